Context: an optimization exercise on an open-source flow, tuned for small area, a short achievable clock period and few clock cycles. The choices shown serve that exercise and are no tape-out recipe.
Only simulation tests tie the RTL to the original design; equivalence was not proved.
Runs are listed by start time; runs that overlapped did not see each other's results, and the first one shown may already differ from the original design.
Not every run is shown, and edits may drop behaviour that the tests do not exercise.
Power and IR drop assume default switching activity.

### flow/config.mk
export PLATFORM = sky130hd
export DESIGN_NAME = gpusim_bs
export DESIGN_NICKNAME = gpusim_bs
export VERILOG_FILES = /design/flow/design.v
export SDC_FILE = /design/flow/constraint.sdc
export NUM_CORES = 4
export LEC_CHECK = 0
export CAP_MARGIN = 20
export CORE_MARGIN = 2
export CORE_UTILIZATION = 25
export SLEW_MARGIN = 20
### flow/constraint.sdc
create_clock -name core_clock -period 10.0 [get_ports {clk}]
set_input_delay 2.0000 -clock core_clock [delete_from_list [all_inputs] [get_ports {clk}]]
set_output_delay 2.0000 -clock core_clock [all_outputs]
set_load 0.01 [all_outputs]
### flow/design.v
module gpusim_bs (
    input  wire        clk,
    input  wire        rst,           
    input  wire        cmd_valid,
    output wire        cmd_ready,
    input  wire [3:0]  cmd_op,
    input  wire [7:0]  cmd_a,
    input  wire [7:0]  cmd_b,
    input  wire [7:0]  cmd_c,
    output reg         rsp_valid,
    output reg  [3:0]  rsp_kind,
    output reg  [1:0]  rsp_space,
    output reg  [15:0] rsp_info,
    input  wire [7:0]  rd_addr,
    output wire [7:0]  rd_data,
    input  wire [2:0]  rd_reg,
    output wire [7:0]  rd_reg_data,
    output wire [7:0]  pc_o,
    output wire [7:0]  pend_o,
    output wire [1:0]  ctrl_o
);
    localparam MEM_SIZE  = 64;
    localparam REG_COUNT = 8;
    localparam OP_RESET  = 4'd0;
    localparam OP_LOAD   = 4'd1;
    localparam OP_STEP   = 4'd2;
    localparam OP_EXEI   = 4'd4;
    localparam OP_RUN    = 4'd5;
    localparam OP_PAUSE  = 4'd6;
    localparam OP_STOP   = 4'd7;
    localparam OP_WRMEM  = 4'd8;
    localparam K_OK      = 4'd0;
    localparam K_TOOBIG  = 4'd5;
    localparam K_BADCODE = 4'd7;
    localparam K_OOB     = 4'd9;
    localparam K_UNSUP   = 4'd10;
    localparam SP_NONE   = 2'd0;
    localparam SP_REG    = 2'd1;
    localparam SP_MEM    = 2'd2;
    localparam SP_FETCH  = 2'd3;
    localparam C_STOPPED = 2'd0;
    localparam C_RUNNING = 2'd1;
    localparam C_PAUSED  = 2'd2;
    localparam S_IDLE  = 3'd0;
    localparam S_LOAD  = 3'd1;
    localparam S_CHECK = 3'd2;
    localparam S_FETCH = 3'd3;
    localparam S_EXEC  = 3'd4;
    reg [7:0] mem  [0:MEM_SIZE-1];
    reg [7:0] regs [0:REG_COUNT-1];
    reg [7:0] pc;
    reg [7:0] pend;
    reg [1:0] ctrl;
    reg [2:0] state;
    reg [1:0] fk;         
    reg [7:0] ir_op;
    reg [7:0] ir_a;
    reg [7:0] ir_b;
    reg       in_run;     
    reg       is_exei;    
    reg [7:0] load_len;
    reg [5:0] load_w;     
    assign cmd_ready = (state == S_IDLE) || (state == S_LOAD);
    wire accept = cmd_valid && cmd_ready;
    wire [7:0] faddr = pc + {6'd0, fk};
    wire [7:0] fbyte = mem[faddr[5:0]];
    reg        d_fault;
    reg [3:0]  d_kind;
    reg [1:0]  d_space;
    reg [7:0]  d_info;
    reg        d_reg_we;
    reg [7:0]  d_reg_wd;
    reg        d_mem_we;
    wire [7:0] reg_a = regs[ir_a[2:0]];
    wire [7:0] reg_b = regs[ir_b[2:0]];
    always @(*) begin
        d_fault  = 1'b0;
        d_kind   = K_OK;
        d_space  = SP_NONE;
        d_info   = 8'd0;
        d_reg_we = 1'b0;
        d_reg_wd = 8'd0;
        d_mem_we = 1'b0;
        case (ir_op)
            8'h01, 8'h02, 8'h03: begin
                if (ir_a >= REG_COUNT) begin
                    d_fault = 1'b1;
                    d_kind  = K_OOB;
                    d_space = SP_REG;
                    d_info  = ir_a;
                end else begin
                    d_reg_we = 1'b1;
                    if (ir_op == 8'h01)
                        d_reg_wd = ir_b;
                    else if (ir_op == 8'h02)
                        d_reg_wd = reg_a + ir_b;
                    else
                        d_reg_wd = reg_a - ir_b;
                end
            end
            8'h04: begin
                if (ir_a >= MEM_SIZE) begin
                    d_fault = 1'b1;
                    d_kind  = K_OOB;
                    d_space = SP_MEM;
                    d_info  = ir_a;
                end else if (ir_b >= REG_COUNT) begin
                    d_fault = 1'b1;
                    d_kind  = K_OOB;
                    d_space = SP_REG;
                    d_info  = ir_b;
                end else begin
                    d_mem_we = 1'b1;
                end
            end
            default: begin
                d_fault = 1'b1;
                d_kind  = K_BADCODE;
                d_info  = ir_op;
            end
        endcase
    end
    wire load_beat = (state == S_LOAD) && cmd_valid;
    wire clear_all = rst || (state == S_IDLE && accept && cmd_op == OP_RESET);
    wire [7:0] load_base = {load_w, 1'b0} + {2'b0, load_w};    
    wire       wm_we = (state == S_IDLE) && accept && (cmd_op == OP_WRMEM) && (cmd_a < MEM_SIZE);
    wire       st_we = (state == S_EXEC) && d_mem_we;
    integer i;
    always @(posedge clk) begin
        for (i = 0; i < MEM_SIZE; i = i + 1) begin
            if (clear_all)
                mem[i] <= 8'd0;
            else if (load_beat && load_w == i / 3 && i < load_len)
                mem[i] <= (i % 3 == 0) ? cmd_a : (i % 3 == 1) ? cmd_b : cmd_c;
            else if (wm_we && cmd_a == i)
                mem[i] <= cmd_b;
            else if (st_we && ir_a == i)
                mem[i] <= reg_b;
        end
    end
    always @(posedge clk) begin
        for (i = 0; i < REG_COUNT; i = i + 1) begin
            if (clear_all)
                regs[i] <= 8'd0;
            else if (state == S_EXEC && d_reg_we && ir_a[2:0] == i)
                regs[i] <= d_reg_wd;
        end
    end
    always @(posedge clk) begin
        rsp_valid <= 1'b0;
        if (rst) begin
            state     <= S_IDLE;
            pc        <= 8'd0;
            pend      <= 8'd0;
            ctrl      <= C_STOPPED;
            fk        <= 2'd0;
            ir_op     <= 8'd0;
            ir_a      <= 8'd0;
            ir_b      <= 8'd0;
            in_run    <= 1'b0;
            is_exei   <= 1'b0;
            load_len  <= 8'd0;
            load_w    <= 6'd0;
            rsp_kind  <= K_OK;
            rsp_space <= SP_NONE;
            rsp_info  <= 16'd0;
        end else begin
            case (state)
                S_IDLE: begin
                    if (cmd_valid) begin
                        rsp_kind  <= K_OK;
                        rsp_space <= SP_NONE;
                        rsp_info  <= 16'd0;
                        in_run    <= 1'b0;
                        is_exei   <= 1'b0;
                        fk        <= 2'd0;
                        case (cmd_op)
                            OP_RESET: begin
                                pc        <= 8'd0;
                                pend      <= 8'd0;
                                ctrl      <= C_STOPPED;
                                rsp_valid <= 1'b1;
                            end
                            OP_LOAD: begin
                                if ({cmd_a, cmd_b} > MEM_SIZE) begin
                                    rsp_kind  <= K_TOOBIG;
                                    rsp_info  <= {cmd_a, cmd_b};
                                    rsp_valid <= 1'b1;
                                end else if ({cmd_a, cmd_b} == 16'd0) begin
                                    pend      <= 8'd0;
                                    pc        <= 8'd0;
                                    rsp_valid <= 1'b1;
                                end else begin
                                    load_len <= cmd_b;
                                    load_w   <= 6'd0;
                                    state    <= S_LOAD;
                                end
                            end
                            OP_STEP: begin
                                state <= S_FETCH;
                            end
                            OP_EXEI: begin
                                ir_op   <= cmd_a;
                                ir_a    <= cmd_b;
                                ir_b    <= cmd_c;
                                is_exei <= 1'b1;
                                state   <= S_EXEC;
                            end
                            OP_RUN: begin
                                ctrl   <= C_RUNNING;
                                in_run <= 1'b1;
                                state  <= S_CHECK;
                            end
                            OP_PAUSE: begin
                                ctrl      <= C_PAUSED;
                                rsp_valid <= 1'b1;
                            end
                            OP_STOP: begin
                                ctrl      <= C_STOPPED;
                                rsp_valid <= 1'b1;
                            end
                            OP_WRMEM: begin
                                if (cmd_a >= MEM_SIZE) begin
                                    rsp_kind  <= K_OOB;
                                    rsp_space <= SP_MEM;
                                    rsp_info  <= {8'd0, cmd_a};
                                end
                                rsp_valid <= 1'b1;
                            end
                            default: begin
                                rsp_kind  <= K_UNSUP;
                                rsp_info  <= {12'd0, cmd_op};
                                rsp_valid <= 1'b1;
                            end
                        endcase
                    end
                end
                S_LOAD: begin
                    if (cmd_valid) begin
                        load_w <= load_w + 6'd1;
                        if (load_base + 8'd3 >= load_len) begin
                            pend      <= load_len;
                            pc        <= 8'd0;
                            rsp_valid <= 1'b1;
                            state     <= S_IDLE;
                        end
                    end
                end
                S_CHECK: begin
                    if (pc >= pend) begin
                        ctrl      <= C_STOPPED;
                        rsp_valid <= 1'b1;
                        state     <= S_IDLE;
                    end else begin
                        fk    <= 2'd0;
                        state <= S_FETCH;
                    end
                end
                S_FETCH: begin
                    if (faddr >= MEM_SIZE) begin
                        rsp_kind  <= K_OOB;
                        rsp_space <= SP_FETCH;
                        rsp_info  <= {8'd0, faddr};
                        rsp_valid <= 1'b1;
                        state     <= S_IDLE;
                    end else begin
                        case (fk)
                            2'd0:    ir_op <= fbyte;
                            2'd1:    ir_a  <= fbyte;
                            default: ir_b  <= fbyte;
                        endcase
                        if (fk == 2'd2)
                            state <= S_EXEC;
                        else
                            fk <= fk + 2'd1;
                    end
                end
                S_EXEC: begin
                    if (d_fault) begin
                        rsp_kind  <= d_kind;
                        rsp_space <= d_space;
                        rsp_info  <= {8'd0, d_info};
                        rsp_valid <= 1'b1;
                        state     <= S_IDLE;
                    end else if (is_exei) begin
                        rsp_info  <= 16'd2;
                        rsp_valid <= 1'b1;
                        state     <= S_IDLE;
                    end else begin
                        pc <= pc + 8'd3;
                        if (in_run) begin
                            state <= S_CHECK;
                        end else begin
                            rsp_valid <= 1'b1;
                            state     <= S_IDLE;
                        end
                    end
                end
                default: state <= S_IDLE;
            endcase
        end
    end
    assign rd_data     = (rd_addr < MEM_SIZE) ? mem[rd_addr[5:0]] : 8'd0;
    assign rd_reg_data = regs[rd_reg];
    assign pc_o        = pc;
    assign pend_o      = pend;
    assign ctrl_o      = ctrl;
endmodule
### flow/run.sh
#!/bin/bash
# synth_recipe.tcl (not shown) runs the flow's synth.tcl, then flattens the netlist and writes it again
# the make line also repeats each setting of config.mk as NAME=value (left out here)
make -C /OpenROAD-flow-scripts/flow DESIGN_CONFIG=/design/flow/config.mk WORK_HOME=/design/flow/orfs CLKGATE_MAP_FILE= SYNTH_SCRIPT=/design/flow/synth_recipe.tcl finish
==> summary.md, run 1 <==
| Metric | Value |
|---|---|
| Status | `no timing/DRC/antenna violations` |
| Ordered list of cells on the worst path | `clkdlybuf4s50_1 -> nand2_1 -> nor2_2 -> a22o_1 -> a221oi_1 -> nand4_1 -> nor4_1 -> a21oi_1 -> clkdlybuf4s50_1` |
| Post-synthesis cell count | `6,019` |
| Synthesis-to-layout area growth | `19.0%` |
| Nets | `6,134` |
| Worst reg2reg setup slack | `3270 ps` |
| Starting DRC count in detailed routing | `11,400` |
| VDD IR max | `0.000145 V` |
| Maximum clock path buffer count | `3` |
| Mux cell area share after synthesis | `8.07%` |
| WP data required | `8000 ps` |
| TritonCTS clock tree | `done` |
| Startpoint Class | `input pin` |
| P per Cell Area | `128 nW/um^2` |
| R2r startpoint | `pc[1]` |
| LEAKAGE | `0.0170 uW` |
| CP Capture Type | `output port` |
| Endpoint, Worst Hold | `rsp_info[12]` |
| Slew HR | `13.1%` |
| Row count | `153` |
| Via count | `57,500` |
| Worst Hold Class | `reg -> reg` |
| Kind of critical path | `in -> out` |
| Worst-Margin Slew | `1290 ps` |
| Dpl hpwl | `344 mm` |
| Number of synthesis warnings | `3` |
| Unrepaired setup endpoints after global routing | `no` |
| Crit Path Max Fanout | `16` |
| Yosys cell types | `93` |
| CP max stage delay | `940 ps` |
| R2r worst-path depth | `11` |
| Mean Syn Cell Area | `7.30 um^2` |
| Io pins | `100` |
| Post-route setup TNS | `0 ps` |
| Die Y | `423 um` |
| HP Start | `rsp_info[12]` |
| Share of layout cells above drive strength 1 | `12.5%` |
| Routed wire per std cell | `52.3 um` |
| Most frequent cells in the layout | `nor2_1 (816), nand2_1 (744), a21oi_1 (668)` |
| Buffer count from post-CTS setup fixing | `0` |
| Critical R2R Capture | `ir_a[7]` |
| First-pass GRT wire length | `556 mm` |
| Hold_buf cts | `0` |
| Compound-gate portion of the synthesized area | `33.5%` |
| Hold path depth | `2` |
| Asr flop ratio synth | `0%` |
| Netlist Area Pre-Place | `43,900 um^2` |
| CP max stage cell | `nor4_1` |
| XOR/XNOR share of the synthesized area | `0.638%` |
| EDFF count, synth | `0` |
| Clk sinks | `662` |
| Adder-cell share of the synthesized area | `1.60%` |
| Critical Path Most Common Cell | `clkdlybuf4s50_1` |
| Ys flop type | `dfxtp_1` |
| Clock Pin Slew Worst Setup and Hold Paths | `60 ps` |
| Simple-Gate Fraction of Synth Area | `21.1%` |
| Maxcap violations | `0` |
| Core area | `174,000 um^2` |
| GP Congestion | `1.10` |
| Post-Layout Cell Count | `8,470` |
| Total congestion overflow | `0` |
| Max frequency | `117 MHz` |
| Post-route DRC | `0` |
| Largest cells by area after synthesis | `dfxtp_1 (30%), a21oi_1 (7.8%), nor2_1 (7.6%)` |
| Vias per cell | `6.79` |
| H-tree levels | `3` |
| Num CTS Buffers | `88` |
| Final wirelength | `443 mm` |
| Sequential fraction of the synthesis area | `30.2%` |
| Tot Pwr | `6680 uW` |
| Post-cts resize count | `0` |
| Starting Density | `25.2%` |
| TritonRoute pass-1 iters | `10` |
| Largest net degree at the start of global routing | `165` |
| Clk_skew | `49.7 ps` |
| Placed Cells | `8,270` |
| #FFs+latches synth | `662` |
| Die W | `423 um` |
| Global Route Usage Sum | `47.5%` |
| Cell taking the most area after synthesis | `dfxtp_1` |
| Max-slew violations | `0` |
| Post-synth top area share | `30.2%` |
| DIE AREA | `179,000 um^2` |
| Port Buffers | `99` |
| Clock Latency Late Sink | `810 ps` |
| Period minus WS final | `8540 ps` |
| Setup-failing EPs final | `0` |
| Commonest non-fill, non-tap cell in the layout | `nor2_1` |
| Fin. Hold Viols | `0` |
| Largest family of logic cells by synthesized area | `compound AO/OA/AOI/OAI gates` |
| Initial antenna violation count | `108` |
| ANT nets after route | `0` |
| Fin crit share | `85.4%` |
| Clock root cell | `clkbuf_16` |
| WP data arrival | `6540 ps` |
| Vias in the first global route | `50,300` |
-- per-stage QoR --
step	util [%]	setup slack, ps	instance area, um^2	hold slack (ps)
global placement	28.2	1720	49100	441
CTS	29.9	1700	52100	453
floorplan	-	4400	43900	441
detailed placement	28.2	1710	49200	445
finish	30.0	1460	52300	450
global route	29.9	1580	52200	486
-- kinds of logic (layout without fill, tap and decap cells) --
logic type                 Yosys count  after routing
AOI/OAI and AO/OA                 2215           2215
xor gates and xnor gates            32             32
adders and majority gates           55             55
buffers and inverters              565            647
DFF                                662            662
muxes                              332            332
other                                0             44
and+or+nand+nor                   2158           2158
-- worst max-delay path, delay by kind of cell --
kind            cells  cell delay, ps
compound gates      3            1060
buf+inv             2            1190
simple gates        4            2270
-- registers in the layout, indices dropped and copies added, names as in the netlist --
name / count
ctrl: 2
rsp_kind: 4
fk: 2
state: 3
rsp_info: 16
load_len: 8
ir_a: 8
mem: 512
load_w: 6
is_exei: 1
in_run: 1
rsp_space: 2
pend: 8
ir_op: 8
regs: 64
ir_b: 8
pc: 8
rsp_valid: 1
-- synth_stat cells (26+ instances only) --
cell type and count:
a211oi_1 210, a21oi_1 684, a221oi_1 101, a222oi_1 54, a22o_1 96, a22oi_1 392, a31oi_1 28, and3_1 30
clkbuf_1 467, dfxtp_1 662, ha_1 53, inv_1 58, mux2_2 36, mux2i_1 282, nand2_1 746, nand3_1 155
nand4_1 62, nor2_1 894, nor2b_1 30, nor3_1 83, o211ai_1 106, o21ai_0 275, o21ai_1 26, o22ai_1 28
-- cell type report --
cell class / instances / area [um^2]
antenna: 44 / 110
clock buffer: 124 / 2590
clock inverter: 30 / 379
fill: 18900 / 122000
inverter: 61 / 229
multi-input combinational: 4792 / 29300
sequential: 662 / 13300
tap: 2325 / 2910
timing repair buffer: 432 / 3460
-- how the worst max path moves through the flow --
stage                 endpoint        from  slack, ps  cells past startpoint
finish              rd_data[1]  rd_addr[5]       1460                      9
global route        rd_data[1]  rd_addr[4]       1580                      9
CTS                 rd_data[1]  rd_addr[5]       1700                      9
detailed placement  rd_data[1]  rd_addr[5]       1710                      9
global placement    rd_data[1]  rd_addr[4]       1720                      9
floorplan           rd_data[5]  rd_addr[5]       4400                      9
-- metal layers --
layer | vias to the layer above | global-route usage, % | routed length (um)
met3 | 1383 | 16.7 | 55300
li1 | 22500 | - | -
met5 | - | 0.134 | 397
met4 | 58 | 31.9 | 38100
met2 | 5158 | 67.2 | 176000
met1 | 28500 | 60.2 | 173000
-- power breakdown --
part	total (uW)	internal [uW]	switching, uW
logic	643	137	506
registers	2660	2650	10.2
clock network	3380	1920	1470
total	6680	4700	1980
Testbench counts, summed over its fixed seeds: cycles 50,792.
==> run 2, diff against run 1 <==
==> flow/design.v (replaced) <==
module gpusim_bs (
    input  wire        clk,
    input  wire        rst,           
    input  wire        cmd_valid,
    output wire        cmd_ready,
    input  wire [3:0]  cmd_op,
    input  wire [7:0]  cmd_a,
    input  wire [7:0]  cmd_b,
    input  wire [7:0]  cmd_c,
    output reg         rsp_valid,
    output reg  [3:0]  rsp_kind,
    output reg  [1:0]  rsp_space,
    output reg  [15:0] rsp_info,
    input  wire [7:0]  rd_addr,
    output wire [7:0]  rd_data,
    input  wire [2:0]  rd_reg,
    output wire [7:0]  rd_reg_data,
    output wire [7:0]  pc_o,
    output wire [7:0]  pend_o,
    output wire [1:0]  ctrl_o
);
    localparam MEM_SIZE  = 64;
    localparam REG_COUNT = 8;
    localparam NWORDS    = 21;        
    localparam OP_RESET  = 4'd0;
    localparam OP_LOAD   = 4'd1;
    localparam OP_STEP   = 4'd2;
    localparam OP_EXEI   = 4'd4;
    localparam OP_RUN    = 4'd5;
    localparam OP_PAUSE  = 4'd6;
    localparam OP_STOP   = 4'd7;
    localparam OP_WRMEM  = 4'd8;
    localparam K_OK      = 4'd0;
    localparam K_TOOBIG  = 4'd5;
    localparam K_BADCODE = 4'd7;
    localparam K_OOB     = 4'd9;
    localparam K_UNSUP   = 4'd10;
    localparam SP_NONE   = 2'd0;
    localparam SP_REG    = 2'd1;
    localparam SP_MEM    = 2'd2;
    localparam SP_FETCH  = 2'd3;
    localparam C_STOPPED = 2'd0;
    localparam C_RUNNING = 2'd1;
    localparam C_PAUSED  = 2'd2;
    reg [7:0] mem  [0:MEM_SIZE-1];
    reg [7:0] regs [0:REG_COUNT-1];
    reg [5:0] pc;         
    reg [4:0] k;          
    reg [6:0] pend;       
    reg [1:0] ctrl;
    reg       loading;    
    reg       running;    
    assign cmd_ready = !running;
    wire idle_cmd = cmd_valid && !loading && !running;
    wire is_op_step = (cmd_op == OP_STEP);
    wire is_op_exei = (cmd_op == OP_EXEI);
    wire is_op_run  = (cmd_op == OP_RUN);
    wire [7:0] pdist     = {1'b0, pend} - {2'b0, pc};
    wire       pc_lt_pend = !pdist[7] && (pdist != 8'd0);    
    wire       last3    = pdist[7] || (pdist[6:2] == 5'd0);    
    wire       lane1_ok = !pdist[7] && (pdist > 8'd1);       
    wire       lane2_ok = !pdist[7] && (pdist > 8'd2);       
    reg [23:0] fword;
    integer w;
    always @(*) begin
        fword = 24'd0;
        for (w = 0; w < NWORDS; w = w + 1)
            if (k == w) fword = {mem[3*w], mem[3*w+1], mem[3*w+2]};
    end
    wire fetch_oob = (k == 5'd21);
    wire       src_cmd = !running && is_op_exei;
    wire [7:0] x_op = src_cmd ? cmd_a : fword[23:16];
    wire [7:0] x_a  = src_cmd ? cmd_b : fword[15:8];
    wire [7:0] x_b  = src_cmd ? cmd_c : fword[7:0];
    wire [7:0] reg_a = regs[x_a[2:0]];
    wire [7:0] reg_b = regs[x_b[2:0]];
    wire op_alu   = (x_op == 8'h01) || (x_op == 8'h02) || (x_op == 8'h03);
    wire op_store = (x_op == 8'h04);
    wire a_reg_ok = (x_a[7:3] == 5'd0);
    wire a_mem_ok = (x_a[7:6] == 2'd0);
    wire b_reg_ok = (x_b[7:3] == 5'd0);
    reg        d_fault;
    reg [3:0]  d_kind;
    reg [1:0]  d_space;
    reg [7:0]  d_info;
    always @(*) begin
        d_fault = 1'b1;
        d_kind  = K_OOB;
        d_space = SP_REG;
        d_info  = x_a;
        if (!src_cmd && fetch_oob) begin
            d_space = SP_FETCH;
            d_info  = 8'd64;
        end else if (op_alu) begin
            d_fault = !a_reg_ok;
        end else if (op_store) begin
            if (!a_mem_ok) begin
                d_space = SP_MEM;
            end else if (!b_reg_ok) begin
                d_info  = x_b;
            end else begin
                d_fault = 1'b0;
            end
        end else begin
            d_kind  = K_BADCODE;
            d_space = SP_NONE;
            d_info  = x_op;
        end
    end
    wire [7:0] alu = (x_op[1:0] == 2'b01) ? x_b :
                     (x_op[1:0] == 2'b10) ? reg_a + x_b : reg_a - x_b;
    wire x_en = running || (idle_cmd && (is_op_step || is_op_exei || (is_op_run && pc_lt_pend)));
    wire x_ok = x_en && !d_fault;
    wire reg_we = x_ok && op_alu;
    wire st_we  = x_ok && op_store;
    wire clear_all = rst || (idle_cmd && cmd_op == OP_RESET);
    wire beat      = loading && cmd_valid;
    wire wm_we     = idle_cmd && (cmd_op == OP_WRMEM) && (cmd_a[7:6] == 2'd0);
    wire [5:0] waddr = wm_we ? cmd_a[5:0] : x_a[5:0];
    wire [7:0] wbyte = wm_we ? cmd_b : reg_b;
    wire       wsel  = wm_we || st_we;
    integer i;
    always @(posedge clk) begin
        for (i = 0; i < MEM_SIZE; i = i + 1) begin
            if (clear_all)
                mem[i] <= 8'd0;
            else if (beat && k == i / 3 && (i % 3 == 0 || (i % 3 == 1 && lane1_ok) || (i % 3 == 2 && lane2_ok)))
                mem[i] <= (i % 3 == 0) ? cmd_a : (i % 3 == 1) ? cmd_b : cmd_c;
            else if (wsel && waddr == i)
                mem[i] <= wbyte;
        end
    end
    always @(posedge clk) begin
        for (i = 0; i < REG_COUNT; i = i + 1) begin
            if (clear_all)
                regs[i] <= 8'd0;
            else if (reg_we && x_a[2:0] == i)
                regs[i] <= alu;
        end
    end
    always @(posedge clk) begin
        rsp_valid <= 1'b0;
        if (clear_all) begin
            pc       <= 6'd0;
            k        <= 5'd0;
            pend     <= 7'd0;
            ctrl     <= C_STOPPED;
            loading  <= 1'b0;
            running  <= 1'b0;
            rsp_kind <= K_OK;
            rsp_space <= SP_NONE;
            rsp_info <= 16'd0;
            rsp_valid <= !rst;
        end else if (beat) begin
            pc <= pc + 6'd3;
            k  <= k + 5'd1;
            if (last3) begin
                pc        <= 6'd0;
                k         <= 5'd0;
                loading   <= 1'b0;
                rsp_kind  <= K_OK;
                rsp_space <= SP_NONE;
                rsp_info  <= 16'd0;
                rsp_valid <= 1'b1;
            end
        end else if (x_en) begin
            rsp_kind  <= d_kind;
            rsp_space <= d_space;
            rsp_info  <= {8'd0, d_info};
            if (d_fault) begin
                running   <= 1'b0;
                rsp_valid <= 1'b1;
                if (idle_cmd && is_op_run)
                    ctrl <= C_RUNNING;
            end else begin
                rsp_kind  <= K_OK;
                rsp_space <= SP_NONE;
                rsp_info  <= (idle_cmd && is_op_exei) ? 16'd2 : 16'd0;
                if (!src_cmd) begin
                    pc <= pc + 6'd3;
                    k  <= k + 5'd1;
                end
                if (idle_cmd && !is_op_run) begin
                    rsp_valid <= 1'b1;
                end else if (last3) begin
                    ctrl      <= C_STOPPED;
                    running   <= 1'b0;
                    rsp_valid <= 1'b1;
                end else begin
                    ctrl      <= C_RUNNING;
                    running   <= 1'b1;
                end
            end
        end else if (idle_cmd) begin
            rsp_kind  <= K_OK;
            rsp_space <= SP_NONE;
            rsp_info  <= 16'd0;
            rsp_valid <= 1'b1;
            case (cmd_op)
                OP_LOAD: begin
                    if ({cmd_a, cmd_b} > MEM_SIZE) begin
                        rsp_kind <= K_TOOBIG;
                        rsp_info <= {cmd_a, cmd_b};
                    end else begin
                        pend <= cmd_b[6:0];
                        pc   <= 6'd0;
                        k    <= 5'd0;
                        if (cmd_b[6:0] != 7'd0) begin
                            loading   <= 1'b1;
                            rsp_valid <= 1'b0;
                        end
                    end
                end
                OP_RUN:   ctrl <= C_STOPPED;        
                OP_PAUSE: ctrl <= C_PAUSED;
                OP_STOP:  ctrl <= C_STOPPED;
                OP_WRMEM: begin
                    if (cmd_a[7:6] != 2'd0) begin
                        rsp_kind  <= K_OOB;
                        rsp_space <= SP_MEM;
                        rsp_info  <= {8'd0, cmd_a};
                    end
                end
                default: begin
                    rsp_kind <= K_UNSUP;
                    rsp_info <= {12'd0, cmd_op};
                end
            endcase
        end
    end
    assign rd_data     = (rd_addr[7:6] == 2'd0) ? mem[rd_addr[5:0]] : 8'd0;
    assign rd_reg_data = regs[rd_reg];
    assign pc_o        = {2'b0, pc};
    assign pend_o      = {1'b0, pend};
    assign ctrl_o      = ctrl;
endmodule
==> run 2 against run 1 <==
Net effect:
- critical path type is now in -> reg
- critical endpoint is now mem[48][7]
- final area fell by 3.8%
- still clean on timing, DRC and antenna
- first-iteration DRC count fell by 17%
- hold slack improved by 1.6 ps
==> summary.md, run 2 <==
| Metric | Value |
|---|---|
| Clock root cell | `clkbuf_16` |
| Dpl hpwl | `323 mm` |
| LEAKAGE | `0.0171 uW` |
| Asr flop ratio synth | `0%` |
| Die Y | `415 um` |
| WL met2 | `166 mm` |
| TritonCTS clock tree | `done` |
| Fin crit share | `87.7%` |
| Unrepaired setup endpoints after global routing | `no` |
| Global Route Usage Sum | `48.2%` |
| Io pins | `100` |
| Post-route DRC | `0` |
| Clock Pin Slew Worst Setup and Hold Paths | `60 ps` |
| EDFF count, synth | `0` |
| Kind of critical path | `in -> reg` |
| Max-slew violations | `0` |
| GP Congestion | `1.15` |
| Max frequency | `114 MHz` |
| Regs by FF count | `mem x512, regs x64, rsp_info x16` |
| WP data required | `10,680 ps` |
| Vias in the first global route | `46,400` |
| CP Capture Type | `flip-flop` |
| Initial antenna violation count | `136` |
| Period minus WS final | `8770 ps` |
| Crit Path Max Fanout | `14` |
| Netlist Area Pre-Place | `42,200 um^2` |
| DR WL met3 | `57.0 mm` |
| Starting Density | `25.2%` |
| Total congestion overflow | `0` |
| Top Metal Used | `met5` |
| Worst Hold Class | `reg -> reg` |
| Startpoint Class | `input pin` |
| R2r worst-path depth | `18` |
| Num CTS Buffers | `85` |
| VDD IR max | `0.000132 V` |
| Sequential fraction of the synthesis area | `29.5%` |
| Worst-Margin Slew | `1300 ps` |
| Status | `no timing/DRC/antenna violations` |
| Hold_buf cts | `0` |
| Port Buffers | `96` |
| Post-synth top area share | `29.5%` |
| P per Cell Area | `130 nW/um^2` |
| Maximum clock path buffer count | `3` |
| Most common cell in the netlist | `dfxtp_1` |
| Share of layout cells above drive strength 1 | `15.0%` |
| Clk_skew | `33.7 ps` |
| TritonRoute pass-1 iters | `12` |
| Maxcap violations | `0` |
| Clk sinks | `621` |
| Yosys cell types | `133` |
| Row count | `150` |
| DIE AREA | `172,000 um^2` |
| Post-cts resize count | `0` |
| Die W | `415 um` |
| WP data arrival | `9450 ps` |
| Worst reg2reg setup slack | `1260 ps` |
| Via count | `54,100` |
| Clock Latency Late Sink | `770 ps` |
| Core area | `167,000 um^2` |
| H-tree levels | `3` |
| Crit path to | `mem[48][7]` |
| Fill count | `18,000` |
| Largest cells by area after synthesis | `dfxtp_1 (29%), mux2i_1 (9.9%), o21ai_0 (6.4%)` |
| #FFs+latches synth | `621` |
| Critical R2R Capture | `mem[48][7]` |
| Ys flop type | `dfxtp_1` |
| Buffer count from post-CTS setup fixing | `0` |
| Post-synthesis cell count | `5,262` |
| Setup-failing EPs final | `0` |
| Post-Layout Cell Count | `7,648` |
| CP startpoint | `cmd_op[1]` |
| Vias per cell | `7.07` |
| Top reg by flops | `mem` |
| Synthesis-to-layout area growth | `19.2%` |
| Max reg flops | `512` |
| Mean Syn Cell Area | `8.01 um^2` |
| Largest net degree at the start of global routing | `128` |
| Most frequent cells in the layout | `dfxtp_1 (618), o21ai_0 (539), a21oi_1 (523)` |
| Post-route setup TNS | `0 ps` |
| First-pass GRT wire length | `541 mm` |
| Slew HR | `13.0%` |
| R2r startpoint | `k[2]` |
| Placed Cells | `7,413` |
| DRT met1 WL | `165 mm` |
| Cell taking the most area after synthesis | `dfxtp_1` |
| ANT nets after route | `0` |
| Number of synthesis warnings | `3` |
| Final wirelength | `433 mm` |
| Synth top cells by count | `dfxtp_1 (621), o21ai_0 (543), a21oi_1 (525), mux2i_1 (417), nor2_1 (412)` |
| Starting DRC count in detailed routing | `9,442` |
| Routed wire per std cell | `56.6 um` |
| Nets | `5,366` |
| Fin. Hold Viols | `0` |
| Commonest non-fill, non-tap cell in the layout | `dfxtp_1` |
run 2: cell count changes after synthesis, sizes merged, moves of 136 or more:
cell | previous run | this run
a22oi | 392 | 33
clkbuf | 468 | 331
o21ai | 309 | 568
nor2 | 902 | 417
a21oi | 685 | 537
nand2 | 747 | 377
a211oi | 211 | 60
mux2i | 282 | 418
buf | 36 | 172
run 2: metrics by stage:
stage	power (uW)	instance area (um^2)	setup slack (ps)	hold slack, ps	util, %
global placement	3100	47000	878	445	28.1
CTS	6480	50000	1670	457	29.9
detailed placement	3100	47100	883	449	28.1
floorplan	2810	42200	2910	440	-
finish	6520	50300	1230	452	30.0
global route	6570	50100	1250	476	29.9
run 2: layout make-up:
type	count	area [um^2]	share of cell area [%]
antenna	74	185	0.368
clock buffer	127	2530	5.03
clock inverter	32	442	0.879
inverter	71	267	0.530
multi-input combinational	4069	27800	55.4
sequential	621	12400	24.8
tap	2204	2760	5.49
timing repair buffer	450	3820	7.60
run 2: how the worst min path moves through the flow:
stage | startpoint | endpoint | slack (ps) | cells after the start
2_1_floorplan | mem[63][6] | mem[63][6] | 440 | 2
3_3_place_gp | ctrl[1] | ctrl[1] | 440 | 2
3_5_place_dp | rsp_kind[3] | rsp_kind[3] | 450 | 2
4_1_cts | rsp_kind[3] | rsp_kind[3] | 460 | 2
5_1_grt | ctrl[1] | ctrl[1] | 480 | 2
6_report | ctrl[1] | ctrl[1] | 450 | 2
run 2: logic make-up (layout without fill, tap and decap cells):
logic type	after synthesis	after routing	share of synthesized area (%)
simple gates	1517	1517	18.5
fa+ha+maj	26	26	0.807
buf+inv	574	680	6.21
flops	621	621	29.5
xor+xnor	12	12	0.249
compound gates	2059	2059	33.8
other cells	1	77	0.00889
mux	452	452	10.9
run 2: power by group:
group	total (uW)	switching [uW]	leakage (uW)	internal, uW
registers	2480	3.73	0.00500	2480
logic	593	460	0.0106	134
clock network	3450	1460	0.00144	1990
run 2: critical path, cell delays in order:
cell	delay [ps]
clkdlybuf4s50_1	590
or4b_1	940
nor2_2	420
nor4_1	160
and3_1	510
nor2_1	590
clkinv_1	530
ha_1	520
or4_1	740
a21boi_0	200
a31oi_1	450
nor2_1	110
buf_4	250
nor2_2	680
buf_4	440
nand2_1	90
o22ai_1	160
run 2: layer usage:
| metal | track usage, % | vias to the layer above |
|---|---|---|
| li1 | - | 20300 |
| met1 | 57.7 | 26900 |
| met2 | 64.6 | 5202 |
| met3 | 22.5 | 1584 |
| met4 | 40.1 | 78 |
| met5 | 1.00 | - |
Testbench counts for the RTL of run 2, summed over its fixed seeds: cycles 19,490.
==> run 3, diff against run 2 <==
==> flow/design.v (replaced) <==
module gpusim_bs (
    input  wire        clk,
    input  wire        rst,           
    input  wire        cmd_valid,
    output wire        cmd_ready,
    input  wire [3:0]  cmd_op,
    input  wire [7:0]  cmd_a,
    input  wire [7:0]  cmd_b,
    input  wire [7:0]  cmd_c,
    output wire        rsp_valid,
    output wire [3:0]  rsp_kind,
    output wire [1:0]  rsp_space,
    output wire [15:0] rsp_info,
    input  wire [7:0]  rd_addr,
    output wire [7:0]  rd_data,
    input  wire [2:0]  rd_reg,
    output wire [7:0]  rd_reg_data,
    output wire [7:0]  pc_o,
    output wire [7:0]  pend_o,
    output wire [1:0]  ctrl_o
);
    localparam MEM_SIZE  = 64;
    localparam REG_COUNT = 8;
    localparam NWORDS    = 21;        
    localparam OP_RESET  = 4'd0;
    localparam OP_LOAD   = 4'd1;
    localparam OP_STEP   = 4'd2;
    localparam OP_EXEI   = 4'd4;
    localparam OP_RUN    = 4'd5;
    localparam OP_PAUSE  = 4'd6;
    localparam OP_STOP   = 4'd7;
    localparam OP_WRMEM  = 4'd8;
    localparam K_OK      = 4'd0;
    localparam K_TOOBIG  = 4'd5;
    localparam K_BADCODE = 4'd7;
    localparam K_OOB     = 4'd9;
    localparam K_UNSUP   = 4'd10;
    localparam SP_NONE   = 2'd0;
    localparam SP_REG    = 2'd1;
    localparam SP_MEM    = 2'd2;
    localparam SP_FETCH  = 2'd3;
    localparam C_STOPPED = 2'd0;
    localparam C_RUNNING = 2'd1;
    localparam C_PAUSED  = 2'd2;
    reg [7:0]  mem  [0:MEM_SIZE-1];
    reg [7:0]  regs [0:REG_COUNT-1];
    reg [5:0]  pc;         
    reg [4:0]  k;          
    reg [6:0]  pend;       
    reg [1:0]  ctrl;
    reg        loading;    
    reg        running;    
    reg        exei;       
    reg [23:0] ir;
    reg        r_valid;    
    reg [3:0]  r_kind;
    reg [1:0]  r_space;
    reg [15:0] r_info;
    assign cmd_ready = !running && !exei;
    wire idle_cmd   = cmd_valid && !loading && !running && !exei;
    wire is_op_step = (cmd_op == OP_STEP);
    wire is_op_exei = (cmd_op == OP_EXEI);
    wire is_op_run  = (cmd_op == OP_RUN);
    wire [7:0] pdist      = {1'b0, pend} - {2'b0, pc};
    wire       pc_lt_pend = !pdist[7] && (pdist != 8'd0);      
    wire       last3      = pdist[7] || (pdist[6:2] == 5'd0);  
    wire       lane1_ok   = !pdist[7] && (pdist > 8'd1);       
    wire       lane2_ok   = !pdist[7] && (pdist > 8'd2);       
    wire [7:0] x_op = ir[23:16];
    wire [7:0] x_a  = ir[15:8];
    wire [7:0] x_b  = ir[7:0];
    wire       ridx_b = (x_op[2:0] == 3'd4);
    wire [2:0] ridx   = ridx_b ? x_b[2:0] : x_a[2:0];
    wire [7:0] rval   = regs[ridx];
    wire op_alu   = (x_op == 8'h01) || (x_op == 8'h02) || (x_op == 8'h03);
    wire op_store = (x_op == 8'h04);
    wire fetch_oob = !exei && (k == 5'd21);
    reg        d_fault;
    reg [3:0]  d_kind;
    reg [1:0]  d_space;
    reg [7:0]  d_info;
    always @(*) begin
        d_fault = 1'b1;
        d_kind  = K_OOB;
        d_space = SP_REG;
        d_info  = x_a;
        if (fetch_oob) begin
            d_space = SP_FETCH;
            d_info  = 8'd64;
        end else if (op_alu) begin
            d_fault = (x_a[7:3] != 5'd0);
        end else if (op_store) begin
            if (x_a[7:6] != 2'd0) begin
                d_space = SP_MEM;
            end else if (x_b[7:3] != 5'd0) begin
                d_info  = x_b;
            end else begin
                d_fault = 1'b0;
            end
        end else begin
            d_kind  = K_BADCODE;
            d_space = SP_NONE;
            d_info  = x_op;
        end
    end
    wire [7:0] alu = (x_op[1:0] == 2'b01) ? x_b :
                     (x_op[1:0] == 2'b10) ? rval + x_b : rval - x_b;
    wire run_acc = idle_cmd && is_op_run;
    wire x_en    = running || exei || (idle_cmd && is_op_step) || (run_acc && pc_lt_pend);
    wire x_ok    = x_en && !d_fault;
    wire reg_we  = x_ok && op_alu;
    wire st_we   = x_ok && op_store;
    wire advance = x_ok && !exei;                 
    wire clear_all = rst || (idle_cmd && cmd_op == OP_RESET);
    wire beat      = loading && cmd_valid;
    wire wm_we     = idle_cmd && (cmd_op == OP_WRMEM) && (cmd_a[7:6] == 2'd0);
    wire [5:0] waddr = wm_we ? cmd_a[5:0] : x_a[5:0];
    wire [7:0] wbyte = wm_we ? cmd_b : rval;
    wire       wsel  = wm_we || st_we;
    wire [7:0] wd0 = (beat ? cmd_a : wbyte) & {8{!clear_all}};
    wire [7:0] wd1 = (beat ? cmd_b : wbyte) & {8{!clear_all}};
    wire [7:0] wd2 = (beat ? cmd_c : wbyte) & {8{!clear_all}};
    reg [MEM_SIZE-1:0] mem_we;
    integer i;
    always @(*) begin
        for (i = 0; i < MEM_SIZE; i = i + 1)
            mem_we[i] = clear_all
                     || (beat && k == i / 3 && (i % 3 == 0 || (i % 3 == 1 && lane1_ok) || (i % 3 == 2 && lane2_ok)))
                     || (wsel && waddr == i);
    end
    always @(posedge clk) begin
        for (i = 0; i < MEM_SIZE; i = i + 1)
            if (mem_we[i])
                mem[i] <= (i % 3 == 0) ? wd0 : (i % 3 == 1) ? wd1 : wd2;
    end
    wire [7:0] rwd = alu & {8{!clear_all}};
    always @(posedge clk) begin
        for (i = 0; i < REG_COUNT; i = i + 1)
            if (clear_all || (reg_we && x_a[2:0] == i))
                regs[i] <= rwd;
    end
    wire [23:0] words [0:31];
    genvar gw;
    generate
        for (gw = 0; gw < 32; gw = gw + 1) begin : g_words
            if (gw < NWORDS)
                assign words[gw] = {mem[3*gw], mem[3*gw+1], mem[3*gw+2]};
            else
                assign words[gw] = 24'd0;
        end
    endgenerate
    wire        at_pc = r_valid || exei;
    wire [4:0]  fa    = at_pc ? k : k + 5'd1;
    wire [23:0] fword = words[fa];
    wire        ir_ld = at_pc || (running && !d_fault) || cmd_valid;
    wire [5:0] fdiff = x_a[5:0] - (at_pc ? pc : pc + 6'd3);
    always @(posedge clk) begin
        if (clear_all)
            ir <= 24'd0;
        else if (idle_cmd && is_op_exei)
            ir <= {cmd_a, cmd_b, cmd_c};
        else if (ir_ld) begin
            ir[23:16] <= (st_we && fdiff == 6'd0) ? rval : fword[23:16];
            ir[15:8]  <= (st_we && fdiff == 6'd1) ? rval : fword[15:8];
            ir[7:0]   <= (st_we && fdiff == 6'd2) ? rval : fword[7:0];
        end
    end
    wire       late    = running || exei;             
    wire       x_end   = exei || d_fault || last3;
    assign rsp_valid = r_valid || (late && x_end && !rst);
    assign rsp_kind  = late ? (d_fault ? d_kind : K_OK) : r_kind;
    assign rsp_space = late ? (d_fault ? d_space : SP_NONE) : r_space;
    assign rsp_info  = late ? (d_fault ? {8'd0, d_info} : {14'd0, exei, 1'b0}) : r_info;
    always @(posedge clk) begin
        r_valid <= 1'b0;
        if (clear_all) begin
            pc      <= 6'd0;
            k       <= 5'd0;
            pend    <= 7'd0;
            ctrl    <= C_STOPPED;
            loading <= 1'b0;
            running <= 1'b0;
            exei    <= 1'b0;
            r_kind  <= K_OK;
            r_space <= SP_NONE;
            r_info  <= 16'd0;
            r_valid <= !rst;
        end else if (beat) begin
            pc <= pc + 6'd3;
            k  <= k + 5'd1;
            if (last3) begin
                pc      <= 6'd0;
                k       <= 5'd0;
                loading <= 1'b0;
                r_kind  <= K_OK;
                r_space <= SP_NONE;
                r_info  <= 16'd0;
                r_valid <= 1'b1;
            end
        end else if (exei) begin
            exei <= 1'b0;                     
        end else if (x_en) begin
            r_kind  <= d_kind;
            r_space <= d_space;
            r_info  <= {8'd0, d_info};
            if (advance) begin
                pc <= pc + 6'd3;
                k  <= k + 5'd1;
            end
            if (d_fault) begin
                running <= 1'b0;
                r_valid <= !running;
                if (run_acc)
                    ctrl <= C_RUNNING;
            end else begin
                r_kind  <= K_OK;
                r_space <= SP_NONE;
                r_info  <= 16'd0;
                if (!running && !run_acc) begin
                    r_valid <= 1'b1;          
                end else if (last3) begin
                    ctrl    <= C_STOPPED;
                    running <= 1'b0;
                    r_valid <= !running;
                end else begin
                    ctrl    <= C_RUNNING;
                    running <= 1'b1;
                end
            end
        end else if (idle_cmd) begin
            r_kind  <= K_OK;
            r_space <= SP_NONE;
            r_info  <= 16'd0;
            r_valid <= 1'b1;
            case (cmd_op)
                OP_LOAD: begin
                    if ({cmd_a, cmd_b} > MEM_SIZE) begin
                        r_kind <= K_TOOBIG;
                        r_info <= {cmd_a, cmd_b};
                    end else begin
                        pend <= cmd_b[6:0];
                        pc   <= 6'd0;
                        k    <= 5'd0;
                        if (cmd_b[6:0] != 7'd0) begin
                            loading <= 1'b1;
                            r_valid <= 1'b0;
                        end
                    end
                end
                OP_EXEI: begin
                    exei    <= 1'b1;
                    r_valid <= 1'b0;
                end
                OP_RUN:   ctrl <= C_STOPPED;        
                OP_PAUSE: ctrl <= C_PAUSED;
                OP_STOP:  ctrl <= C_STOPPED;
                OP_WRMEM: begin
                    if (cmd_a[7:6] != 2'd0) begin
                        r_kind  <= K_OOB;
                        r_space <= SP_MEM;
                        r_info  <= {8'd0, cmd_a};
                    end
                end
                default: begin
                    r_kind <= K_UNSUP;
                    r_info <= {12'd0, cmd_op};
                end
            endcase
        end
    end
    assign rd_data     = (rd_addr[7:6] == 2'd0) ? mem[rd_addr[5:0]] : 8'd0;
    assign rd_reg_data = regs[rd_reg];
    assign pc_o        = {2'b0, pc};
    assign pend_o      = {1'b0, pend};
    assign ctrl_o      = ctrl;
endmodule
--- a/flow/config.mk
+++ b/flow/config.mk
@@ -8,4 +8,6 @@
 export CAP_MARGIN = 20
 export CORE_MARGIN = 2
-export CORE_UTILIZATION = 25
+export CORE_UTILIZATION = 45
+export SETUP_SLACK_MARGIN = 5
 export SLEW_MARGIN = 20
+export TNS_END_PERCENT = 0
==> run 3 against run 2 <==
Net effect:
- clock power fell by about 20%
- largest power group is now registers
- register-to-register slack better by 2800 ps
- still clean on timing, DRC and antenna
- global-route usage grew 6.5 points
- die area down 57%
==> summary.md, run 3 <==
| Metric | Value |
|---|---|
| Status | `no timing/DRC/antenna violations` |
| Fin crit share | `61.0%` |
| Synth top cells by count | `edfxtp_1 (576), nand2_1 (257), nor2_1 (225), a22oi_1 (214), a21oi_1 (175)` |
| Row count | `98` |
| Dpl ws | `2240 ps` |
| DIE AREA | `73,600 um^2` |
| Clk_skew | `50.9 ps` |
| Kind of critical path | `in -> out` |
| Most common cell in the netlist | `edfxtp_1` |
| XOR/XNOR share of the synthesized area | `0.708%` |
| First-pass GRT wire length | `269 mm` |
| Most frequent cells in the layout | `edfxtp_1 (576), buf_4 (280), nand2_1 (247)` |
| Largest cells by area after synthesis | `edfxtp_1 (54%), a22oi_1 (5.0%), dfxtp_1 (4.4%)` |
| Ordered list of cells on the worst path | `buf_6 -> nand4_1 -> buf_6 -> nor2_4 -> buf_6 -> a22oi_2 -> nand4_1 -> nor4_1 -> a21oi_1 -> buf_2` |
| Vias in the first global route | `30,000` |
| WP data required | `8000 ps` |
| Clock Pin Slew Worst Setup and Hold Paths | `60 ps` |
| LEAKAGE | `0.0144 uW` |
| NetSw | `2820 uW` |
| Num CTS Buffers | `71` |
| VDD IR max | `0.000207 V` |
| Dpl hpwl | `145 mm` |
| Clock network power share | `33.1%` |
| Clk sinks | `646` |
| Starting Density | `45.2%` |
| CP max stage cell | `a22oi_2` |
| Startpoint Class | `input pin` |
| Core area | `71,100 um^2` |
| Ys flop type | `edfxtp_1` |
| Dpl cell area | `35,400 um^2` |
| Final wirelength | `206 mm` |
| Post-route setup TNS | `0 ps` |
| Via count | `32,800` |
| Post-synth top area share | `53.8%` |
| H-tree levels | `3` |
| R2r startpoint | `k[0]` |
| Netlist Area Pre-Place | `32,200 um^2` |
| Die Y | `271 um` |
| Simple-Gate Fraction of Synth Area | `12.4%` |
| Sequential fraction of the synthesis area | `58.1%` |
| Total congestion overflow | `0` |
| Fill count | `5,652` |
| #FFs+latches synth | `646` |
| Largest net degree at the start of global routing | `54` |
| Worst-Margin Slew | `1290 ps` |
| Top reg by flops | `mem` |
| Period minus WS final | `6100 ps` |
| Maxcap violations | `0` |
| HP Start | `r_info[5]` |
| Adder-cell share of the synthesized area | `1.16%` |
| Nets | `3,246` |
| Number of synthesis warnings | `3` |
| Vias per cell | `7.83` |
| Compound-gate portion of the synthesized area | `22.2%` |
| CP max stage delay | `550 ps` |
| Flop pwr share | `49.6%` |
| Fin. Hold Viols | `0` |
| TritonRoute pass-1 iters | `10` |
| Post-synthesis cell count | `2,819` |
| Mux cell area share after synthesis | `2.58%` |
| CP Capture Type | `output port` |
| Cell taking the most area after synthesis | `edfxtp_1` |
| Commonest non-fill, non-tap cell in the layout | `edfxtp_1` |
| Io pins | `100` |
| Die W | `271 um` |
| Setup-failing EPs final | `0` |
| EDFF count, synth | `576` |
| Clock Latency Late Sink | `670 ps` |
| Hold_buf cts | `0` |
| Crit Path Max Fanout | `7` |
| Worst Hold Class | `reg -> reg` |
| CP startpoint | `rd_addr[0]` |
| P_int | `5570 uW` |
| Max frequency | `164 MHz` |
| Max reg flops | `512` |
| Asr flop ratio synth | `0%` |
| Starting DRC count in detailed routing | `7,587` |
| TritonCTS clock tree | `done` |
| GP Congestion | `1.14` |
| Max-slew violations | `0` |
| Initial antenna violation count | `18` |
| P per Cell Area | `205 nW/um^2` |
| Final WS setup | `3900 ps` |
| Post-route DRC | `0` |
| Synthesis-to-layout area growth | `27.3%` |
| Tot Pwr | `8390 uW` |
| Global Route Usage Sum | `54.7%` |
| Net Sw Frac | `33.6%` |
| Maximum clock path buffer count | `3` |
| Slew HR | `13.2%` |
| Largest family of logic cells by synthesized area | `compound AO/OA/AOI/OAI gates` |
| Post-Layout Inst Area | `40,900 um^2` |
| Routed wire per std cell | `49.1 um` |
| Clock root cell | `clkbuf_16` |
| Mean Syn Cell Area | `11.4 um^2` |
| Critical Path Most Common Cell | `buf_6` |
| ANT nets after route | `0` |
| Comb power frac | `17.3%` |
| Regs by FF count | `mem x512, regs x64, ir x24` |
| Unrepaired setup endpoints after global routing | `yes` |
| Port Buffers | `96` |
| Share of layout cells above drive strength 1 | `22.9%` |
| WP data arrival | `4100 ps` |
| Yosys cell types | `94` |
## run 3: cell types whose count changed after synthesis, sizes merged, moves of 57 or more
cell / change
a22oi: +181
nor3: -96
a22o: -72
mux2i: -358
nand2: -120
clkbuf: -226
o21ai: -441
o211ai: -69
edfxtp: +576
buf: -116
dfxtp: -551
nor3b: -57
a21oi: -362
nor2: -190
## run 3: critical path, delay by kind of cell
| kind | cells | cell delay (ps) |
|---|---|---|
| AOI/OAI and AO/OA | 2 | 680 |
| and+or+nand+nor | 4 | 790 |
| buffers and inverters | 4 | 600 |
## run 3: layout make-up
cell class	count	area [um^2]	area share (%)
well taps	950	1190	2.90
repair buffers	443	4360	10.7
diodes	10	25.0	0.0611
multi-input cells	1963	14000	34.3
clock buffers	94	1900	4.65
clock inverters	35	523	1.28
inverters	51	196	0.480
flip-flops and latches	646	18700	45.7
## run 3: power by group through the flow
| stage | sequential, uW | clock [uW] | combinational (uW) |
|---|---|---|---|
| after detailed placement | 4110 | 0 | 1290 |
| after CTS | 4060 | 2750 | 1350 |
| after global routing | 4110 | 2860 | 1480 |
| after global placement | 4100 | 0 | 1260 |
| after floorplan | 3730 | 0 | 732 |
| final | 4160 | 2770 | 1450 |
## run 3: worst paths after layout
kind | slack [ps] | to | cells after the start
hold / removal | 470 | r_info[5] | 2
setup / recovery | 3900 | rd_data[4] | 10
hold reg to reg | 470 | r_info[5] | 2
setup reg to reg | 4020 | ir[18] | 13
## run 3: kinds of logic (layout without fill, tap and decap cells)
| family | after synthesis | after routing |
|---|---|---|
| other cells | 1 | 13 |
| compound gates | 996 | 996 |
| simple gates | 836 | 836 |
| flops | 646 | 646 |
| fa+ha+maj | 28 | 28 |
| buf+inv | 212 | 623 |
| mux | 74 | 74 |
| xor+xnor | 26 | 26 |
## run 3: metal layers
metal	track usage, %	routed length, um	vias up
met2	76.1	81900	3811
met1	62.5	66000	15800
met5	2.95	492	-
met3	26.2	33300	1100
met4	47.5	24200	24
li1	-	-	12100
## run 3: metrics by stage
stage / util (%) / std cells / hold slack, ps
final: 57.6 / 4192 / 465
after global routing: 57.5 / 4185 / 480
after CTS: 57.2 / 4168 / 462
after detailed placement: 49.8 / 3856 / 455
after global placement: 49.7 / 3853 / 442
after floorplan: - / 2821 / 432
## run 3: repair_timing
action,in CTS,in global routing
pin swaps,88,21
endpoints found under the setup margin,725,910
gates cloned,2,0
setup buffers,181,13
hold endpoints to repair,0,0
resized for setup,239,28
Testbench counts for the RTL of run 3, summed over its fixed seeds: cycles 18,863.
==> run 4, diff against run 3 <==
--- a/flow/design.v
+++ b/flow/design.v
@@ -22,5 +22,4 @@
     localparam MEM_SIZE  = 64;
     localparam REG_COUNT = 8;
-    localparam NWORDS    = 21;        
     localparam OP_RESET  = 4'd0;
     localparam OP_LOAD   = 4'd1;
@@ -52,5 +51,6 @@
     reg        running;    
     reg        exei;       
-    reg [23:0] ir;
+    reg [23:0] ir0;        
+    reg [23:0] ir1;        
     reg        r_valid;    
     reg [3:0]  r_kind;
@@ -62,59 +62,80 @@
     wire is_op_exei = (cmd_op == OP_EXEI);
     wire is_op_run  = (cmd_op == OP_RUN);
+    wire run_acc    = idle_cmd && is_op_run;
+    wire run_mode   = running || run_acc;
     wire [7:0] pdist      = {1'b0, pend} - {2'b0, pc};
     wire       pc_lt_pend = !pdist[7] && (pdist != 8'd0);      
     wire       last3      = pdist[7] || (pdist[6:2] == 5'd0);  
+    wire       last6      = pdist[7] || (pdist[6:0] <= 7'd6);  
     wire       lane1_ok   = !pdist[7] && (pdist > 8'd1);       
     wire       lane2_ok   = !pdist[7] && (pdist > 8'd2);       
-    wire [7:0] x_op = ir[23:16];
-    wire [7:0] x_a  = ir[15:8];
-    wire [7:0] x_b  = ir[7:0];
-    wire       ridx_b = (x_op[2:0] == 3'd4);
-    wire [2:0] ridx   = ridx_b ? x_b[2:0] : x_a[2:0];
-    wire [7:0] rval   = regs[ridx];
-    wire op_alu   = (x_op == 8'h01) || (x_op == 8'h02) || (x_op == 8'h03);
-    wire op_store = (x_op == 8'h04);
-    wire fetch_oob = !exei && (k == 5'd21);
-    reg        d_fault;
-    reg [3:0]  d_kind;
-    reg [1:0]  d_space;
-    reg [7:0]  d_info;
+    wire [7:0] a_op = ir0[23:16];
+    wire [7:0] a_a  = ir0[15:8];
+    wire [7:0] a_b  = ir0[7:0];
+    wire [7:0] b_op = ir1[23:16];
+    wire [7:0] b_a  = ir1[15:8];
+    wire [7:0] b_b  = ir1[7:0];
+    wire       a_alu   = (a_op == 8'h01) || (a_op == 8'h02) || (a_op == 8'h03);
+    wire       a_store = (a_op == 8'h04);
+    wire [2:0] a_ridx  = (a_op[2:0] == 3'd4) ? a_b[2:0] : a_a[2:0];
+    wire [7:0] a_rval  = regs[a_ridx];
+    wire [7:0] a_res   = (a_op[1:0] == 2'b01) ? a_b :
+                         (a_op[1:0] == 2'b10) ? a_rval + a_b : a_rval - a_b;
+    wire       fetch_oob = !exei && (k == 5'd21);
+    reg        a_fault;
+    reg [3:0]  a_kind;
+    reg [1:0]  a_space;
+    reg [7:0]  a_info;
     always @(*) begin
-        d_fault = 1'b1;
-        d_kind  = K_OOB;
-        d_space = SP_REG;
-        d_info  = x_a;
+        a_fault = 1'b1;
+        a_kind  = K_OOB;
+        a_space = SP_REG;
+        a_info  = a_a;
         if (fetch_oob) begin
-            d_space = SP_FETCH;
-            d_info  = 8'd64;
-        end else if (op_alu) begin
-            d_fault = (x_a[7:3] != 5'd0);
-        end else if (op_store) begin
-            if (x_a[7:6] != 2'd0) begin
-                d_space = SP_MEM;
-            end else if (x_b[7:3] != 5'd0) begin
-                d_info  = x_b;
+            a_space = SP_FETCH;
+            a_info  = 8'd64;
+        end else if (a_alu) begin
+            a_fault = (a_a[7:3] != 5'd0);
+        end else if (a_store) begin
+            if (a_a[7:6] != 2'd0) begin
+                a_space = SP_MEM;
+            end else if (a_b[7:3] != 5'd0) begin
+                a_info  = a_b;
             end else begin
-                d_fault = 1'b0;
+                a_fault = 1'b0;
             end
         end else begin
-            d_kind  = K_BADCODE;
-            d_space = SP_NONE;
-            d_info  = x_op;
+            a_kind  = K_BADCODE;
+            a_space = SP_NONE;
+            a_info  = a_op;
         end
     end
-    wire [7:0] alu = (x_op[1:0] == 2'b01) ? x_b :
-                     (x_op[1:0] == 2'b10) ? rval + x_b : rval - x_b;
-    wire run_acc = idle_cmd && is_op_run;
-    wire x_en    = running || exei || (idle_cmd && is_op_step) || (run_acc && pc_lt_pend);
-    wire x_ok    = x_en && !d_fault;
-    wire reg_we  = x_ok && op_alu;
-    wire st_we   = x_ok && op_store;
-    wire advance = x_ok && !exei;                 
+    wire       b_alu   = (b_op == 8'h01) || (b_op == 8'h02) || (b_op == 8'h03);
+    wire       b_store = (b_op == 8'h04);
+    wire       b_ok    = (b_alu && b_a[7:3] == 5'd0) ||
+                         (b_store && b_a[7:6] == 2'd0 && b_b[7:3] == 5'd0);
+    wire [2:0] b_ridx  = (b_op[2:0] == 3'd4) ? b_b[2:0] : b_a[2:0];
+    wire       b_fwd   = a_alu && (a_a[2:0] == b_ridx);
+    wire [7:0] b_rval  = b_fwd ? a_res : regs[b_ridx];
+    wire [7:0] b_res   = (b_op[1:0] == 2'b01) ? b_b :
+                         (b_op[1:0] == 2'b10) ? b_rval + b_b : b_rval - b_b;
+    wire [5:0] a_sdiff  = a_a[5:0] - pc;
+    wire       a_hits_b = a_store && (a_sdiff == 6'd3 || a_sdiff == 6'd4 || a_sdiff == 6'd5);
+    wire x_en  = running || exei || (idle_cmd && is_op_step) || (run_acc && pc_lt_pend);
+    wire a_ok  = x_en && !a_fault;
+    wire dual  = a_ok && run_mode && !last3 && (k != 5'd20) && b_ok &&
+                 !a_hits_b && !(a_store && b_store);
+    wire advance = a_ok && !exei;                 
+    wire a_reg_we = a_ok && a_alu;
+    wire b_reg_we = dual && b_alu;
+    wire a_st     = a_ok && a_store;
+    wire st_we    = a_st || (dual && b_store);
     wire clear_all = rst || (idle_cmd && cmd_op == OP_RESET);
     wire beat      = loading && cmd_valid;
     wire wm_we     = idle_cmd && (cmd_op == OP_WRMEM) && (cmd_a[7:6] == 2'd0);
-    wire [5:0] waddr = wm_we ? cmd_a[5:0] : x_a[5:0];
-    wire [7:0] wbyte = wm_we ? cmd_b : rval;
+    wire [5:0] saddr = a_st ? a_a[5:0] : b_a[5:0];
+    wire [7:0] sdata = a_st ? a_rval : b_rval;
+    wire [5:0] waddr = wm_we ? cmd_a[5:0] : saddr;
+    wire [7:0] wbyte = wm_we ? cmd_b : sdata;
     wire       wsel  = wm_we || st_we;
     wire [7:0] wd0 = (beat ? cmd_a : wbyte) & {8{!clear_all}};
@@ -134,42 +155,58 @@
                 mem[i] <= (i % 3 == 0) ? wd0 : (i % 3 == 1) ? wd1 : wd2;
     end
-    wire [7:0] rwd = alu & {8{!clear_all}};
     always @(posedge clk) begin
         for (i = 0; i < REG_COUNT; i = i + 1)
-            if (clear_all || (reg_we && x_a[2:0] == i))
-                regs[i] <= rwd;
-    end
-    wire [23:0] words [0:31];
+            if (clear_all || (b_reg_we && b_a[2:0] == i) || (a_reg_we && a_a[2:0] == i))
+                regs[i] <= ((b_reg_we && b_a[2:0] == i) ? b_res : a_res) & {8{!clear_all}};
+    end
+    wire        at_pc = r_valid || exei;
+    wire [4:0]  f     = at_pc ? k : k + 5'd2;             
+    wire [4:0]  f1    = f + 5'd1;
+    wire [23:0] ebank [0:15];
+    wire [23:0] obank [0:15];
     genvar gw;
     generate
-        for (gw = 0; gw < 32; gw = gw + 1) begin : g_words
-            if (gw < NWORDS)
-                assign words[gw] = {mem[3*gw], mem[3*gw+1], mem[3*gw+2]};
+        for (gw = 0; gw < 16; gw = gw + 1) begin : g_banks
+            if (gw <= 10)
+                assign ebank[gw] = {mem[6*gw], mem[6*gw+1], mem[6*gw+2]};
             else
-                assign words[gw] = 24'd0;
+                assign ebank[gw] = 24'd0;
+            if (gw <= 9)
+                assign obank[gw] = {mem[6*gw+3], mem[6*gw+4], mem[6*gw+5]};
+            else
+                assign obank[gw] = 24'd0;
         end
     endgenerate
-    wire        at_pc = r_valid || exei;
-    wire [4:0]  fa    = at_pc ? k : k + 5'd1;
-    wire [23:0] fword = words[fa];
-    wire        ir_ld = at_pc || (running && !d_fault) || cmd_valid;
-    wire [5:0] fdiff = x_a[5:0] - (at_pc ? pc : pc + 6'd3);
+    wire [23:0] e_word = ebank[f1[4:1]];
+    wire [23:0] o_word = obank[f[4:1]];
+    wire [23:0] fw0    = k[0] ? o_word : e_word;        
+    wire [23:0] fw1    = k[0] ? e_word : o_word;
+    wire [23:0] nw0 = (at_pc || dual) ? fw0 : ir1;
+    wire [23:0] nw1 = (at_pc || dual) ? fw1 : fw0;
+    wire [6:0]  nbase = {1'b0, pc} + (at_pc ? 7'd0 : dual ? 7'd6 : 7'd3);    
+    wire [6:0]  sdiff = {1'b0, saddr} - nbase;
+    wire        ir_ld = at_pc || (running && !a_fault) || cmd_valid;
     always @(posedge clk) begin
-        if (clear_all)
-            ir <= 24'd0;
-        else if (idle_cmd && is_op_exei)
-            ir <= {cmd_a, cmd_b, cmd_c};
-        else if (ir_ld) begin
-            ir[23:16] <= (st_we && fdiff == 6'd0) ? rval : fword[23:16];
-            ir[15:8]  <= (st_we && fdiff == 6'd1) ? rval : fword[15:8];
-            ir[7:0]   <= (st_we && fdiff == 6'd2) ? rval : fword[7:0];
+        if (clear_all) begin
+            ir0 <= 24'd0;
+            ir1 <= 24'd0;
+        end else if (idle_cmd && is_op_exei) begin
+            ir0 <= {cmd_a, cmd_b, cmd_c};
+        end else if (ir_ld) begin
+            ir0[23:16] <= (st_we && sdiff == 7'd0) ? sdata : nw0[23:16];
+            ir0[15:8]  <= (st_we && sdiff == 7'd1) ? sdata : nw0[15:8];
+            ir0[7:0]   <= (st_we && sdiff == 7'd2) ? sdata : nw0[7:0];
+            ir1[23:16] <= (st_we && sdiff == 7'd3) ? sdata : nw1[23:16];
+            ir1[15:8]  <= (st_we && sdiff == 7'd4) ? sdata : nw1[15:8];
+            ir1[7:0]   <= (st_we && sdiff == 7'd5) ? sdata : nw1[7:0];
         end
     end
-    wire       late    = running || exei;             
-    wire       x_end   = exei || d_fault || last3;
+    wire x_last = dual ? last6 : last3;
+    wire late   = running || exei;                    
+    wire x_end  = exei || a_fault || x_last;
     assign rsp_valid = r_valid || (late && x_end && !rst);
-    assign rsp_kind  = late ? (d_fault ? d_kind : K_OK) : r_kind;
-    assign rsp_space = late ? (d_fault ? d_space : SP_NONE) : r_space;
-    assign rsp_info  = late ? (d_fault ? {8'd0, d_info} : {14'd0, exei, 1'b0}) : r_info;
+    assign rsp_kind  = late ? (a_fault ? a_kind : K_OK) : r_kind;
+    assign rsp_space = late ? (a_fault ? a_space : SP_NONE) : r_space;
+    assign rsp_info  = late ? (a_fault ? {8'd0, a_info} : {14'd0, exei, 1'b0}) : r_info;
     always @(posedge clk) begin
         r_valid <= 1'b0;
@@ -201,12 +238,12 @@
             exei <= 1'b0;                     
         end else if (x_en) begin
-            r_kind  <= d_kind;
-            r_space <= d_space;
-            r_info  <= {8'd0, d_info};
+            r_kind  <= a_kind;
+            r_space <= a_space;
+            r_info  <= {8'd0, a_info};
             if (advance) begin
-                pc <= pc + 6'd3;
-                k  <= k + 5'd1;
+                pc <= dual ? pc + 6'd6 : pc + 6'd3;
+                k  <= dual ? k + 5'd2 : k + 5'd1;
             end
-            if (d_fault) begin
+            if (a_fault) begin
                 running <= 1'b0;
                 r_valid <= !running;
@@ -217,7 +254,7 @@
                 r_space <= SP_NONE;
                 r_info  <= 16'd0;
-                if (!running && !run_acc) begin
+                if (!run_mode) begin
                     r_valid <= 1'b1;          
-                end else if (last3) begin
+                end else if (x_last) begin
                     ctrl    <= C_STOPPED;
                     running <= 1'b0;
--- a/flow/config.mk
+++ b/flow/config.mk
@@ -8,5 +8,5 @@
 export CAP_MARGIN = 20
 export CORE_MARGIN = 2
-export CORE_UTILIZATION = 45
+export CORE_UTILIZATION = 40
 export SETUP_SLACK_MARGIN = 5
 export SLEW_MARGIN = 20
==> run 4 against run 3 <==
Net effect:
- combinational power grew 88%
- worst setup slack lost 280 ps
- area after synthesis grew 14%
- critical path depth grew 1
- non-clock buffer count shrank 29
- final area grew 12%
- register-to-register slack lost 240 ps
- hold slack lost 15 ps
- clock skew grew 1.2 ps
- via count grew 13%
- sequential share of layout area shrank 3.7 points
- first-iteration DRC count shrank 5.5%
- still clean
==> summary.md, run 4 <==
| Metric | Value |
|---|---|
| Number of synthesis warnings | `3` |
| Routed wire per std cell | `46.9 um` |
| Starting DRC count in detailed routing | `7,168` |
| Worst Hold Class | `reg -> reg` |
| Ys flop type | `edfxtp_1` |
| Max reg flops | `512` |
| Unrepaired setup endpoints after global routing | `yes` |
| Critical Path Most Common Cell | `buf_4` |
| Vias in the first global route | `34,400` |
| Clk sinks | `670` |
| Io pins | `100` |
| WP data required | `8000 ps` |
| Max-slew violations | `0` |
| Post-route DRC | `0` |
| CP top delay family | `simple AND/OR/NAND/NOR gates` |
| First-pass GRT wire length | `309 mm` |
| Post-route setup TNS | `0 ps` |
| CP Capture Type | `output port` |
| Die Y | `307 um` |
| #FFs+latches synth | `670` |
| Yosys cell types | `105` |
| Total congestion overflow | `0` |
| CP max stage delay | `450 ps` |
| Slew HR | `6.85%` |
| Startpoint Class | `input pin` |
| Core area | `91,200 um^2` |
| Fin. Hold Viols | `0` |
| ANT nets after route | `0` |
| Max frequency | `157 MHz` |
| Post-synthesis cell count | `3,424` |
| Nets | `3,803` |
| DIE AREA | `94,200 um^2` |
| VDD IR max | `0.000190 V` |
| Vias per cell | `7.48` |
| EDFF count, synth | `576` |
| P per Cell Area | `226 nW/um^2` |
| Clock Latency Late Sink | `700 ps` |
| Share of layout cells above drive strength 1 | `21.7%` |
| CP max stage cell | `nor4_4` |
| Most common cell in the netlist | `edfxtp_1` |
| Worst-Margin Slew | `1390 ps` |
| Maximum clock path buffer count | `3` |
| Final hold slack | `451 ps` |
| Clock root cell | `clkbuf_16` |
| Top reg by flops | `mem` |
| Status | `no timing/DRC/antenna violations` |
| Fin crit share | `63.8%` |
| Period minus WS final | `6380 ps` |
| Commonest non-fill, non-tap cell in the layout | `edfxtp_1` |
| Global Route Usage Sum | `48.6%` |
| Worst path buffer plus inverter count | `3` |
| TritonCTS clock tree | `done` |
| Post-synth top area share | `47.1%` |
| Dpl hpwl | `163 mm` |
| Most frequent cells in the layout | `edfxtp_1 (576), nand2_1 (282), buf_4 (270)` |
| Final wirelength | `233 mm` |
| Largest cells by area after synthesis | `edfxtp_1 (47%), dfxtp_1 (5.1%), a22o_1 (3.5%)` |
| Row count | `111` |
| Synth top cells by count | `edfxtp_1 (576), nor2_1 (307), nand2_1 (297), clkbuf_1 (172), a21oi_1 (157)` |
| Hold_buf cts | `0` |
| Ordered list of cells on the worst path | `buf_4 -> nor2_4 -> nand3_2 -> nor2_2 -> buf_4 -> a22o_4 -> a221oi_4 -> nand4_1 -> nor4_4 -> nor2_1 -> buf_2` |
| Clk_skew | `52.1 ps` |
| H-tree levels | `3` |
| Num CTS Buffers | `78` |
| Die W | `307 um` |
| Kind of critical path | `in -> out` |
| Maxcap violations | `0` |
| LEAKAGE | `0.0163 uW` |
| Mean Syn Cell Area | `10.7 um^2` |
| Starting Density | `40.2%` |
| WP data arrival | `4380 ps` |
| Crit Path Max Fanout | `9` |
| TritonRoute pass-1 iters | `9` |
| Largest net degree at the start of global routing | `67` |
| Asr flop ratio synth | `0%` |
| Netlist Area Pre-Place | `36,700 um^2` |
| Regs by FF count | `mem x512, regs x64` |
| Via count | `37,200` |
| Cell taking the most area after synthesis | `edfxtp_1` |
| Port Buffers | `96` |
| Clock Pin Slew Worst Setup and Hold Paths | `60 ps` |
| Sequential fraction of the synthesis area | `52.3%` |
| Synthesis-to-layout area growth | `24.5%` |
| Setup-failing EPs final | `0` |
| GP Congestion | `1.11` |
| Initial antenna violation count | `19` |
[run 4: repair_timing]
| item | 4_1_cts | 5_1_grt |
|---|---|---|
| pin swaps | 84 | 8 |
| endpoints found under the setup margin | 1243 | 1231 |
| setup buffers | 131 | 9 |
| gates resized for setup | 361 | 30 |
| cloned | 4 | 0 |
[run 4: cell families (layout without fill, tap and decap cells)]
logic type	after synthesis	count (layout)	share of synthesized area, %
muxes	107	107	3.17
other	1	19	0.0102
xor gates and xnor gates	38	38	0.927
adders and majority gates	54	54	1.98
buffers and inverters	289	629	3.16
and+or+nand+nor	1037	1039	13.5
DFF	670	670	52.3
AOI/OAI and AO/OA	1228	1228	25.0
[run 4: area by class of cell]
cell class / count / area [um^2]
Antenna cell: 16 / 40.0
Clock buffer: 97 / 2100
Timing Repair Buffer: 414 / 3770
Multi-Input combinational cell: 2469 / 18400
Fill cell: 8148 / 45600
Tap cell: 1186 / 1480
Sequential cell: 670 / 19200
Inverter: 74 / 285
Clock inverter: 44 / 440
[run 4: layer usage]
layer	GRT usage, %	vias up	wire length, um
met2	69.9	3468	95300
li1	-	14500	-
met1	56.9	18100	80500
met3	18.4	1110	31100
met4	42.2	10	26000
met5	0	-	73
[run 4: stage by stage]
stage	cells	setup slack (ps)	cell area, um^2	total power [uW]	utilization [%]
floorplan	3426	3430	36700	5570	-
global placement	4668	1410	40300	7040	44.1
detailed placement	4669	1350	40300	7030	44.2
CTS	4945	3830	45500	10000	49.8
global route	4954	3610	45600	10500	50.0
finish	4970	3620	45700	10300	50.1
[run 4: path summary, 6_finish.rpt]
| check | start | end | slack [ps] | cells after the start |
|---|---|---|---|---|
| hold reg to reg | r_info[5] | r_info[5] | 450 | 2 |
| hold / removal | r_info[5] | r_info[5] | 450 | 2 |
| setup / recovery | rd_addr[1] | rd_data[3] | 3620 | 11 |
| setup reg to reg | exei | ir1[9] | 3780 | 16 |
[run 4: tightest hold or removal path, cell delays in order, from the launching register on]
cell	delay, ps
dfxtp_1	310
nand2_1	50
a21oi_1	50
[run 4: power breakdown]
part | total [uW] | leakage [uW] | switching, uW | internal (uW)
clock | 2930 | 0.00122 | 1290 | 1640
sequential | 4680 | 0.00667 | 787 | 3890
combinational | 2720 | 0.00839 | 1840 | 883
Testbench counts for the RTL of run 4, summed over its fixed seeds: cycles 15,673.
==> run 5, diff against run 4 <==
--- a/flow/design.v
+++ b/flow/design.v
@@ -47,4 +47,7 @@
     reg [4:0]  k;          
     reg [6:0]  pend;       
+    reg [7:0]  pdist;      
+    reg        k20;        
+    reg        k21;        
     reg [1:0]  ctrl;
     reg        loading;    
@@ -64,5 +67,4 @@
     wire run_acc    = idle_cmd && is_op_run;
     wire run_mode   = running || run_acc;
-    wire [7:0] pdist      = {1'b0, pend} - {2'b0, pc};
     wire       pc_lt_pend = !pdist[7] && (pdist != 8'd0);      
     wire       last3      = pdist[7] || (pdist[6:2] == 5'd0);  
@@ -82,5 +84,5 @@
     wire [7:0] a_res   = (a_op[1:0] == 2'b01) ? a_b :
                          (a_op[1:0] == 2'b10) ? a_rval + a_b : a_rval - a_b;
-    wire       fetch_oob = !exei && (k == 5'd21);
+    wire       fetch_oob = !exei && k21;
     reg        a_fault;
     reg [3:0]  a_kind;
@@ -117,23 +119,27 @@
     wire [2:0] b_ridx  = (b_op[2:0] == 3'd4) ? b_b[2:0] : b_a[2:0];
     wire       b_fwd   = a_alu && (a_a[2:0] == b_ridx);
-    wire [7:0] b_rval  = b_fwd ? a_res : regs[b_ridx];
+    wire [7:0] b_rreg  = regs[b_ridx];
+    wire [7:0] b_rval  = b_fwd ? a_res : b_rreg;
     wire [7:0] b_res   = (b_op[1:0] == 2'b01) ? b_b :
                          (b_op[1:0] == 2'b10) ? b_rval + b_b : b_rval - b_b;
-    wire [5:0] a_sdiff  = a_a[5:0] - pc;
-    wire       a_hits_b = a_store && (a_sdiff == 6'd3 || a_sdiff == 6'd4 || a_sdiff == 6'd5);
-    wire x_en  = running || exei || (idle_cmd && is_op_step) || (run_acc && pc_lt_pend);
-    wire a_ok  = x_en && !a_fault;
-    wire dual  = a_ok && run_mode && !last3 && (k != 5'd20) && b_ok &&
-                 !a_hits_b && !(a_store && b_store);
+    wire [6:0] a_sd     = {1'b0, a_a[5:0]} - {1'b0, pc};
+    wire [6:0] b_sd     = {1'b0, b_a[5:0]} - {1'b0, pc};
+    wire       a_hits_b = a_store && (a_sd == 7'd3 || a_sd == 7'd4 || a_sd == 7'd5);
+    wire x_en    = running || exei || (idle_cmd && is_op_step) || (run_acc && pc_lt_pend);
+    wire a_ok    = x_en && !a_fault;
+    wire dual_c  = !exei && !a_fault && !last3 && !k20 && b_ok &&
+                   !a_hits_b && !(a_store && b_store) && !(b_store && b_fwd);
+    wire dual    = x_en && run_mode && dual_c;
     wire advance = a_ok && !exei;                 
+    wire a_st_c   = !a_fault && a_store;
+    wire st_c     = a_st_c || (dual_c && b_store);
     wire a_reg_we = a_ok && a_alu;
     wire b_reg_we = dual && b_alu;
-    wire a_st     = a_ok && a_store;
-    wire st_we    = a_st || (dual && b_store);
+    wire st_we    = x_en && (a_st_c || (run_mode && dual_c && b_store));
     wire clear_all = rst || (idle_cmd && cmd_op == OP_RESET);
     wire beat      = loading && cmd_valid;
     wire wm_we     = idle_cmd && (cmd_op == OP_WRMEM) && (cmd_a[7:6] == 2'd0);
-    wire [5:0] saddr = a_st ? a_a[5:0] : b_a[5:0];
-    wire [7:0] sdata = a_st ? a_rval : b_rval;
+    wire [5:0] saddr = a_st_c ? a_a[5:0] : b_a[5:0];
+    wire [7:0] sdata = a_st_c ? a_rval : b_rreg;
     wire [5:0] waddr = wm_we ? cmd_a[5:0] : saddr;
     wire [7:0] wbyte = wm_we ? cmd_b : sdata;
@@ -182,8 +188,15 @@
     wire [23:0] fw0    = k[0] ? o_word : e_word;        
     wire [23:0] fw1    = k[0] ? e_word : o_word;
-    wire [23:0] nw0 = (at_pc || dual) ? fw0 : ir1;
-    wire [23:0] nw1 = (at_pc || dual) ? fw1 : fw0;
-    wire [6:0]  nbase = {1'b0, pc} + (at_pc ? 7'd0 : dual ? 7'd6 : 7'd3);    
-    wire [6:0]  sdiff = {1'b0, saddr} - nbase;
+    wire [23:0] nw0 = (at_pc || dual_c) ? fw0 : ir1;
+    wire [23:0] nw1 = (at_pc || dual_c) ? fw1 : fw0;
+    reg  [5:0]  a_hit, b_hit;
+    integer m;
+    always @(*) begin
+        for (m = 0; m < 6; m = m + 1) begin
+            a_hit[m] = at_pc ? (a_sd == m) : dual_c ? (a_sd == m + 6) : (a_sd == m + 3);
+            b_hit[m] = (b_sd == m + 6);           
+        end
+    end
+    wire [5:0]  hit = (st_c && !r_valid) ? (a_st_c ? a_hit : b_hit) : 6'd0;
     wire        ir_ld = at_pc || (running && !a_fault) || cmd_valid;
     always @(posedge clk) begin
@@ -194,10 +207,10 @@
             ir0 <= {cmd_a, cmd_b, cmd_c};
         end else if (ir_ld) begin
-            ir0[23:16] <= (st_we && sdiff == 7'd0) ? sdata : nw0[23:16];
-            ir0[15:8]  <= (st_we && sdiff == 7'd1) ? sdata : nw0[15:8];
-            ir0[7:0]   <= (st_we && sdiff == 7'd2) ? sdata : nw0[7:0];
-            ir1[23:16] <= (st_we && sdiff == 7'd3) ? sdata : nw1[23:16];
-            ir1[15:8]  <= (st_we && sdiff == 7'd4) ? sdata : nw1[15:8];
-            ir1[7:0]   <= (st_we && sdiff == 7'd5) ? sdata : nw1[7:0];
+            ir0[23:16] <= hit[0] ? sdata : nw0[23:16];
+            ir0[15:8]  <= hit[1] ? sdata : nw0[15:8];
+            ir0[7:0]   <= hit[2] ? sdata : nw0[7:0];
+            ir1[23:16] <= hit[3] ? sdata : nw1[23:16];
+            ir1[15:8]  <= hit[4] ? sdata : nw1[15:8];
+            ir1[7:0]   <= hit[5] ? sdata : nw1[7:0];
         end
     end
@@ -215,4 +228,7 @@
             k       <= 5'd0;
             pend    <= 7'd0;
+            pdist   <= 8'd0;
+            k20     <= 1'b0;
+            k21     <= 1'b0;
             ctrl    <= C_STOPPED;
             loading <= 1'b0;
@@ -224,9 +240,15 @@
             r_valid <= !rst;
         end else if (beat) begin
-            pc <= pc + 6'd3;
-            k  <= k + 5'd1;
+            pc    <= pc + 6'd3;
+            k     <= k + 5'd1;
+            pdist <= pdist - 8'd3;
+            k20   <= (k == 5'd19);
+            k21   <= (k == 5'd20);
             if (last3) begin
                 pc      <= 6'd0;
                 k       <= 5'd0;
+                pdist   <= {1'b0, pend};
+                k20     <= 1'b0;
+                k21     <= 1'b0;
                 loading <= 1'b0;
                 r_kind  <= K_OK;
@@ -242,6 +264,9 @@
             r_info  <= {8'd0, a_info};
             if (advance) begin
-                pc <= dual ? pc + 6'd6 : pc + 6'd3;
-                k  <= dual ? k + 5'd2 : k + 5'd1;
+                pc    <= dual ? pc + 6'd6 : pc + 6'd3;
+                k     <= dual ? k + 5'd2 : k + 5'd1;
+                pdist <= dual ? pdist - 8'd6 : pdist - 8'd3;
+                k20   <= dual ? (k == 5'd18) : (k == 5'd19);
+                k21   <= dual ? (k == 5'd19) : (k == 5'd20);
             end
             if (a_fault) begin
@@ -276,7 +301,10 @@
                         r_info <= {cmd_a, cmd_b};
                     end else begin
-                        pend <= cmd_b[6:0];
-                        pc   <= 6'd0;
-                        k    <= 5'd0;
+                        pend  <= cmd_b[6:0];
+                        pdist <= {1'b0, cmd_b[6:0]};
+                        pc    <= 6'd0;
+                        k     <= 5'd0;
+                        k20   <= 1'b0;
+                        k21   <= 1'b0;
                         if (cmd_b[6:0] != 7'd0) begin
                             loading <= 1'b1;
--- a/flow/config.mk
+++ b/flow/config.mk
@@ -8,5 +8,5 @@
 export CAP_MARGIN = 20
 export CORE_MARGIN = 2
-export CORE_UTILIZATION = 40
+export CORE_UTILIZATION = 45
 export SETUP_SLACK_MARGIN = 5
 export SLEW_MARGIN = 20
==> run 5 against run 4 <==
Net effect:
- still clean on timing, DRC and antenna
- register-to-register slack got worse by 120 ps
- count of clock-buffer cells in the layout shrank 13
- cell count rose by 5.6%
- utilization is 6.6 points higher
- critical path depth decreased by 1
- area after synthesis increased by 4.0%
- sequential share of layout area down 1.2 points
- hold slack better by 14 ps
- sequential power increased by 0.9%
- critical path type is now in -> reg
==> summary.md, run 5 <==
| Metric | Value |
|---|---|
| Via count | `41,400` |
| Most frequent cells in the layout | `edfxtp_1 (576), buf_4 (311), nand2_1 (310)` |
| Io pins | `100` |
| Final wirelength | `251 mm` |
| Commonest non-fill, non-tap cell in the layout | `edfxtp_1` |
| Mean Syn Cell Area | `10.3 um^2` |
| WP data arrival | `6650 ps` |
| Core area | `83,800 um^2` |
| Maxcap violations | `0` |
| Num CTS Buffers | `74` |
| Post-route DRC | `0` |
| Setup-failing EPs final | `0` |
| Critical R2R Capture | `ir0[14]` |
| Kind of critical path | `in -> reg` |
| Clock root cell | `clkbuf_16` |
| Vias per cell | `7.88` |
| Period minus WS final | `6380 ps` |
| TritonRoute pass-1 iters | `11` |
| GP Congestion | `1.18` |
| Max reg flops | `512` |
| VDD IR max | `0.000194 V` |
| Clock Pin Slew Worst Setup and Hold Paths | `60 ps` |
| Yosys cell types | `104` |
| Post-route setup TNS | `0 ps` |
| Final WS setup | `3620 ps` |
| Regs by FF count | `mem x512, regs x64` |
| Die Y | `295 um` |
| Number of synthesis warnings | `3` |
| Sequential fraction of the synthesis area | `50.8%` |
| Synthesis-to-layout area growth | `24.5%` |
| End-of-flow core utilization | `56.7%` |
| Synth top cells by count | `edfxtp_1 (576), nor2_1 (356), nand2_1 (323), a21oi_1 (239), a22oi_1 (215)` |
| Tot Pwr | `10,600 uW` |
| Hold path depth | `2` |
| TritonCTS clock tree | `done` |
| EDFF count, synth | `576` |
| Endpoint, Worst Hold | `r_info[2]` |
| Global Route Usage Sum | `56.7%` |
| Largest cells by area after synthesis | `edfxtp_1 (45%), dfxtp_1 (5.5%), a22oi_1 (4.2%)` |
| Cell taking the most area after synthesis | `edfxtp_1` |
| Unrepaired setup endpoints after global routing | `yes` |
| Starting Density | `45.5%` |
| Asr flop ratio synth | `0%` |
| Clk sinks | `680` |
| Max-slew violations | `0` |
| Max frequency | `157 MHz` |
| Die W | `295 um` |
| Fin. Hold Viols | `0` |
| Routed wire per std cell | `47.9 um` |
| #FFs+latches synth | `680` |
| Port Buffers | `96` |
| Initial antenna violation count | `23` |
| Netlist Area Pre-Place | `38,200 um^2` |
| WP data required | `10,270 ps` |
| Ys flop type | `edfxtp_1` |
| Dpl hpwl | `185 mm` |
| Fill count | `7,053` |
| DIE AREA | `87,100 um^2` |
| Post-synth top area share | `45.3%` |
| Row count | `106` |
| Dpl ws | `2120 ps` |
| ANT nets after route | `0` |
| Share of layout cells above drive strength 1 | `21.2%` |
| P per Cell Area | `223 nW/um^2` |
| LEAKAGE | `0.0168 uW` |
| Clock Latency Late Sink | `680 ps` |
| Top reg by flops | `mem` |
| Largest net degree at the start of global routing | `64` |
| Vias in the first global route | `37,200` |
| First-pass GRT wire length | `330 mm` |
| Worst-Margin Slew | `1430 ps` |
| Total congestion overflow | `0` |
| Clk_skew | `31.1 ps` |
| R2r startpoint | `r_valid` |
| CP Capture Type | `flip-flop` |
| Status | `no timing/DRC/antenna violations` |
| Nets | `4,127` |
| H-tree levels | `3` |
| Starting DRC count in detailed routing | `8,615` |
| Crit Path Max Fanout | `9` |
| Worst reg2reg setup slack | `3660 ps` |
| Worst Hold Class | `reg -> reg` |
| Most common cell in the netlist | `edfxtp_1` |
| Startpoint Class | `input pin` |
| HP Start | `r_info[2]` |
| Slew HR | `4.37%` |
| Maximum clock path buffer count | `3` |
| Fin crit share | `63.8%` |
| Post-synthesis cell count | `3,713` |
| R2r worst-path depth | `12` |
[run 5: changes by cell type after synthesis, sizes merged, moves of 20 or more]
cell	previous run	this run
nor2	309	359
nand2	297	323
o221ai	59	5
a21oi	157	240
inv	72	52
a222oi	73	30
a22oi	92	215
a221oi	138	96
o21ai	145	214
nand3	73	129
a22o	145	88
[run 5: area by class of cell]
type / count / area (um^2) / area share, %
antenna: 21 / 52.6 / 0.111
timing repair buffer: 462 / 4270 / 8.98
multi-input combinational: 2763 / 19600 / 41.2
clock buffer: 84 / 1900 / 4.00
inverter: 54 / 214 / 0.450
sequential: 680 / 19400 / 40.8
clock inverter: 50 / 723 / 1.52
tap: 1134 / 1420 / 2.99
[run 5: per-layer routing]
layer / track usage, % / vias to the layer above / share of wire [%]
li1: - / 15500 / -
met1: 60.6 / 19700 / 31
met2: 79.6 / 4600 / 40
met3: 29.5 / 1515 / 16
met4: 53.1 / 20 / 13
met5: 5.27 / - / 0.19
[run 5: timing repair]
action,CTS,global route
gates resized for setup,326,21
endpoints found under the setup margin,1023,859
hold buffers,0,0
setup buffers,154,24
pin swaps,100,14
cloned,2,1
[run 5: power by group]
group	internal [uW]	leakage, uW	switching (uW)	total [uW]
Clock	1730	0.00126	1290	3020
Combinational	910	0.00888	1940	2850
Sequential	3830	0.00665	890	4720
Total	6470	0.0168	4120	10600
[run 5: how the worst max path moves through the flow]
stage / startpoint / to
6_report: cmd_valid / mem[42][2]
5_1_grt: rd_addr[0] / rd_data[5]
4_1_cts: rd_addr[2] / rd_data[1]
3_5_place_dp: rd_addr[4] / rd_data[0]
3_3_place_gp: rd_addr[5] / rd_data[5]
2_1_floorplan: cmd_valid / rsp_valid
[run 5: through the flow]
| stage | instances | cell area, um^2 | hold WS (ps) |
|---|---|---|---|
| floorplan | 3715 | 38600 | 432 |
| global placement | 4908 | 41600 | 440 |
| detailed placement | 4910 | 41700 | 455 |
| CTS | 5200 | 47100 | 464 |
| global route | 5232 | 47500 | 482 |
| finish | 5248 | 47500 | 465 |
[run 5: worst max-delay path, cell delays in order]
cell	delay, ps
clkdlybuf4s15_2	280
nor4b_4	250
nand2_1	160
nor2_2	190
nor2_4	100
a2111oi_1	1250
a21oi_1	540
nor3_1	500
nand2_1	250
o21ai_2	1080
[run 5: kinds of logic after synthesis]
family	Yosys count	share of synthesized area, %
adders and majority gates	50	1.72
and+or+nand+nor	1162	14.3
AOI/OAI and AO/OA	1371	25.1
muxes	137	4.32
buffers and inverters	274	2.87
other	1	0.00983
DFF	680	50.8
xor gates and xnor gates	38	0.872
Testbench counts for the RTL of run 5, summed over its fixed seeds: cycles 15,730.
==> run 6, diff against run 5 <==
==> flow/design.v: back to that of run 3 <==
--- a/flow/config.mk
+++ b/flow/config.mk
@@ -8,5 +8,6 @@
 export CAP_MARGIN = 20
 export CORE_MARGIN = 2
-export CORE_UTILIZATION = 45
+export CORE_UTILIZATION = 40
+export CTS_BUF_LIST = sky130_fd_sc_hd__clkbuf_8
 export SETUP_SLACK_MARGIN = 5
 export SLEW_MARGIN = 20
==> run 6 against run 5 <==
Net effect:
- register-to-register slack better by 400 ps
- clock power down 19%
- die area down 5.1%
- sequential share of layout area up 4.9 points
- sequential cell count down 34
- critical endpoint is now rd_data[5]
- still clean on timing, DRC and antenna
- worst setup slack better by 330 ps
- hold slack better by 0.82 ps
- sequential power down 11%
- utilization down 5.0 points
- total power down 23%
- global-route usage down 5.1 points
==> summary.md, run 6 <==
| Metric | Value |
|---|---|
| Status | `no timing/DRC/antenna violations` |
| Slew HR | `10.2%` |
| Starting DRC count in detailed routing | `6,569` |
| #FFs+latches synth | `646` |
| Synth top cells by count | `edfxtp_1 (576), nand2_1 (257), nor2_1 (225), a22oi_1 (214), a21oi_1 (175)` |
| Asr flop ratio synth | `0%` |
| Number of synthesis warnings | `3` |
| WP data arrival | `4060 ps` |
| Clock Latency Late Sink | `800 ps` |
| Final WS setup | `3940 ps` |
| Final wirelength | `216 mm` |
| Io pins | `100` |
| GP Congestion | `1.16` |
| Mean Syn Cell Area | `11.4 um^2` |
| Dpl ws | `2380 ps` |
| Simple-Gate Fraction of Synth Area | `12.4%` |
| Maxcap violations | `0` |
| Starting Density | `40.6%` |
| WP data required | `8000 ps` |
| First-pass GRT wire length | `281 mm` |
| VDD IR max | `0.000122 V` |
| CP Capture Type | `output port` |
| Most frequent cells in the layout | `edfxtp_1 (576), buf_4 (251), nand2_1 (247)` |
| Mux cell area share after synthesis | `2.58%` |
| Sequential fraction of the synthesis area | `58.1%` |
| Vias in the first global route | `30,200` |
| Post-synth top area share | `53.8%` |
| TritonCTS clock tree | `done` |
| Final hold slack | `466 ps` |
| Top reg by flops | `mem` |
| Most common cell in the netlist | `edfxtp_1` |
| Adder-cell share of the synthesized area | `1.16%` |
| Commonest non-fill, non-tap cell in the layout | `edfxtp_1` |
| Ordered list of cells on the worst path | `buf_6 -> nand4_1 -> buf_6 -> nor2_1 -> buf_6 -> a22oi_2 -> nand4_1 -> nor3_2 -> a21oi_2 -> buf_2` |
| Worst path buffer plus inverter count | `4` |
| Critical Path Most Common Cell | `buf_6` |
| Max-slew violations | `0` |
| Crit Path Max Fanout | `8` |
| Core area | `79,300 um^2` |
| Fin. Hold Viols | `0` |
| Die W | `288 um` |
| Largest cells by area after synthesis | `edfxtp_1 (54%), a22oi_1 (5.0%), dfxtp_1 (4.4%)` |
| Post-route DRC | `0` |
| Fin crit share | `60.6%` |
| Via count | `33,100` |
| XOR/XNOR share of the synthesized area | `0.708%` |
| LEAKAGE | `0.0145 uW` |
| Max frequency | `165 MHz` |
| Hold_buf cts | `0` |
| Clk sinks | `646` |
| CP max stage delay | `560 ps` |
| Maximum clock path buffer count | `3` |
| Post-synthesis cell count | `2,819` |
| ANT nets after route | `0` |
| Largest family of logic cells by synthesized area | `compound AO/OA/AOI/OAI gates` |
| Largest net degree at the start of global routing | `56` |
| Cell taking the most area after synthesis | `edfxtp_1` |
| Unrepaired setup endpoints after global routing | `yes` |
| Row count | `103` |
| Max reg flops | `512` |
| Sequential Area | `18,700 um^2` |
| TritonRoute pass-1 iters | `10` |
| Num CTS Buffers | `110` |
| Startpoint Class | `input pin` |
| CP max stage cell | `a22oi_2` |
| Clock Pin Slew Worst Setup and Hold Paths | `50 ps` |
| Worst Hold Class | `reg -> reg` |
| Vias per cell | `7.61` |
| Post-route setup TNS | `0 ps` |
| Netlist Area Pre-Place | `32,200 um^2` |
| Dpl hpwl | `151 mm` |
| Global Route Usage Sum | `51.5%` |
| Footprint of the multi-input gates | `14,100 um^2` |
| CP top delay family | `simple AND/OR/NAND/NOR gates` |
| Tot Pwr | `8130 uW` |
| P per Cell Area | `199 nW/um^2` |
| Routed wire per std cell | `49.7 um` |
| Port Buffers | `96` |
| Worst-Margin Slew | `1340 ps` |
| Fill count | `6,851` |
| Nets | `3,269` |
| Die Y | `288 um` |
| Synthesis-to-layout area growth | `27.3%` |
| Clk_skew | `45.7 ps` |
| Initial antenna violation count | `20` |
| Compound-gate portion of the synthesized area | `22.2%` |
| Regs by FF count | `mem x512, regs x64, ir x24` |
| Clock root cell | `clkbuf_8` |
| Total congestion overflow | `0` |
| DIE AREA | `82,700 um^2` |
| EDFF count, synth | `576` |
| Yosys cell types | `94` |
| H-tree levels | `3` |
| Period minus WS final | `6060 ps` |
| Ys flop type | `edfxtp_1` |
| Share of layout cells above drive strength 1 | `23.7%` |
| Kind of critical path | `in -> out` |
| Setup-failing EPs final | `0` |
[run 6: cell count changes in the layout (fill, tap and decap cells not counted), sizes merged, moves of 40 or more]
cell / delta
a21oi: -65
nand2: -66
nand3: -53
nor2: -132
o21ai: -87
o22ai: -40
[run 6: final timing paths]
path                            startpoint          to  slack [ps]  cells after the start
worst max-delay path            rd_addr[1]  rd_data[5]        3940                     10
worst max register to register        k[0]      ir[11]        4060                     13
worst min register to register   r_kind[3]   r_kind[3]         470                      2
worst min-delay path             r_kind[3]   r_kind[3]         470                      2
[run 6: metrics by stage]
step           instance area (um^2)  util (%)  std cells
4_1_cts                       40800      51.4       4333
3_3_place_gp                  35500      44.8       3960
2_1_floorplan                 32600         -       2821
6_report                      40900      51.6       4349
5_1_grt                       40900      51.6       4342
3_5_place_dp                  35600      44.9       3961
[run 6: logic make-up (layout without fill, tap and decap cells)]
group,count (synthesis),after routing
buffers and inverters,212,682
AND/OR/NAND/NOR,836,836
adder cells (fa/ha/maj),28,28
XOR/XNOR,26,26
AO/OA/AOI/OAI,996,996
other,1,11
multiplexers,74,74
flip-flops,646,646
[run 6: cell type report]
class | count | area share, %
inverter | 51 | 0.489
tap | 1050 | 3.21
antenna | 8 | 0.0489
clock inverter | 87 | 1.41
clock buffer | 117 | 3.93
sequential | 646 | 45.7
multi-input combinational | 1963 | 34.6
timing repair buffer | 427 | 10.7
[run 6: where the power goes]
group	switching, uW	total, uW	leakage [uW]	internal [uW]
Combinational	1040	1470	0.00693	431
Sequential	636	4200	0.00628	3560
Clock	1230	2460	0.00127	1230
[run 6: metal layers]
metal	vias up	wire length, um	track usage (%)
met5	-	382	0.756
met4	31	24400	42.7
met3	1149	34100	26.8
met2	3707	86500	72.7
met1	16100	70600	57.4
li1	12100	-	-
[run 6: worst register-to-register path, stage by stage (launching register included)]
cell       delay [ps]
dfxtp_1           710
ha_1              470
and3_1            210
ha_1              180
or3b_2            470
o21ai_0           140
or4_1             870
buf_4             500
a21oi_1           120
a21oi_1           600
nand4_1           210
a2111oi_1        1080
a221o_1           280
nor2_1             50
[run 6: what timing repair did]
item                       in CTS  in global routing
gates resized for setup       289                 16
cloned                          2                  0
setup endpoints to repair     412                680
setup buffers                 166                  8
pin swaps                     100                 22
Testbench counts for the RTL of run 6, summed over its fixed seeds: cycles 18,863.
==> run 7, diff against run 6 <==
==> flow/design.v: back to that of run 5 <==
==> run 7 against run 6 <==
Net effect:
- sequential cell count up 34
- via count increased by 25%
- clock skew up 33 ps
- synthesized cell count increased by 32%
- hold slack worse by 0.90 ps
- highest routed layer unchanged
- count of clock-buffer cells in the layout decreased by 2
==> summary.md, run 7 <==
| Metric | Value |
|---|---|
| Endpoint, Worst Hold | `r_kind[0]` |
| Share of layout cells above drive strength 1 | `22.9%` |
| CP max stage delay | `570 ps` |
| Largest cells by area after synthesis | `edfxtp_1 (45%), dfxtp_1 (5.5%), a22oi_1 (4.2%)` |
| Sequential fraction of the synthesis area | `50.8%` |
| Clk sinks | `680` |
| Post-route DRC | `0` |
| VDD IR max | `0.000208 V` |
| Hold_buf cts | `0` |
| Most common cell in the netlist | `edfxtp_1` |
| Status | `no timing/DRC/antenna violations` |
| Setup-failing EPs final | `0` |
| Dpl hpwl | `201 mm` |
| Regs by FF count | `mem x512, regs x64` |
| Initial antenna violation count | `35` |
| Largest net degree at the start of global routing | `76` |
| Post-route setup TNS | `0 ps` |
| Kind of critical path | `in -> out` |
| Synthesis-to-layout area growth | `25.5%` |
| Ys flop type | `edfxtp_1` |
| Starting DRC count in detailed routing | `8,331` |
| Post-synthesis cell count | `3,713` |
| Vias in the first global route | `37,500` |
| Global Route Usage Sum | `53.7%` |
| Max frequency | `161 MHz` |
| HP Start | `r_kind[0]` |
| Worst-Margin Slew | `1410 ps` |
| Post-Layout Inst Area | `47,900 um^2` |
| Commonest non-fill, non-tap cell in the layout | `edfxtp_1` |
| Maxcap violations | `0` |
| Fin crit share | `62.1%` |
| Asr flop ratio synth | `0%` |
| Clk_skew | `78.3 ps` |
| Die W | `313 um` |
| Mean Syn Cell Area | `10.3 um^2` |
| #FFs+latches synth | `680` |
| CP top delay family | `simple AND/OR/NAND/NOR gates` |
| Hold path depth | `2` |
| Most frequent cells in the layout | `edfxtp_1 (576), nand2_1 (309), buf_4 (296)` |
| Yosys cell types | `104` |
| Cell taking the most area after synthesis | `edfxtp_1` |
| Synth top cells by count | `edfxtp_1 (576), nor2_1 (356), nand2_1 (323), a21oi_1 (239), a22oi_1 (215)` |
| H-tree levels | `3` |
| Post-synth top area share | `45.3%` |
| CP max stage cell | `nand4_1` |
| Nets | `4,164` |
| Io pins | `100` |
| Routed wire per std cell | `49.3 um` |
| Clock Latency Late Sink | `870 ps` |
| Clock Pin Slew Worst Setup and Hold Paths | `70 ps` |
| Worst path buffer plus inverter count | `3` |
| TritonCTS clock tree | `done` |
| LEAKAGE | `0.0170 uW` |
| Unrepaired setup endpoints after global routing | `yes` |
| Core area | `94,700 um^2` |
| Maximum clock path buffer count | `3` |
| Slew HR | `5.72%` |
| Netlist Area Pre-Place | `38,200 um^2` |
| Num CTS Buffers | `115` |
| Clock root cell | `clkbuf_8` |
| ANT nets after route | `0` |
| Period minus WS final | `6210 ps` |
| Starting Density | `40.3%` |
| WP data arrival | `4210 ps` |
| Final hold slack | `465 ps` |
| GP Congestion | `1.12` |
| WP data required | `8000 ps` |
| EDFF count, synth | `576` |
| Dpl cell area | `41,900 um^2` |
| Row count | `113` |
| Tot Pwr | `10,700 uW` |
| R2r worst-path depth | `39` |
| Number of synthesis warnings | `3` |
| Max reg flops | `512` |
| Final WS setup | `3790 ps` |
| Die Y | `313 um` |
| Vias per cell | `7.58` |
| TritonRoute pass-1 iters | `12` |
| Total congestion overflow | `0` |
| Worst reg2reg setup slack | `3880 ps` |
| Worst Hold Class | `reg -> reg` |
| Startpoint Class | `input pin` |
| R2r startpoint | `ir0[8]` |
| Top reg by flops | `mem` |
| Dpl ws | `1950 ps` |
| Fin. Hold Viols | `0` |
| Port Buffers | `96` |
| DIE AREA | `97,900 um^2` |
| Ordered list of cells on the worst path | `buf_12 -> nor2b_4 -> nand2_4 -> nor2_2 -> buf_6 -> a22oi_2 -> nand4_1 -> nor3_2 -> a21oi_1 -> buf_2` |
| Max-slew violations | `0` |
| Crit Path Max Fanout | `6` |
| CP Capture Type | `output port` |
| Critical R2R Capture | `ctrl[0]` |
| P per Cell Area | `222 nW/um^2` |
| First-pass GRT wire length | `351 mm` |
| Via count | `41,400` |
| Final wirelength | `270 mm` |
run 7: timing repair:
action	4_1_cts	5_1_grt
setup endpoints to repair	748	640
cloned	2	0
resized for setup	319	79
pin swaps	100	45
setup buffers	136	36
run 7: metrics by stage:
step	utilization (%)	std cells
CTS	49.7	5398
detailed placement	44.3	5045
finish	50.6	5466
global placement	44.2	5044
global route	50.5	5437
floorplan	-	3715
run 7: power by group:
part           internal (uW)  switching (uW)
Clock                   1550            1350
Sequential              3830             949
Combinational            953            2030
run 7: worst register-to-register path, delay by kind of cell (launching register included):
family / cells / cell delay (ps)
AOI/OAI and AO/OA: 5 / 750
adders and majority gates: 2 / 560
buffers and inverters: 27 / 3180
DFF: 1 / 370
xor gates and xnor gates: 1 / 160
and+or+nand+nor: 4 / 930
run 7: metal layers:
| layer | part of all wire, % | global-route usage, % |
|---|---|---|
| met1 | 32 | 59.6 |
| met2 | 40 | 76.7 |
| met3 | 14 | 22.9 |
| met4 | 13 | 51.2 |
| met5 | 0.11 | 0.435 |
run 7: area by class of cell:
| cell class | count | area, um^2 |
|---|---|---|
| diodes | 31 | 77.6 |
| clock buffers | 115 | 1580 |
| clock inverters | 100 | 993 |
| fillers | 8418 | 46800 |
| inverters | 54 | 216 |
| multi-input cells | 2762 | 19800 |
| flip-flops and latches | 680 | 19400 |
| well taps | 1265 | 1580 |
| repair buffers | 459 | 4250 |
run 7: worst max path at each step:
stage	from	to	slack, ps	cells after the start
2_1_floorplan	cmd_valid	rsp_valid	4670	9
3_3_place_gp	rd_addr[4]	rd_data[1]	1960	8
3_5_place_dp	rd_addr[4]	rd_data[1]	1950	8
4_1_cts	rd_addr[3]	rd_data[3]	3900	13
5_1_grt	ir0[8]	ctrl[0]	3780	40
6_report	rd_addr[3]	rd_data[0]	3790	10
run 7: logic make-up (layout without fill, tap and decap cells):
logic type	after synthesis	after routing	synth area share (%)
AO/OA/AOI/OAI	1371	1371	25.1
AND/OR/NAND/NOR	1162	1163	14.3
flip-flops	680	680	50.8
XOR/XNOR	38	38	0.872
other	1	34	0.00983
multiplexers	137	137	4.32
adder cells (fa/ha/maj)	50	50	1.72
buffers and inverters	274	728	2.87
Testbench counts for the RTL of run 7, summed over its fixed seeds: cycles 15,730.
==> run 8, diff against run 7 <==
==> flow/design.v: back to that of run 4 <==
==> run 8 against run 7 <==
Net effect:
- still clean
- hold slack worse by 16 ps
- critical path depth up 1
- fmax down 2.9%
- sequential cell count down 10
- clock skew down 7.3 ps
- utilization down 0.54 points
- critical endpoint is now rd_data[2]
- largest cell class is now sequential cells
==> summary.md, run 8 <==
| Metric | Value |
|---|---|
| LEAKAGE | `0.0164 uW` |
| Clock root cell | `clkbuf_8` |
| Post-synthesis cell count | `3,424` |
| Worst Hold Class | `reg -> reg` |
| Routed wire per std cell | `46.0 um` |
| Unrepaired setup endpoints after global routing | `yes` |
| VDD IR max | `0.000156 V` |
| Sequential Area | `19,200 um^2` |
| Netlist Area Pre-Place | `36,700 um^2` |
| Most frequent cells in the layout | `edfxtp_1 (576), nand2_1 (283), buf_4 (275)` |
| R2r startpoint | `ir0[16]` |
| ANT nets after route | `0` |
| Clk sinks | `670` |
| Core area | `91,200 um^2` |
| Clock Pin Slew Worst Setup and Hold Paths | `50 ps` |
| Ys flop type | `edfxtp_1` |
| Commonest non-fill, non-tap cell in the layout | `edfxtp_1` |
| Dpl ws | `1350 ps` |
| Fin. Hold Viols | `0` |
| Endpoint, Worst Hold | `r_info[5]` |
| Hold path depth | `2` |
| Max reg flops | `512` |
| Port Buffers | `96` |
| Post-route setup TNS | `0 ps` |
| WP data required | `8000 ps` |
| Total congestion overflow | `0` |
| TritonCTS clock tree | `done` |
| EDFF count, synth | `576` |
| Max frequency | `156 MHz` |
| Clock Latency Late Sink | `860 ps` |
| Asr flop ratio synth | `0%` |
| Final WS setup | `3610 ps` |
| Dpl cell area | `40,300 um^2` |
| Die W | `307 um` |
| Cell taking the most area after synthesis | `edfxtp_1` |
| Io pins | `100` |
| Maxcap violations | `0` |
| Starting Density | `40.2%` |
| P per Cell Area | `217 nW/um^2` |
| First-pass GRT wire length | `309 mm` |
| Sequential fraction of the synthesis area | `52.3%` |
| #FFs+latches synth | `670` |
| Fin crit share | `63.9%` |
| Post-Layout Cell Count | `5,061` |
| Top reg by flops | `mem` |
| Vias in the first global route | `34,600` |
| TritonRoute pass-1 iters | `11` |
| Post-synth top area share | `47.1%` |
| Worst-Margin Slew | `1290 ps` |
| Global Route Usage Sum | `48.6%` |
| Hold_buf cts | `0` |
| Vias per cell | `7.40` |
| Share of layout cells above drive strength 1 | `22.7%` |
| WP data arrival | `4390 ps` |
| DIE AREA | `94,200 um^2` |
| Clk_skew | `71.0 ps` |
| Post-route DRC | `0` |
| GP Congestion | `1.11` |
| Status | `no timing/DRC/antenna violations` |
| Die Y | `307 um` |
| Max-slew violations | `0` |
| Yosys cell types | `105` |
| Fill count | `8,235` |
| Synth top cells by count | `edfxtp_1 (576), nor2_1 (307), nand2_1 (297), clkbuf_1 (172), a21oi_1 (157)` |
| Period minus WS final | `6390 ps` |
| Startpoint Class | `input pin` |
| Largest net degree at the start of global routing | `67` |
| Final wirelength | `233 mm` |
| Placed Cells | `4,669` |
| Footprint of the multi-input gates | `18,400 um^2` |
| Final hold slack | `449 ps` |
| Dpl hpwl | `163 mm` |
| HP Start | `r_info[5]` |
| Row count | `111` |
| Crit Path Max Fanout | `7` |
| Starting DRC count in detailed routing | `7,078` |
| Regs by FF count | `mem x512, regs x64` |
| Most common cell in the netlist | `edfxtp_1` |
| Setup-failing EPs final | `0` |
| Via count | `37,500` |
| Num CTS Buffers | `116` |
| Kind of critical path | `in -> out` |
| Number of synthesis warnings | `3` |
| R2r worst-path depth | `20` |
| Post-Layout Inst Area | `45,700 um^2` |
| Critical R2R Capture | `mem[52][7]` |
| Initial antenna violation count | `23` |
| Maximum clock path buffer count | `3` |
| CP Capture Type | `output port` |
| Synthesis-to-layout area growth | `24.4%` |
| H-tree levels | `3` |
| Worst reg2reg setup slack | `3870 ps` |
| Mean Syn Cell Area | `10.7 um^2` |
| Largest cells by area after synthesis | `edfxtp_1 (47%), dfxtp_1 (5.1%), a22o_1 (3.5%)` |
| Slew HR | `13.1%` |
| Nets | `3,860` |
## run 8: worst max path at each step
stage                     startpoint         end  slack, ps  cells after the start
after floorplan            cmd_valid     ir1[14]       3430                     23
after global placement     cmd_valid     ir1[20]       1410                     20
after detailed placement   cmd_valid     ir0[21]       1350                     20
after CTS                 rd_addr[3]  rd_data[3]       3890                     13
after global routing       cmd_valid      ir1[3]       3700                     23
final                     rd_addr[2]  rd_data[2]       3610                     11
## run 8: power by group
| part | leakage [uW] | switching, uW | internal (uW) |
|---|---|---|---|
| Sequential | 0.00667 | 781 | 3890 |
| Combinational | 0.00852 | 1840 | 889 |
| Clock | 0.00127 | 1280 | 1230 |
## run 8: what timing repair did
action | 4_1_cts | 5_1_grt
resized for setup | 379 | 40
setup buffers | 136 | 23
pin swaps | 87 | 24
gates cloned | 3 | 1
endpoints found under the setup margin | 1242 | 1215
## run 8: cell families after synthesis
| kind of cell | synth area share, % |
|---|---|
| other | 0.0102 |
| DFF | 52.3 |
| muxes | 3.17 |
| and+or+nand+nor | 13.5 |
| adders and majority gates | 1.98 |
| AOI/OAI and AO/OA | 25.0 |
| xor gates and xnor gates | 0.927 |
| buffers and inverters | 3.16 |
## run 8: layout make-up
cell class	count	area share, %
Clock buffer	120	3.62
Clock inverter	94	1.21
Tap cell	1186	3.25
Timing Repair Buffer	433	8.78
Sequential cell	670	42.0
Multi-Input combinational cell	2469	40.4
Inverter	74	0.630
Antenna cell	15	0.0822
## run 8: metal layers
layer  share of wire [%]  track usage [%]
met5               0.047                0
met4                  11             42.3
met3                  13             18.1
met2                  41             69.9
met1                  35             56.9
## run 8: worst max-delay path: stages
cell     delay [ps]
buf_12          120
nor2b_4         160
buf_6           130
nand2_8          90
nor2_4           60
buf_6           180
a22oi_2         700
nand3_1         260
nor3_4          300
a21oi_2         160
buf_2           190
## run 8: through the flow
| stage | total power, uW | utilization [%] |
|---|---|---|
| global route | 10100 | 50.0 |
| finish | 9910 | 50.0 |
| global placement | 7040 | 44.1 |
| CTS | 9620 | 49.6 |
| floorplan | 5570 | - |
| detailed placement | 7030 | 44.2 |
Testbench counts for the RTL of run 8, summed over its fixed seeds: cycles 15,673.

## port drivers added, routing unchanged
Ports are ideal in the flow. The routed layouts listed here were re-timed in OpenROAD.
Step 1 assumes that a clkbuf_16 drives the clock port and a buf_2 every other input.
Step 2 adds t to the input delays and takes it off the output delays; t is the mean of the earliest and latest rising clock arrival at the registers after step 1. Input paths then give back, and output paths get back, about the clock's delay inside the block.
Slacks: no drivers / after step 1 / after step 2; pairs: no drivers / after step 1.
| run | t (ns) | setup WS [ns] | worst hold slack (ns) | worst setup path at the end | worst register clock-pin slew, ns |
|---|---|---|---|---|---|
| run 1 | 0.863 | 1.464 / 1.436 / 1.436 | 0.450 / 0.450 / 0.450 | input to output | 0.08 / 0.08 |
| run 2 | 0.835 | 1.230 / 1.257 / 0.456 | 0.452 / 0.452 / 0.452 | input to register | 0.07 / 0.07 |
| run 3 | 0.716 | 3.904 / 3.850 / 3.418 | 0.465 / 0.465 / 0.465 | input to register | 0.07 / 0.07 |
| run 4 | 0.748 | 3.622 / 3.592 / 3.048 | 0.451 / 0.451 / 0.451 | input to register | 0.07 / 0.07 |
| run 5 | 0.744 | 3.616 / 3.628 / 2.884 | 0.465 / 0.465 / 0.465 | input to register | 0.07 / 0.07 |
| run 6 | 0.835 | 3.942 / 3.893 / 3.561 | 0.466 / 0.466 / 0.466 | input to register | 0.08 / 0.08 |
| run 7 | 0.905 | 3.791 / 3.738 / 3.077 | 0.465 / 0.465 / 0.465 | input to register | 0.08 / 0.08 |
| run 8 | 0.897 | 3.608 / 3.548 / 2.903 | 0.449 / 0.449 / 0.449 | input to register | 0.07 / 0.07 |
After both steps setup and hold are still met in every run listed. For run 2, which loses most, drivers alone change the setup slack by +0.027 ns; drivers and shift together by -0.774 ns.
